This is an optimization exercise on Yosys and OpenROAD, whose aim is small area, a short achievable clock period and few clock cycles per item, not a production implementation. The RTL was checked by simulation tests, not by an equivalence proof against the original design. Order is by start time. A run may have started before the one above it ended, and the first run may already hold edits. Some runs may be left out. An edit can pass the tests and still lose a function that they never use. Power and IR drop assume default switching activity.

<file path="config.mk">
export PLATFORM = sky130hd
export DESIGN_NAME = scan_engine
export DESIGN_NICKNAME = scan_engine
export VERILOG_FILES = /design/flow/design.v
export SDC_FILE = /design/flow/constraint.sdc
export NUM_CORES = 4
export LEC_CHECK = 0
export CAP_MARGIN = 20
export CORE_MARGIN = 2
export CORE_UTILIZATION = 30
export SLEW_MARGIN = 20
</file>
<file path="constraint.sdc">
create_clock -name core_clock -period 15.0 [get_ports {clk}]
set_input_delay 3.0000 -clock core_clock [delete_from_list [all_inputs] [get_ports {clk}]]
set_output_delay 3.0000 -clock core_clock [all_outputs]
set_load 0.01 [all_outputs]
</file>
<file path="design.v">
module scan_engine (
    input  wire         clk,
    input  wire         rst,          
    input  wire         load_valid,   
    input  wire [127:0] load_word,
    input  wire         start,        
    input  wire         tick,         
    input  wire [15:0]  in_bits,      
    input  wire [39:0]  ana,          
    input  wire [4:0]   dbg_addr,
    output wire         ready,
    output wire [15:0]  out_bits,
    output reg  [31:0]  dbg_data
);
    localparam NB   = 64;
    localparam NI   = 16;
    localparam NT   = 8;
    localparam MAXC = 16;
    localparam ST_OFF = 2'd0, ST_ON = 2'd1, ST_TIMING = 2'd2;
    localparam PH_IDLE = 2'd0, PH_EXEC = 2'd1, PH_DIV = 2'd2;
    reg [127:0] cl      [0:MAXC-1];
    reg [1:0]   c_state [0:MAXC-1];
    reg         c_prev  [0:MAXC-1];
    reg [15:0]  c_count [0:MAXC-1];
    reg [2:0]   c_tslot [0:MAXC-1];
    reg [NB-1:0]    bmem;
    reg [NI*16-1:0] imem;
    reg [NT*32-1:0] tmr;
    reg [15:0]      outlatch;
    reg [4:0] ncomp;
    reg [8:0] nextslot;
    reg [1:0] phase;
    reg [3:0] scanidx;
    reg [4:0]  div_cnt;
    reg [15:0] div_q, div_r, div_d;
    assign ready    = (phase == PH_IDLE);
    assign out_bits = outlatch;
    wire [127:0] d     = cl[scanidx];
    wire [7:0]   opc   = d[7:0];
    wire [7:0]   f_out = d[15:8];
    wire [7:0]   f_a   = d[23:16];
    wire [7:0]   f_b   = d[31:24];
    wire [7:0]   f_c   = d[39:32];
    wire [7:0]   f_d   = d[47:40];
    wire [7:0]   f_e   = d[55:48];
    wire [7:0]   f_f   = d[63:56];
    wire [31:0]  k1    = d[95:64];
    wire [31:0]  k2    = d[127:96];
    wire [1:0]   cur_state = c_state[scanidx];
    wire         cur_prev  = c_prev[scanidx];
    wire [15:0]  cur_count = c_count[scanidx];
    wire [2:0]   cur_tslot = c_tslot[scanidx];
    wire xa = bmem[f_a[5:0]];
    wire xb = bmem[f_b[5:0]];
    wire xc = bmem[f_c[5:0]];
    wire xd = bmem[f_d[5:0]];
    wire xe = bmem[f_e[5:0]];
    wire xf = bmem[f_f[5:0]];
    wire [15:0] ia = imem[{f_a[3:0], 4'b0} +: 16];
    wire [15:0] ib = imem[{f_b[3:0], 4'b0} +: 16];
    wire [15:0] ic = imem[{f_c[3:0], 4'b0} +: 16];
    wire [15:0] id = imem[{f_d[3:0], 4'b0} +: 16];
    wire [15:0] io = imem[{f_out[3:0], 4'b0} +: 16];
    wire [31:0] tval  = tmr[{cur_tslot, 5'b0} +: 32];
    wire        tzero = (tval == 32'd0);
    wire        rise  = xa & ~cur_prev;
    wire [16:0] add_full = {1'b0, ia} + {1'b0, ib};
    wire [31:0] mul_full = ia * ib;
    wire [1:0]  sel2     = {xf, xe};
    reg  [9:0]         raw;
    always @(*) begin
        case (f_a[1:0])
            2'd0: raw = ana[9:0];
            2'd1: raw = ana[19:10];
            2'd2: raw = ana[29:20];
            default: raw = ana[39:30];
        endcase
    end
    wire signed [47:0] asc_prod = $signed({38'd0, raw}) * $signed({{16{k1[31]}}, k1});
    wire signed [47:0] asc_sum  = asc_prod + $signed({{16{k2[31]}}, k2}) + 48'sd32768;
    wire [15:0]        asc_res  = asc_sum[31:16];
    wire [16:0] div_sh   = {div_r, div_q[15]};
    wire        div_ge   = (div_sh >= {1'b0, div_d});
    wire [16:0] div_diff = div_sh - {1'b0, div_d};
    wire [15:0] div_r_nx = div_ge ? div_diff[15:0] : div_sh[15:0];
    wire [15:0] div_q_nx = {div_q[14:0], div_ge};
    reg        bw_en, bw_val;
    reg        iw_en;
    reg [15:0] iw_val;
    reg        tw_en;
    reg [31:0] tw_val;
    reg [1:0]  st_nx;
    reg [15:0] cnt_nx;
    reg        prev_wr;
    reg        is_div;
    always @(*) begin
        bw_en   = 1'b0;
        bw_val  = 1'b0;
        iw_en   = 1'b0;
        iw_val  = 16'd0;
        tw_en   = 1'b0;
        tw_val  = 32'd0;
        st_nx   = cur_state;
        cnt_nx  = cur_count;
        prev_wr = 1'b0;
        is_div  = 1'b0;
        case (opc[7:4])
            4'h0: begin                                    
                bw_en  = 1'b1;
                bw_val = ~xa;
            end
            4'h1: begin                                    
                bw_en = 1'b1;
                case (opc[3:0])
                    4'h0: bw_val = xa & xb;
                    4'h1: bw_val = ~(xa & xb);
                    4'h2: bw_val = xa | xb;
                    4'h3: bw_val = ~(xa | xb);
                    default: bw_val = xa ^ xb;
                endcase
            end
            4'h2: begin                                    
                case (opc[3:0])
                    4'h0: begin
                        iw_en  = 1'b1;
                        iw_val = add_full[16] ? 16'hffff : add_full[15:0];
                    end
                    4'h1: begin
                        iw_en  = 1'b1;
                        iw_val = (ia >= ib) ? (ia - ib) : 16'd0;
                    end
                    4'h2: begin
                        iw_en  = 1'b1;
                        iw_val = (mul_full[31:16] != 16'd0) ? 16'hffff : mul_full[15:0];
                    end
                    default: is_div = 1'b1;
                endcase
            end
            4'h3: begin                                    
                if (xa) begin
                    bw_en = 1'b1; bw_val = 1'b1;
                end else if (xb) begin
                    bw_en = 1'b1; bw_val = 1'b0;
                end
            end
            4'h4: begin                                    
                prev_wr = 1'b1;
                if (rise) begin
                    st_nx = ST_ON; bw_en = 1'b1; bw_val = 1'b1;
                    tw_en = 1'b1;  tw_val = k1;
                end else if (xa) begin
                    if (tzero) begin
                        if (cur_state == ST_ON) begin
                            st_nx = ST_OFF; bw_en = 1'b1; bw_val = 1'b0;
                            tw_en = 1'b1;   tw_val = k2;
                        end else begin
                            st_nx = ST_ON; bw_en = 1'b1; bw_val = 1'b1;
                            tw_en = 1'b1;  tw_val = k1;
                        end
                    end
                end else if (cur_state == ST_ON) begin
                    st_nx = ST_OFF; bw_en = 1'b1; bw_val = 1'b0;
                end
            end
            4'h5: begin                                    
                prev_wr = 1'b1;
                if (rise) begin
                    st_nx = ST_ON; bw_en = 1'b1; bw_val = 1'b1;
                    tw_en = 1'b1;
                    tw_val = opc[0] ? {16'd0, ic} : k1;
                end else if (cur_state == ST_ON && tzero) begin
                    st_nx = ST_OFF; bw_en = 1'b1; bw_val = 1'b0;
                end
            end
            4'h6: begin                                    
                prev_wr = 1'b1;
                if (opc[0] == 1'b0) begin
                    if (xb) begin
                        bw_en = 1'b1; bw_val = 1'b0; cnt_nx = k1[15:0];
                    end else if (rise) begin
                        if (cur_count != 16'd0) cnt_nx = cur_count - 16'd1;
                        if (cur_count <= 16'd1) begin
                            bw_en = 1'b1; bw_val = 1'b1;
                        end
                    end
                end else begin
                    if (xb) begin
                        iw_en = 1'b1; iw_val = 16'd0;
                    end else if (rise && io != 16'hffff) begin
                        iw_en = 1'b1; iw_val = io + 16'd1;
                    end
                end
            end
            4'h7: begin                                    
                prev_wr = 1'b1;
                if (xb) begin
                    bw_en = 1'b1; bw_val = 1'b0; st_nx = ST_OFF;
                end else if (cur_state == ST_OFF) begin
                    if (rise) begin
                        tw_en = 1'b1; tw_val = opc[0] ? {16'd0, ic} : k1;
                        st_nx = ST_TIMING;
                    end
                end else if (cur_state == ST_TIMING) begin
                    if (tzero) begin
                        bw_en = 1'b1; bw_val = 1'b1;
                        tw_en = 1'b1; tw_val = opc[0] ? {16'd0, id} : k2;
                        st_nx = ST_ON;
                    end
                end else begin
                    if (tzero && !xa) begin
                        bw_en = 1'b1; bw_val = 1'b0; st_nx = ST_OFF;
                    end
                end
            end
            4'h8: begin                                    
                bw_en = 1'b1;
                if (opc[0] == 1'b0)
                    bw_val = xe ? xb : xa;
                else
                    case (sel2)
                        2'd0: bw_val = xa;
                        2'd1: bw_val = xb;
                        2'd2: bw_val = xc;
                        default: bw_val = xd;
                    endcase
            end
            4'h9: begin                                    
                iw_en = 1'b1;
                if (opc[0] == 1'b0)
                    iw_val = xe ? ib : ia;
                else
                    case (sel2)
                        2'd0: iw_val = ia;
                        2'd1: iw_val = ib;
                        2'd2: iw_val = ic;
                        default: iw_val = id;
                    endcase
            end
            4'ha: begin                                    
                iw_en  = 1'b1;
                iw_val = asc_res;
            end
            4'hb: begin                                    
                bw_en = 1'b1;
                case (opc[3:0])
                    4'h0: bw_val = (ia <  ib);
                    4'h1: bw_val = (ia <= ib);
                    4'h3: bw_val = (ia >= ib);
                    4'h4: bw_val = (ia >  ib);
                    default: bw_val = (ia == ib);
                endcase
            end
            default: ;
        endcase
    end
    wire last = ({1'b0, scanidx} == ncomp - 5'd1);
    wire is_timed = (load_word[7:4] == 4'h4) || (load_word[7:4] == 4'h5) ||
                    (load_word[7:4] == 4'h7);
    integer k;
    always @(posedge clk) begin
        if (rst) begin
            bmem     <= {NB{1'b0}};
            imem     <= {NI*16{1'b0}};
            tmr      <= {NT*32{1'b0}};
            outlatch <= 16'd0;
            ncomp    <= 5'd0;
            nextslot <= 9'd0;
            phase    <= PH_IDLE;
            scanidx  <= 4'd0;
        end else begin
            case (phase)
                PH_IDLE: begin
                    if (tick)
                        for (k = 0; k < NT; k = k + 1)
                            if (tmr[k*32 +: 32] != 32'd0)
                                tmr[k*32 +: 32] <= tmr[k*32 +: 32] - 32'd1;
                    if (load_valid) begin
                        if (is_timed) nextslot <= nextslot + 9'd1;
                        if (ncomp != MAXC) begin
                            cl[ncomp[3:0]]      <= load_word;
                            c_state[ncomp[3:0]] <= ST_OFF;
                            c_prev[ncomp[3:0]]  <= 1'b0;
                            c_count[ncomp[3:0]] <= (load_word[7:0] == 8'h60) ? load_word[79:64] : 16'd0;
                            c_tslot[ncomp[3:0]] <= nextslot[2:0];
                            ncomp               <= ncomp + 5'd1;
                        end
                    end else if (start) begin
                        outlatch   <= bmem[31:16];
                        bmem[15:0] <= in_bits;
                        scanidx    <= 4'd0;
                        if (ncomp != 5'd0) phase <= PH_EXEC;
                    end
                end
                PH_EXEC: begin
                    if (is_div) begin
                        div_q   <= ia;
                        div_r   <= 16'd0;
                        div_d   <= ib;
                        div_cnt <= 5'd16;
                        phase   <= PH_DIV;
                    end else begin
                        if (bw_en) bmem[f_out[5:0]] <= bw_val;
                        if (iw_en) imem[{f_out[3:0], 4'b0} +: 16] <= iw_val;
                        if (tw_en) tmr[{cur_tslot, 5'b0} +: 32] <= tw_val;
                        c_state[scanidx] <= st_nx;
                        c_count[scanidx] <= cnt_nx;
                        if (prev_wr) c_prev[scanidx] <= xa;
                        if (last) phase <= PH_IDLE;
                        else scanidx <= scanidx + 4'd1;
                    end
                end
                PH_DIV: begin
                    div_q   <= div_q_nx;
                    div_r   <= div_r_nx;
                    div_cnt <= div_cnt - 5'd1;
                    if (div_cnt == 5'd1) begin
                        imem[{f_out[3:0], 4'b0} +: 16] <= (opc[3:0] == 4'h4) ? div_r_nx : div_q_nx;
                        if (last) phase <= PH_IDLE;
                        else begin
                            scanidx <= scanidx + 4'd1;
                            phase   <= PH_EXEC;
                        end
                    end
                end
                default: phase <= PH_IDLE;
            endcase
        end
    end
    always @(*) begin
        dbg_data = 32'd0;
        if (dbg_addr == 5'd0)
            dbg_data = bmem[31:0];
        else if (dbg_addr == 5'd1)
            dbg_data = bmem[63:32];
        else if (dbg_addr[4:3] == 2'b01)
            dbg_data = tmr[{dbg_addr[2:0], 5'b0} +: 32];
        else if (dbg_addr[4] == 1'b1)
            dbg_data = {16'd0, imem[{dbg_addr[3:0], 4'b0} +: 16]};
    end
endmodule
</file>
<file path="run.sh">
#!/bin/bash
# synth_recipe.tcl (not shown) runs the flow's synth.tcl, then flattens the netlist and writes it again
# the make line also repeats each setting of config.mk as NAME=value (left out here)
make -C /OpenROAD-flow-scripts/flow DESIGN_CONFIG=/design/flow/config.mk WORK_HOME=/design/flow/orfs CLKGATE_MAP_FILE= SYNTH_SCRIPT=/design/flow/synth_recipe.tcl finish
</file>
==> results of run 1 <==
[area by class of cell]
type / instances / area share
Sequential cell: 2839 / 0.447
Multi-Input combinational cell: 7663 / 0.408
Tap cell: 6942 / 0.0491
Clock buffer: 377 / 0.0457
Timing Repair Buffer: 546 / 0.0277
Inverter: 669 / 0.0142
Clock inverter: 156 / 0.00802
Antenna cell: 13 / 0.000184
[stage by stage]
step	instances	setup slack (ns)	total power, mW	hold slack, ns	cell area, um^2
finish	19200	1.30	41.3	0.457	177000
CTS	19200	1.36	41.2	0.459	177000
floorplan	12000	2.43	26.8	0.458	157000
global route	19200	0.647	44.1	0.479	177000
global placement	18700	1.42	33.5	0.446	167000
detailed placement	18700	1.41	33.8	0.451	167000
[layout by cell type, fill, tap and decap left out, drive strengths merged, types with 32 or more instances in the layout]
master	synthesis	final
nand2	953	953
clkinv	1	119
buf	290	323
a211oi	312	312
inv	668	682
mux2i	288	288
mux2	91	91
and3	34	34
clkbuf	525	377
and2	138	138
o21ai	445	445
a21oi	457	457
clkdlybuf4s50	0	223
edfxtp	2229	2229
a221oi	148	148
mux4	1158	1158
dfxtp	610	610
xnor2	73	73
o21a	34	34
or4	40	40
o21bai	32	32
nand3	140	140
ha	276	276
a21o	41	41
a31oi	73	73
a22oi	71	71
nor2b	153	153
fa	424	424
nor3	396	396
nand2b	78	78
o211ai	44	44
nor2	1102	1102
or3	71	71
a2111oi	36	36
nor3b	51	51
nand4	32	32
nor4	75	75
[worst min-delay path by stage]
stage / endpoint / slack (ns) / start
floorplan: tmr[196]$_SDFFE_PP0P_ / 0.46 / tmr[196]$_SDFFE_PP0P_
global placement: outlatch[2]$_SDFFE_PP0P_ / 0.45 / outlatch[2]$_SDFFE_PP0P_
detailed placement: outlatch[0]$_SDFFE_PP0P_ / 0.45 / outlatch[0]$_SDFFE_PP0P_
CTS: outlatch[7]$_SDFFE_PP0P_ / 0.46 / outlatch[7]$_SDFFE_PP0P_
global route: outlatch[12]$_SDFFE_PP0P_ / 0.48 / outlatch[12]$_SDFFE_PP0P_
finish: outlatch[4]$_SDFFE_PP0P_ / 0.46 / outlatch[4]$_SDFFE_PP0P_
[cell usage after synthesis (all sizes together) (91+ instances only)]
cell type / number / area share
a211oi: 312 / 0.015
a21oi: 457 / 0.015
a221oi: 148 / 0.0083
and2: 138 / 0.0055
buf: 290 / 0.010
clkbuf: 525 / 0.013
dfxtp: 610 / 0.078
edfxtp: 2229 / 0.43
fa: 424 / 0.054
ha: 276 / 0.022
inv: 668 / 0.016
mux2: 91 / 0.0065
mux2i: 288 / 0.019
mux4: 1158 / 0.17
nand2: 953 / 0.023
nand3: 140 / 0.0045
nor2: 1102 / 0.026
nor2b: 153 / 0.0061
nor3: 396 / 0.013
o21ai: 445 / 0.014
[layer usage]
metal / global-route usage / vias to the layer above / wire, um
li1: - / 45900 / -
met1: 0.252 / 55700 / 202000
met2: 0.305 / 6089 / 241000
met3: 0.0396 / 1316 / 51900
met4: 0.101 / 46 / 33000
met5: 0 / - / 313
[sequential cells by signal (all words and copies together), names as in the netlist, named ones only]
signal / count
bmem: 64
c_count: 256
c_prev: 16
c_state: 32
c_tslot: 48
cl: 1824
div_cnt: 5
div_d: 16
div_q: 16
div_r: 16
imem: 256
ncomp: 5
nextslot: 3
outlatch: 16
phase: 2
scanidx: 4
tmr: 256
[worst reg2reg max path: cells and delay by family (launching register included)]
kind	cells	cell delay, ns
AO/OA/AOI/OAI	12	4.12
adder cells (fa/ha/maj)	7	2.98
buffers and inverters	4	1.01
flip-flops	1	0.78
multiplexers	4	2.18
AND/OR/NAND/NOR	6	2.46
[kinds of logic (layout without fill, tap and decap cells)]
| group | Yosys count | after routing | synth area share |
|---|---|---|---|
| adders and majority gates | 700 | 700 | 0.0762 |
| buffers and inverters | 1484 | 1748 | 0.0388 |
| AOI/OAI and AO/OA | 1977 | 1977 | 0.0839 |
| and+or+nand+nor | 3345 | 3345 | 0.0986 |
| DFF | 2839 | 2839 | 0.505 |
| muxes | 1537 | 1537 | 0.192 |
| xor gates and xnor gates | 104 | 104 | 0.00581 |
| other | 0 | 13 | 0 |
[power breakdown]
| group | internal, mW | switching, mW | total [mW] | leakage (nW) |
|---|---|---|---|---|
| Sequential | 8.96 | 0.651 | 9.61 | 25.1 |
| Combinational | 9.38 | 15.0 | 24.3 | 28.4 |
| Clock | 4.13 | 3.19 | 7.32 | 4.65 |
| Total | 22.5 | 18.8 | 41.3 | 58.2 |
==> results.py, run 1 <==
metrics = {
    "status": {
        "outcome": "timing/DRC/antenna clean",
    },
    "timing": {
        "fin_skew_ns": 0.0784,
        "hold_viol_final": 0,
        "rsz0062_at_grt": "no",
        "tightest_slew_ns": 1.25,
        "period_minus_slack_ns": 13.70,
        "fmax_mhz": 73.0,
        "tns_ns": 0,
        "setup_viol": 0,
        "maxSlewViolCount": 0,
        "fin_crit_sh": 0.913,
        "slew-limit-headroom": 0.158,
    },
    "final_layout": {
        "drive_gt1_frac": 0.178,
        "layout.nets": 12900,
        "register_area_mm2": 0.0792,
        "fillers": 50800,
        "area_growth_pct": 13.0,
        "multiInputGateArea_mm2": 0.0722,
        "final_util": 0.340,
    },
    "critical_path": {
        "r2r-end": "imem[10]$_SDFFE_PP0P_",
        "start_kind": "flop",
        "cp_common_cell": "fa_1",
        "regToRegSetupSlack_ns": 1.30,
        "crit_end": "imem[10]$_SDFFE_PP0P_",
        "crit_path_end_kind": "flop",
        "crit_cells": 33,
        "r2r_cells": 33,
        "cp_slowest_cell": "mux4_4",
        "critPathKind": "flop to flop",
        "arrival_ns": 14.49,
        "slowest_delay_ns": 0.95,
        "critPathBufInv": 4,
        "crit_required_ns": 15.80,
        "critPathTopFamily": "compound AO/OA/AOI/OAI gates",
        "cp_max_fo": 50,
    },
    "job": {
        "drv_cap": 0,
    },
    "yosys": {
        "yosysSeqAreaShare": 0.505,
        "synth.distinct_cells": 105,
        "avgSynthCellArea_um2": 13.1,
        "syn_inst": 12000,
        "synth_warnings": 1,
        "synth_edf_count": 2229,
        "netlist_area_mm2": 0.157,
        "synth_nets": 12900,
        "synth_flop_cell": "edfxtp_1",
        "synthArstFlopShare": 0,
        "ys_ff_latch": 2839,
    },
    "clock_network": {
        "tritoncts": "done",
        "cts_buffers": 296,
        "clock-root-buffer": "clkbuf_16",
        "ctsResizeCount": 0,
        "htreeDepth": 5,
        "clkSinkCount": 2839,
        "clk_pin_slew_ns": 0.06,
        "clk_latency_ns": 0.98,
        "holdBufCountCts": 0,
        "cts_setup_buffers": 0,
        "clock_path_buffers": 4,
    },
    "worst_hold_path": {
        "whs_path_depth": 2,
        "hold_path.class": "flop to flop",
    },
    "routing": {
        "drtIter0Drc": 14200,
        "via_per_inst": 5.68,
        "ant_nets": 0,
        "dr.pass1.iters": 9,
        "routedWlPerCell_um": 27.5,
        "totalWireLength_mm": 528,
        "vias": 109000,
        "drc_errors": 0,
    },
    "place": {
        "gp_congestion": 0.949,
        "hpwl_mm": 342,
        "placement.io_buffers": 228,
    },
    "floorplan": {
        "rows": 265,
        "die_y_um": 727,
        "core_area_mm2": 0.521,
        "io_pins": 243,
        "start_util": 0.301,
        "die_area_mm2": 0.528,
        "die_w_um": 727,
    },
    "global_routing": {
        "grt_overflow": 0,
        "grt_pass1_wl_mm": 758,
        "grt_max_degree": 192,
        "grt_pass1_vias": 104000,
        "grt_usage": 0.194,
        "antenna_found_initial": 67,
    },
    "power": {
        "leakage_nw": 58.2,
        "ir_drop_mv": 0.980,
        "p_per_area_mw_per_mm2": 233,
    },
}
Testbench counts, summed over its fixed seeds: cycles 478,080, scans 15,360.
==> run 2: changes to the inputs <==
==> design.v (replaced) <==
module scan_engine (
    input  wire         clk,
    input  wire         rst,          
    input  wire         load_valid,   
    input  wire [127:0] load_word,
    input  wire         start,        
    input  wire         tick,         
    input  wire [15:0]  in_bits,      
    input  wire [39:0]  ana,          
    input  wire [4:0]   dbg_addr,
    output wire         ready,
    output wire [15:0]  out_bits,
    output reg  [31:0]  dbg_data
);
    localparam NB   = 64;
    localparam NI   = 16;
    localparam NT   = 8;
    localparam MAXC = 16;
    localparam DSTEP = 4;             
    localparam ST_OFF = 2'd0, ST_ON = 2'd1, ST_TIMING = 2'd2;
    localparam O_NOP  = 5'd0,  O_INV  = 5'd1,  O_AND  = 5'd2,  O_NAND = 5'd3,
               O_OR   = 5'd4,  O_NOR  = 5'd5,  O_XOR  = 5'd6,  O_BIST = 5'd7,
               O_BMX2 = 5'd8,  O_BMX4 = 5'd9,  O_CLT  = 5'd10, O_CLE  = 5'd11,
               O_CEQ  = 5'd12, O_CGE  = 5'd13, O_CGT  = 5'd14, O_ADD  = 5'd15,
               O_SUB  = 5'd16, O_MUL  = 5'd17, O_DIV  = 5'd18, O_MOD  = 5'd19,
               O_IMX2 = 5'd20, O_IMX4 = 5'd21, O_ASCL = 5'd22, O_UCNT = 5'd23,
               O_DCNT = 5'd24, O_ASTB = 5'd25, O_MONO = 5'd26, O_VMON = 5'd27,
               O_DLY  = 5'd28, O_VDLY = 5'd29;
    localparam EW = 90;
    reg [EW-1:0] ring [0:MAXC-1];
    reg [NB-1:0]    bmem;
    reg [NI*16-1:0] imem;
    reg [NT*32-1:0] tmr;
    reg [15:0]      outlatch;
    reg [4:0] nload;      
    reg       run;        
    reg [4:0] pos;        
    reg [2:0] tsc;        
    reg        dbusy, dpend, dmod;
    reg [3:0]  dout;
    reg [3:0]  dcnt;
    reg [15:0] dq, dr, dd;
    assign ready    = ~run;
    assign out_bits = outlatch;
    wire go      = ~run & start;                
    wire tick_go = ~run & tick;
    wire [7:0]  w_opc = load_word[7:0];
    reg  [4:0]  w_op;
    always @(*) begin
        case (w_opc)
            8'h01: w_op = O_INV;
            8'h10: w_op = O_AND;
            8'h11: w_op = O_NAND;
            8'h12: w_op = O_OR;
            8'h13: w_op = O_NOR;
            8'h14: w_op = O_XOR;
            8'h20: w_op = O_ADD;
            8'h21: w_op = O_SUB;
            8'h22: w_op = O_MUL;
            8'h23: w_op = O_DIV;
            8'h24: w_op = O_MOD;
            8'h30: w_op = O_BIST;
            8'h40: w_op = O_ASTB;
            8'h50: w_op = O_MONO;
            8'h51: w_op = O_VMON;
            8'h60: w_op = O_DCNT;
            8'h61: w_op = O_UCNT;
            8'h70: w_op = O_DLY;
            8'h71: w_op = O_VDLY;
            8'h80: w_op = O_BMX2;
            8'h81: w_op = O_BMX4;
            8'h90: w_op = O_IMX2;
            8'h91: w_op = O_IMX4;
            8'ha0: w_op = O_ASCL;
            8'hb0: w_op = O_CLT;
            8'hb1: w_op = O_CLE;
            8'hb3: w_op = O_CGE;
            8'hb4: w_op = O_CGT;
            default: w_op = (w_opc[7:4] == 4'hb) ? O_CEQ : O_NOP;
        endcase
    end
    wire [5:0]  w_out = load_word[13:8];
    wire [5:0]  w_a   = load_word[21:16];
    wire [5:0]  w_b   = load_word[29:24];
    wire [5:0]  w_c   = load_word[37:32];
    wire [5:0]  w_d   = load_word[45:40];
    wire [5:0]  w_e   = load_word[53:48];
    wire [5:0]  w_f   = load_word[61:56];
    wire [31:0] w_k1  = load_word[95:64];
    wire [31:0] w_k2  = load_word[127:96];
    wire [63:0] w_k;
    assign w_k[23:0]  = w_k1[23:0] | {w_d, w_c, w_f, w_e} |
                        {8'd0, (w_op == O_UCNT) ? w_out[3:0] : 4'd0, 12'd0};
    assign w_k[47:24] = {w_k2[15:0], w_k1[31:24]};
    assign w_k[63:48] = w_k2[31:16] | ((w_op == O_DCNT) ? w_k1[15:0] : 16'd0);
    wire [EW-1:0] w_ent = {1'b0, ST_OFF, w_k, w_b, w_a, w_out, w_op};
    wire [EW-1:0] e    = ring[0];
    wire [4:0]  op     = e[4:0];
    wire [5:0]  f_o    = e[10:5];
    wire [5:0]  f_x1   = e[16:11];
    wire [5:0]  f_x2   = e[22:17];
    wire [63:0] k      = e[86:23];
    wire [1:0]  cur_st = e[88:87];
    wire        cur_pv = e[89];
    wire [31:0] k1     = k[31:0];
    wire [31:0] k2     = k[63:32];
    wire [15:0] cur_count = k[63:48];
    wire [5:0]  f_e    = k[5:0];
    wire [5:0]  f_f    = k[11:6];
    wire [5:0]  f_c    = k[17:12];
    wire [5:0]  f_d    = k[23:18];
    wire [NB-1:0] bv = {bmem[NB-1:16], go ? in_bits : bmem[15:0]};
    wire xe = bv[f_e];
    wire xf = bv[f_f];
    wire is_bmx = (op == O_BMX2) || (op == O_BMX4);
    wire [5:0] p1_idx = (is_bmx && xe) ? f_x2 : f_x1;
    wire [5:0] p2_idx = (op == O_BMX4) ? (xe ? f_d : f_c) : f_x2;
    wire xa = bv[p1_idx];
    wire xb = bv[p2_idx];
    reg [3:0] qp_idx, qq_idx;
    always @(*) begin
        case (op)
            O_UCNT, O_VMON: qp_idx = f_c[3:0];
            O_VDLY:         qp_idx = (cur_st == ST_OFF) ? f_c[3:0] : f_d[3:0];
            O_IMX4:         qp_idx = xe ? f_x2[3:0] : f_x1[3:0];
            default:        qp_idx = f_x1[3:0];
        endcase
        qq_idx = (op == O_IMX4) ? (xe ? f_d[3:0] : f_c[3:0]) : f_x2[3:0];
    end
    wire [15:0] ia = imem[{qp_idx, 4'b0} +: 16];
    wire [15:0] ib = imem[{qq_idx, 4'b0} +: 16];
    wire [2:0] tslot = run ? tsc : 3'd0;
    reg  [NT-1:0] tz_all;
    integer j;
    always @(*)
        for (j = 0; j < NT; j = j + 1)
            tz_all[j] = tick_go ? (tmr[j*32 +: 32] <= 32'd1) : (tmr[j*32 +: 32] == 32'd0);
    wire tzero = tz_all[tslot];
    wire rise  = xa & ~cur_pv;
    wire [16:0] add_full = {1'b0, ia} + {1'b0, ib};
    wire [31:0] mul_full = ia * ib;
    reg  [9:0] raw;
    always @(*) begin
        case (f_x1[1:0])
            2'd0: raw = ana[9:0];
            2'd1: raw = ana[19:10];
            2'd2: raw = ana[29:20];
            default: raw = ana[39:30];
        endcase
    end
    wire [31:0] asc_sum = raw * k1 + k2 + 32'd32768;
    wire [15:0] asc_res = asc_sum[31:16];
    reg        bw_en, bw_val;
    reg        iw_en;
    reg [15:0] iw_val;
    reg        tw_en;
    reg [31:0] tw_val;
    reg [1:0]  st_nx;
    reg [15:0] cnt_nx;
    reg        pv_nx;
    reg        is_div, timed;
    reg        rd_p, rd_q, wr_i;
    always @(*) begin
        bw_en  = 1'b0;
        bw_val = 1'b0;
        iw_en  = 1'b0;
        iw_val = 16'd0;
        tw_en  = 1'b0;
        tw_val = 32'd0;
        st_nx  = cur_st;
        cnt_nx = cur_count;
        pv_nx  = cur_pv;
        is_div = 1'b0;
        timed  = 1'b0;
        rd_p   = 1'b0;
        rd_q   = 1'b0;
        wr_i   = 1'b0;
        case (op)
            O_INV:  begin bw_en = 1'b1; bw_val = ~xa; end
            O_AND:  begin bw_en = 1'b1; bw_val = xa & xb; end
            O_NAND: begin bw_en = 1'b1; bw_val = ~(xa & xb); end
            O_OR:   begin bw_en = 1'b1; bw_val = xa | xb; end
            O_NOR:  begin bw_en = 1'b1; bw_val = ~(xa | xb); end
            O_XOR:  begin bw_en = 1'b1; bw_val = xa ^ xb; end
            O_BIST: begin
                if (xa) begin
                    bw_en = 1'b1; bw_val = 1'b1;
                end else if (xb) begin
                    bw_en = 1'b1; bw_val = 1'b0;
                end
            end
            O_BMX2: begin bw_en = 1'b1; bw_val = xa; end
            O_BMX4: begin bw_en = 1'b1; bw_val = xf ? xb : xa; end
            O_CLT:  begin bw_en = 1'b1; bw_val = (ia <  ib); rd_p = 1'b1; rd_q = 1'b1; end
            O_CLE:  begin bw_en = 1'b1; bw_val = (ia <= ib); rd_p = 1'b1; rd_q = 1'b1; end
            O_CEQ:  begin bw_en = 1'b1; bw_val = (ia == ib); rd_p = 1'b1; rd_q = 1'b1; end
            O_CGE:  begin bw_en = 1'b1; bw_val = (ia >= ib); rd_p = 1'b1; rd_q = 1'b1; end
            O_CGT:  begin bw_en = 1'b1; bw_val = (ia >  ib); rd_p = 1'b1; rd_q = 1'b1; end
            O_ADD:  begin
                iw_en = 1'b1; rd_p = 1'b1; rd_q = 1'b1; wr_i = 1'b1;
                iw_val = add_full[16] ? 16'hffff : add_full[15:0];
            end
            O_SUB:  begin
                iw_en = 1'b1; rd_p = 1'b1; rd_q = 1'b1; wr_i = 1'b1;
                iw_val = (ia >= ib) ? (ia - ib) : 16'd0;
            end
            O_MUL:  begin
                iw_en = 1'b1; rd_p = 1'b1; rd_q = 1'b1; wr_i = 1'b1;
                iw_val = (mul_full[31:16] != 16'd0) ? 16'hffff : mul_full[15:0];
            end
            O_DIV, O_MOD: begin
                is_div = 1'b1; rd_p = 1'b1; rd_q = 1'b1; wr_i = 1'b1;
            end
            O_IMX2: begin
                iw_en = 1'b1; rd_p = 1'b1; rd_q = 1'b1; wr_i = 1'b1;
                iw_val = xe ? ib : ia;
            end
            O_IMX4: begin
                iw_en = 1'b1; rd_p = 1'b1; rd_q = 1'b1; wr_i = 1'b1;
                iw_val = xf ? ib : ia;
            end
            O_ASCL: begin
                iw_en = 1'b1; wr_i = 1'b1;
                iw_val = asc_res;
            end
            O_ASTB: begin
                timed = 1'b1;
                pv_nx = xa;
                if (rise) begin
                    st_nx = ST_ON; bw_en = 1'b1; bw_val = 1'b1;
                    tw_en = 1'b1;  tw_val = k1;
                end else if (xa) begin
                    if (tzero) begin
                        if (cur_st == ST_ON) begin
                            st_nx = ST_OFF; bw_en = 1'b1; bw_val = 1'b0;
                            tw_en = 1'b1;   tw_val = k2;
                        end else begin
                            st_nx = ST_ON; bw_en = 1'b1; bw_val = 1'b1;
                            tw_en = 1'b1;  tw_val = k1;
                        end
                    end
                end else if (cur_st == ST_ON) begin
                    st_nx = ST_OFF; bw_en = 1'b1; bw_val = 1'b0;
                end
            end
            O_MONO, O_VMON: begin
                timed = 1'b1;
                pv_nx = xa;
                rd_p  = (op == O_VMON);
                if (rise) begin
                    st_nx = ST_ON; bw_en = 1'b1; bw_val = 1'b1;
                    tw_en = 1'b1;
                    tw_val = (op == O_VMON) ? {16'd0, ia} : k1;
                end else if (cur_st == ST_ON && tzero) begin
                    st_nx = ST_OFF; bw_en = 1'b1; bw_val = 1'b0;
                end
            end
            O_DCNT: begin
                pv_nx = xa;
                if (xb) begin
                    bw_en = 1'b1; bw_val = 1'b0; cnt_nx = k1[15:0];
                end else if (rise) begin
                    if (cur_count != 16'd0) cnt_nx = cur_count - 16'd1;
                    if (cur_count <= 16'd1) begin
                        bw_en = 1'b1; bw_val = 1'b1;
                    end
                end
            end
            O_UCNT: begin
                pv_nx = xa; rd_p = 1'b1; wr_i = 1'b1;
                if (xb) begin
                    iw_en = 1'b1; iw_val = 16'd0;
                end else if (rise && ia != 16'hffff) begin
                    iw_en = 1'b1; iw_val = ia + 16'd1;
                end
            end
            O_DLY, O_VDLY: begin
                timed = 1'b1;
                pv_nx = xa;
                rd_p  = (op == O_VDLY);
                if (xb) begin
                    bw_en = 1'b1; bw_val = 1'b0; st_nx = ST_OFF;
                end else if (cur_st == ST_OFF) begin
                    if (rise) begin
                        tw_en = 1'b1; tw_val = (op == O_VDLY) ? {16'd0, ia} : k1;
                        st_nx = ST_TIMING;
                    end
                end else if (cur_st == ST_TIMING) begin
                    if (tzero) begin
                        bw_en = 1'b1; bw_val = 1'b1;
                        tw_en = 1'b1; tw_val = (op == O_VDLY) ? {16'd0, ia} : k2;
                        st_nx = ST_ON;
                    end
                end else begin
                    if (tzero && !xa) begin
                        bw_en = 1'b1; bw_val = 1'b0; st_nx = ST_OFF;
                    end
                end
            end
            default: ;
        endcase
    end
    wire dact  = dbusy | dpend;
    wire stall = dact & (is_div |
                         (rd_p && qp_idx == dout) |
                         (rd_q && qq_idx == dout) |
                         (wr_i && f_o[3:0] == dout));
    wire exec  = go | (run & ~pos[4]);
    wire adv   = exec & ~stall;
    wire launch = adv & is_div;
    wire dlast  = dbusy & (dcnt == 16 / DSTEP - 1);
    wire dfree  = ~(adv & iw_en);
    wire dwrite = (dpend | dlast) & dfree;
    wire div_idle_after = ~launch & ((~dbusy & ~dpend) | dwrite);
    wire last_adv = adv & (pos == 5'd15);
    wire run_nx = go | (run & ~((last_adv | pos[4]) & div_idle_after));
    reg [15:0] sq, sr;
    reg [16:0] ssh;
    integer s;
    always @(*) begin
        sq = dq;
        sr = dr;
        for (s = 0; s < DSTEP; s = s + 1) begin
            ssh = {sr, sq[15]};
            if (ssh >= {1'b0, dd}) begin
                sr = ssh[15:0] - dd;
                sq = {sq[14:0], 1'b1};
            end else begin
                sr = ssh[15:0];
                sq = {sq[14:0], 1'b0};
            end
        end
    end
    wire [EW-1:0] e_upd = {pv_nx, st_nx,
                           (op == O_DCNT) ? cnt_nx : e[86:71],
                           e[70:0]};
    wire do_load = ~run & load_valid & ~nload[4];
    integer i;
    always @(posedge clk) begin
        if (do_load | adv) begin
            for (i = 0; i < MAXC - 1; i = i + 1)
                ring[i] <= ring[i+1];
            ring[MAXC-1] <= do_load ? w_ent : e_upd;
        end
        if (rst)
            for (i = 0; i < MAXC; i = i + 1)
                ring[i][4:0] <= O_NOP;
    end
    always @(posedge clk) begin
        if (rst) begin
            bmem     <= {NB{1'b0}};
            imem     <= {NI*16{1'b0}};
            tmr      <= {NT*32{1'b0}};
            outlatch <= 16'd0;
            nload    <= 5'd0;
            run      <= 1'b0;
            pos      <= 5'd0;
            tsc      <= 3'd0;
            dbusy    <= 1'b0;
            dpend    <= 1'b0;
        end else begin
            run <= run_nx;
            if (do_load) nload <= nload + 5'd1;
            if (go) begin
                outlatch   <= bmem[31:16];
                bmem[15:0] <= in_bits;
            end
            if (tick_go)
                for (i = 0; i < NT; i = i + 1)
                    if (tmr[i*32 +: 32] != 32'd0)
                        tmr[i*32 +: 32] <= tmr[i*32 +: 32] - 32'd1;
            if (go) pos <= {4'd0, adv};
            else if (adv) pos <= pos + 5'd1;
            if (adv) tsc <= tslot + {2'd0, timed};
            if (adv) begin
                if (bw_en) bmem[f_o] <= bw_val;
                if (iw_en) imem[{f_o[3:0], 4'b0} +: 16] <= iw_val;
                if (tw_en) tmr[{tslot, 5'b0} +: 32] <= tw_val;
            end
            if (launch) begin
                dbusy <= 1'b1;
                dq    <= ia;
                dr    <= 16'd0;
                dd    <= ib;
                dcnt  <= 4'd0;
                dmod  <= (op == O_MOD);
                dout  <= f_o[3:0];
            end else if (dbusy) begin
                dq   <= sq;
                dr   <= sr;
                dcnt <= dcnt + 4'd1;
                if (dlast) begin
                    dbusy <= 1'b0;
                    dpend <= ~dfree;
                end
            end
            if (dwrite) begin
                imem[{dout, 4'b0} +: 16] <= dpend ? (dmod ? dr : dq) : (dmod ? sr : sq);
                dpend <= 1'b0;
            end
        end
    end
    always @(*) begin
        dbg_data = 32'd0;
        if (dbg_addr == 5'd0)
            dbg_data = bmem[31:0];
        else if (dbg_addr == 5'd1)
            dbg_data = bmem[63:32];
        else if (dbg_addr[4:3] == 2'b01)
            dbg_data = tmr[{dbg_addr[2:0], 5'b0} +: 32];
        else if (dbg_addr[4] == 1'b1)
            dbg_data = {16'd0, imem[{dbg_addr[3:0], 4'b0} +: 16]};
    end
endmodule
==> results.py, run 2 <==
metrics = {
    "power": {
        "leakage_nw": 47.8,
        "switching_share": 0.418,
        "p_seq_frac": 0.302,
        "clkPwrFrac": 0.206,
        "power_frac_comb": 0.492,
        "p_int_mw": 15.8,
        "ir_drop_mv": 0.816,
        "p_switching_mw": 11.3,
        "p_per_area_mw_per_mm2": 206,
    },
    "floorplan": {
        "io_pins": 243,
        "start_util": 0.301,
        "die_area_mm2": 0.381,
        "die_w_um": 617,
        "core_area_mm2": 0.375,
        "die_y_um": 617,
        "rows": 225,
    },
    "critical_path": {
        "cp_slowest_cell": "or4_1",
        "regToRegSetupSlack_ns": 0.85,
        "critPathTopFamily": "compound AO/OA/AOI/OAI gates",
        "critPathKind": "input pin to flop",
        "crit_cells": 43,
        "critPathBufInv": 11,
        "start_kind": "input pin",
        "crit_required_ns": 15.67,
        "arrival_ns": 15.19,
        "reg2reg_from": "dd[1]$_DFFE_PP_",
        "r2r_cells": 53,
        "cp_max_fo": 35,
        "slowest_delay_ns": 0.57,
        "r2r-end": "imem[174]$_SDFF_PP0_",
        "crit_path_end_kind": "flop",
    },
    "final_layout": {
        "fillers": 36800,
        "stdcell_area_mm2": 0.132,
        "final_cell_mix": "edfxtp_1 (1417), nand2_1 (1198), dfxtp_1 (688)",
        "top_regs": "ring x1440, imem x256, tmr x256",
        "final_common_cell": "edfxtp_1",
        "largest_reg_flops": 1440,
        "area_growth_pct": 16.8,
        "layout.nets": 11200,
        "multiInputGateArea_mm2": 0.0520,
        "register_area_mm2": 0.0563,
        "final_util": 0.351,
        "drive_gt1_frac": 0.133,
        "fin_cells": 15400,
    },
    "routing": {
        "routedWlPerCell_um": 25.0,
        "vias": 83600,
        "totalWireLength_mm": 385,
        "drc_errors": 0,
        "via_per_inst": 5.42,
        "drtIter0Drc": 10400,
        "dr.pass1.iters": 8,
        "ant_nets": 0,
    },
    "timing": {
        "fin_skew_ns": 0.134,
        "setup_viol": 0,
        "maxSlewViolCount": 0,
        "hold_viol_final": 0,
        "tightest_slew_ns": 1.27,
        "layout_setup_ws_ns": 0.474,
        "period_minus_slack_ns": 14.53,
        "fin_crit_sh": 0.968,
        "slew-limit-headroom": 0.151,
        "fmax_mhz": 68.8,
        "rsz0062_at_grt": "no",
    },
    "global_routing": {
        "grt_overflow": 0,
        "grt_pass1_wl_mm": 552,
        "grt_max_degree": 204,
        "antenna_found_initial": 25,
        "grt_pass1_vias": 79000,
        "grt_usage": 0.196,
    },
    "clock_network": {
        "clk_pin_slew_ns": 0.06,
        "clock_path_buffers": 4,
        "tritoncts": "done",
        "htreeDepth": 4,
        "cts_buffers": 217,
        "holdBufCountCts": 0,
        "clkSinkCount": 2105,
        "clk_latency_ns": 0.98,
        "clock-root-buffer": "clkbuf_16",
    },
    "yosys": {
        "synthTopCellsByArea": "edfxtp_1 (38%), dfxtp_1 (12%), fa_1 (7.6%)",
        "yosysMostFrequentCell": "edfxtp_1",
        "synth_top_area_frac": 0.377,
        "ys_ff_latch": 2105,
        "avgSynthCellArea_um2": 11.6,
        "netlist_area_mm2": 0.113,
        "muxShareOfSynthArea": 0.0890,
        "synth_largest_area_cell": "edfxtp_1",
        "synthAdderAreaFrac": 0.111,
        "syn_inst": 9758,
        "synthArstFlopShare": 0,
        "synth_comb_area_leader": "simple AND/OR/NAND/NOR gates",
        "synth_compound_area_frac": 0.113,
        "synth_warnings": 2,
        "synth_edf_count": 1417,
        "synth-simple-area-share": 0.115,
        "yosysSeqAreaShare": 0.499,
        "synth_common_cells": "edfxtp_1 (1417), nand2_1 (1199), dfxtp_1 (688)",
        "synth_nets": 10700,
        "synth.distinct_cells": 117,
        "synth_flop_cell": "edfxtp_1",
        "synthXorXnorAreaFrac": 0.0301,
    },
    "place": {
        "post_dp_cell_area_mm2": 0.124,
        "hpwl_mm": 275,
        "gp_congestion": 0.973,
        "place_inst": 15000,
        "placement.io_buffers": 228,
        "pre_cts_ws_ns": -0.418,
    },
    "status": {
        "outcome": "timing/DRC/antenna clean",
    },
    "worst_hold_path": {
        "hold_path.class": "flop to flop",
        "hold_end": "ring[9][63]$_DFFE_PP_",
        "whs_path_depth": 0,
        "min-delay-start": "ring[10][63]$_DFFE_PP_",
    },
    "job": {
        "drv_cap": 0,
    },
}
run 2: cell types whose count changed in the layout (fill, tap and decap cells not counted), sizes merged, moves of 114 or more:
cell    change
nand2     +246
edfxtp    -812
o21ai     -200
nor2      -538
mux4      -928
a211oi    -252
o22ai     +459
xnor2     +193
a221oi    -114
a21oi     -115
nor3      -220
buf       +273
mux2i     +128
run 2: worst max-delay path by stage:
stage                from              endpoint  slack, ns
floorplan           start  imem[136]$_SDFF_PP0_       0.24
global placement    start   imem[15]$_SDFF_PP0_      -0.41
detailed placement  start   imem[15]$_SDFF_PP0_      -0.42
CTS                 start   imem[15]$_SDFF_PP0_       0.43
global route        start  imem[200]$_SDFF_PP0_      0.006
finish              start  imem[174]$_SDFF_PP0_       0.47
run 2: worst register-to-register path, delay by kind of cell, from the launching register on:
family	cells	cell delay [ns]
and+or+nand+nor	7	1.60
DFF	1	0.45
adders and majority gates	4	1.41
muxes	3	1.06
AOI/OAI and AO/OA	32	7.84
buffers and inverters	7	1.54
run 2: power by group through the flow:
stage | Sequential, mW | Combinational, mW | Clock [mW]
2_1_floorplan | 8.03 | 8.42 | 0
3_3_place_gp | 8.23 | 13.1 | 0
3_5_place_dp | 8.28 | 13.2 | 0
4_1_cts | 8.16 | 13.3 | 5.69
5_1_grt | 8.27 | 14.5 | 5.91
6_report | 8.18 | 13.3 | 5.57
run 2: layout make-up:
type / count / share of cell area
flip-flops and latches: 2105 / 0.427
multi-input cells: 6460 / 0.394
repair buffers: 822 / 0.0574
well taps: 4994 / 0.0474
clock buffers: 267 / 0.0445
inverters: 630 / 0.0180
clock inverters: 122 / 0.0106
diodes: 6 / 0.000114
run 2: routing by layer:
metal	wire length [um]	track usage	vias up
met5	34	0	-
met4	19000	0.0838	6
met3	41400	0.0506	870
met2	164000	0.289	4264
met1	161000	0.270	41600
li1	-	-	36800
run 2: cell families (layout without fill, tap and decap cells):
| family | Yosys count | in the layout |
|---|---|---|
| AND/OR/NAND/NOR | 2765 | 2765 |
| flip-flops | 2105 | 2105 |
| AO/OA/AOI/OAI | 1860 | 1860 |
| buffers and inverters | 1193 | 1841 |
| adder cells (fa/ha/maj) | 741 | 741 |
| multiplexers | 707 | 707 |
| XOR/XNOR | 387 | 387 |
| other | 0 | 6 |
run 2: timing repair:
item                       CTS  global route
setup endpoints to repair    0           189
gates resized for setup      0             8
setup buffers                0             1
run 2: stage by stage:
step,TNS [ns],hold slack (ns),power (mW)
after floorplan,0,0.400,16.4
after global routing,0,0.348,28.7
after CTS,0,0.330,27.1
final,0,0.340,27.1
after global placement,-44.13,0.400,21.4
after detailed placement,-49.54,0.405,21.5
Testbench counts for the RTL of run 2, summed over its fixed seeds: cycles 266,400, scans 15,360.
==> run 3: changes to the inputs <==
--- a/design.v
+++ b/design.v
@@ -17,5 +17,5 @@
     localparam NT   = 8;
     localparam MAXC = 16;
-    localparam DSTEP = 4;             
+    localparam DSTEP = 2;             
     localparam ST_OFF = 2'd0, ST_ON = 2'd1, ST_TIMING = 2'd2;
     localparam O_NOP  = 5'd0,  O_INV  = 5'd1,  O_AND  = 5'd2,  O_NAND = 5'd3,
@@ -28,5 +28,7 @@
                O_DLY  = 5'd28, O_VDLY = 5'd29;
     localparam EW = 90;
-    reg [EW-1:0] ring [0:MAXC-1];
+    localparam NR = MAXC / 2;
+    reg [EW-1:0] ringa [0:NR-1];
+    reg [EW-1:0] ringb [0:NR-1];
     reg [NB-1:0]    bmem;
     reg [NI*16-1:0] imem;
@@ -37,5 +39,8 @@
     reg [4:0] pos;        
     reg [2:0] tsc;        
+    reg       ph;         
+    reg       phn;        
     reg        dbusy, dpend, dmod;
+    reg [39:0] areg;      
     reg [3:0]  dout;
     reg [3:0]  dcnt;
@@ -44,4 +49,5 @@
     assign out_bits = outlatch;
     wire go      = ~run & start;                
+    wire do_load = ~run & load_valid & ~nload[4];
     wire tick_go = ~run & tick;
     wire [7:0]  w_opc = load_word[7:0];
@@ -90,10 +96,14 @@
     wire [31:0] w_k2  = load_word[127:96];
     wire [63:0] w_k;
-    assign w_k[23:0]  = w_k1[23:0] | {w_d, w_c, w_f, w_e} |
-                        {8'd0, (w_op == O_UCNT) ? w_out[3:0] : 4'd0, 12'd0};
+    wire w_balt = (w_op == O_UCNT) || (w_op == O_VMON) || (w_op == O_VDLY);
+    assign w_k[23:0]  = w_k1[23:0] | {w_f, w_e} |
+                        (w_balt ? {w_b, w_a, 12'd0} : {w_d, w_c, 12'd0});
+    wire [5:0] w_x1 = (w_op == O_UCNT) ? w_out : w_balt ? w_c : w_a;
+    wire [5:0] w_x2 = w_balt ? w_d : w_b;
     assign w_k[47:24] = {w_k2[15:0], w_k1[31:24]};
     assign w_k[63:48] = w_k2[31:16] | ((w_op == O_DCNT) ? w_k1[15:0] : 16'd0);
-    wire [EW-1:0] w_ent = {1'b0, ST_OFF, w_k, w_b, w_a, w_out, w_op};
-    wire [EW-1:0] e    = ring[0];
+    wire [EW-1:0] w_ent = {1'b0, ST_OFF, w_k, w_x2, w_x1, w_out, w_op};
+    wire          phc  = ph;
+    wire [EW-1:0] e    = phc ? ringb[0] : ringa[0];
     wire [4:0]  op     = e[4:0];
     wire [5:0]  f_o    = e[10:5];
@@ -110,24 +120,20 @@
     wire [5:0]  f_c    = k[17:12];
     wire [5:0]  f_d    = k[23:18];
-    wire [NB-1:0] bv = {bmem[NB-1:16], go ? in_bits : bmem[15:0]};
-    wire xe = bv[f_e];
-    wire xf = bv[f_f];
-    wire is_bmx = (op == O_BMX2) || (op == O_BMX4);
-    wire [5:0] p1_idx = (is_bmx && xe) ? f_x2 : f_x1;
-    wire [5:0] p2_idx = (op == O_BMX4) ? (xe ? f_d : f_c) : f_x2;
-    wire xa = bv[p1_idx];
-    wire xb = bv[p2_idx];
-    reg [3:0] qp_idx, qq_idx;
-    always @(*) begin
-        case (op)
-            O_UCNT, O_VMON: qp_idx = f_c[3:0];
-            O_VDLY:         qp_idx = (cur_st == ST_OFF) ? f_c[3:0] : f_d[3:0];
-            O_IMX4:         qp_idx = xe ? f_x2[3:0] : f_x1[3:0];
-            default:        qp_idx = f_x1[3:0];
-        endcase
-        qq_idx = (op == O_IMX4) ? (xe ? f_d[3:0] : f_c[3:0]) : f_x2[3:0];
-    end
+    wire [NB-1:0] bv = {bmem[NB-1:16], run ? bmem[15:0] : in_bits};
+    wire xe  = bv[f_e];
+    wire xf  = bv[f_f];
+    wire px1 = bv[f_x1];
+    wire px2 = bv[f_x2];
+    wire pc  = bv[f_c];
+    wire pd  = bv[f_d];
+    wire is_balt = (op == O_UCNT) || (op == O_VMON) || (op == O_VDLY);
+    wire xa = is_balt ? pc : px1;
+    wire xb = is_balt ? pd : px2;
+    wire [3:0] qp_idx = f_x1[3:0];
+    wire [3:0] qq_idx = f_x2[3:0];
     wire [15:0] ia = imem[{qp_idx, 4'b0} +: 16];
     wire [15:0] ib = imem[{qq_idx, 4'b0} +: 16];
+    wire x_imx4 = (op == O_IMX4);
+    wire [15:0] yia, yib;
     wire [2:0] tslot = run ? tsc : 3'd0;
     reg  [NT-1:0] tz_all;
@@ -143,8 +149,8 @@
     always @(*) begin
         case (f_x1[1:0])
-            2'd0: raw = ana[9:0];
-            2'd1: raw = ana[19:10];
-            2'd2: raw = ana[29:20];
-            default: raw = ana[39:30];
+            2'd0: raw = areg[9:0];
+            2'd1: raw = areg[19:10];
+            2'd2: raw = areg[29:20];
+            default: raw = areg[39:30];
         endcase
     end
@@ -190,6 +196,6 @@
                 end
             end
-            O_BMX2: begin bw_en = 1'b1; bw_val = xa; end
-            O_BMX4: begin bw_en = 1'b1; bw_val = xf ? xb : xa; end
+            O_BMX2: begin bw_en = 1'b1; bw_val = xe ? px2 : px1; end
+            O_BMX4: begin bw_en = 1'b1; bw_val = xf ? (xe ? pd : pc) : (xe ? px2 : px1); end
             O_CLT:  begin bw_en = 1'b1; bw_val = (ia <  ib); rd_p = 1'b1; rd_q = 1'b1; end
             O_CLE:  begin bw_en = 1'b1; bw_val = (ia <= ib); rd_p = 1'b1; rd_q = 1'b1; end
@@ -210,5 +216,10 @@
             end
             O_DIV, O_MOD: begin
-                is_div = 1'b1; rd_p = 1'b1; rd_q = 1'b1; wr_i = 1'b1;
+                rd_p = 1'b1; rd_q = 1'b1; wr_i = 1'b1;
+                if (ib == 16'd0 || ia < ib) begin
+                    iw_en  = 1'b1;
+                    iw_val = (op == O_MOD) ? ia : (ib == 16'd0) ? 16'hffff : 16'd0;
+                end else
+                    is_div = 1'b1;
             end
             O_IMX2: begin
@@ -218,5 +229,5 @@
             O_IMX4: begin
                 iw_en = 1'b1; rd_p = 1'b1; rd_q = 1'b1; wr_i = 1'b1;
-                iw_val = xf ? ib : ia;
+                iw_val = xf ? (xe ? yib : yia) : (xe ? ib : ia);
             end
             O_ASCL: begin
@@ -251,5 +262,5 @@
                     st_nx = ST_ON; bw_en = 1'b1; bw_val = 1'b1;
                     tw_en = 1'b1;
-                    tw_val = (op == O_VMON) ? {16'd0, ia} : k1;
+                    tw_val = (op == O_VMON) ? {16'd0, ia} : k1;    
                 end else if (cur_st == ST_ON && tzero) begin
                     st_nx = ST_OFF; bw_en = 1'b1; bw_val = 1'b0;
@@ -279,4 +290,5 @@
                 pv_nx = xa;
                 rd_p  = (op == O_VDLY);
+                rd_q  = (op == O_VDLY);
                 if (xb) begin
                     bw_en = 1'b1; bw_val = 1'b0; st_nx = ST_OFF;
@@ -289,5 +301,5 @@
                     if (tzero) begin
                         bw_en = 1'b1; bw_val = 1'b1;
-                        tw_en = 1'b1; tw_val = (op == O_VDLY) ? {16'd0, ia} : k2;
+                        tw_en = 1'b1; tw_val = (op == O_VDLY) ? {16'd0, ib} : k2;
                         st_nx = ST_ON;
                     end
@@ -301,6 +313,82 @@
         endcase
     end
+    wire [EW-1:0] ey    = phn ? ringb[0] : ringa[0];
+    wire [4:0]  y_op    = ey[4:0];
+    wire [5:0]  y_o     = ey[10:5];
+    wire [5:0]  y_x1    = ey[16:11];
+    wire [5:0]  y_x2    = ey[22:17];
+    wire [5:0]  y_e     = ey[28:23];
+    wire [5:0]  y_f     = ey[34:29];
+    wire [5:0]  y_c     = ey[40:35];
+    wire [5:0]  y_d     = ey[46:41];
+    wire y_bit  = (y_op >= O_INV) && (y_op <= O_BMX4);      
+    wire y_cmp  = (y_op >= O_CLT) && (y_op <= O_CGT);
+    wire y_ar   = (y_op == O_ADD) || (y_op == O_SUB);
+    wire y_imx  = (y_op == O_IMX2);
+    wire y_ok   = (y_op == O_NOP) || y_bit || y_cmp || y_ar || y_imx;
+    wire y_wi   = y_ar || y_imx;                             
+    wire y_ri   = y_cmp || y_ar || y_imx;                    
+    wire ye = bv[y_e];
+    wire yf = bv[y_f];
+    wire y_bmx = (y_op == O_BMX2) || (y_op == O_BMX4);
+    wire [5:0] yp1_idx = (y_bmx && ye) ? y_x2 : y_x1;
+    wire [5:0] yp2_idx = (y_op == O_BMX4) ? (ye ? y_d : y_c) : y_x2;
+    wire ya = bv[yp1_idx];
+    wire yb = bv[yp2_idx];
+    wire [3:0] yqp_idx = x_imx4 ? f_c[3:0] : y_x1[3:0];
+    wire [3:0] yqq_idx = x_imx4 ? f_d[3:0] : y_x2[3:0];
+    assign yia = imem[{yqp_idx, 4'b0} +: 16];
+    assign yib = imem[{yqq_idx, 4'b0} +: 16];
+    wire [16:0] y_sum  = {1'b0, yia} + {1'b0, yib};
+    wire [16:0] y_diff = {1'b0, yia} - {1'b0, yib};
+    reg        ybw_en, ybw_val;
+    reg [15:0] yiw_val;
+    always @(*) begin
+        ybw_en  = 1'b0;
+        ybw_val = 1'b0;
+        yiw_val = 16'd0;
+        case (y_op)
+            O_INV:  begin ybw_en = 1'b1; ybw_val = ~ya; end
+            O_AND:  begin ybw_en = 1'b1; ybw_val = ya & yb; end
+            O_NAND: begin ybw_en = 1'b1; ybw_val = ~(ya & yb); end
+            O_OR:   begin ybw_en = 1'b1; ybw_val = ya | yb; end
+            O_NOR:  begin ybw_en = 1'b1; ybw_val = ~(ya | yb); end
+            O_XOR:  begin ybw_en = 1'b1; ybw_val = ya ^ yb; end
+            O_BIST: begin
+                if (ya) begin
+                    ybw_en = 1'b1; ybw_val = 1'b1;
+                end else if (yb) begin
+                    ybw_en = 1'b1; ybw_val = 1'b0;
+                end
+            end
+            O_BMX2: begin ybw_en = 1'b1; ybw_val = ya; end
+            O_BMX4: begin ybw_en = 1'b1; ybw_val = yf ? yb : ya; end
+            O_CLT:  begin ybw_en = 1'b1; ybw_val = y_diff[16]; end
+            O_CLE:  begin ybw_en = 1'b1; ybw_val = y_diff[16] | (yia == yib); end
+            O_CEQ:  begin ybw_en = 1'b1; ybw_val = (yia == yib); end
+            O_CGE:  begin ybw_en = 1'b1; ybw_val = ~y_diff[16]; end
+            O_CGT:  begin ybw_en = 1'b1; ybw_val = ~y_diff[16] & (yia != yib); end
+            O_ADD:  yiw_val = y_sum[16] ? 16'hffff : y_sum[15:0];
+            O_SUB:  yiw_val = y_diff[16] ? 16'd0 : y_diff[15:0];
+            O_IMX2: yiw_val = ye ? yib : yia;
+            default: ;
+        endcase
+    end
+    reg x_wb;
+    always @(*)
+        case (op)
+            O_INV, O_AND, O_NAND, O_OR, O_NOR, O_XOR, O_BIST, O_BMX2, O_BMX4,
+            O_CLT, O_CLE, O_CEQ, O_CGE, O_CGT, O_ASTB, O_MONO, O_VMON,
+            O_DCNT, O_DLY, O_VDLY: x_wb = 1'b1;
+            default: x_wb = 1'b0;
+        endcase
+    wire dep_b = x_wb & ((y_bit & ((f_o == y_x1) | (f_o == y_x2) | (f_o == y_e) |
+                                   (f_o == y_f) | (f_o == y_c) | (f_o == y_d))) |
+                         (y_imx & ((f_o == y_e) | (f_o == y_f))));
+    wire dep_i = wr_i & ((y_ri & ((f_o[3:0] == y_x1[3:0]) | (f_o[3:0] == y_x2[3:0]))) |
+                         (is_div & y_wi & (f_o[3:0] == y_o[3:0])));
     wire dact  = dbusy | dpend;
-    wire stall = dact & (is_div |
+    wire stall = (~run & (op == O_ASCL)) | dact & (is_div |
+                         (x_imx4 && (f_c[3:0] == dout || f_d[3:0] == dout)) |
                          (rd_p && qp_idx == dout) |
                          (rd_q && qq_idx == dout) |
@@ -309,12 +397,39 @@
     wire adv   = exec & ~stall;
     wire launch = adv & is_div;
+    wire y_dhaz = dact & ((y_ri & ((y_x1[3:0] == dout) | (y_x2[3:0] == dout))) |
+                          (y_wi & (y_o[3:0] == dout)));
+    wire dual = adv & ~x_imx4 & y_ok & ~dep_b & ~dep_i & ~y_dhaz & (pos != 5'd15);
+    wire rota = do_load ? ~nload[0] : (adv & ~phc) | (dual & phc);
+    wire rotb = do_load ?  nload[0] : (adv &  phc) | (dual & ~phc);
+    wire        eiw_en  = adv & iw_en;
     wire dlast  = dbusy & (dcnt == 16 / DSTEP - 1);
-    wire dfree  = ~(adv & iw_en);
+    wire dfree  = ~eiw_en;
     wire dwrite = (dpend | dlast) & dfree;
     wire div_idle_after = ~launch & ((~dbusy & ~dpend) | dwrite);
-    wire last_adv = adv & (pos == 5'd15);
+    wire last_adv = adv & ((pos == 5'd15) | (dual & (pos == 5'd14)));
     wire run_nx = go | (run & ~((last_adv | pos[4]) & div_idle_after));
+    function [16:0] ks_sub;
+        input [16:0] a;
+        input [16:0] b;
+        reg [16:0] x, gg, pp;
+        reg [17:0] c;
+        integer n, dst;
+        begin
+            x  = a ^ ~b;
+            gg = a & ~b;
+            pp = a | ~b;
+            for (dst = 1; dst < 17; dst = dst * 2)
+                for (n = 16; n >= dst; n = n - 1) begin
+                    gg[n] = gg[n] | (pp[n] & gg[n-dst]);
+                    pp[n] = pp[n] & pp[n-dst];
+                end
+            c[0] = 1'b1;
+            for (n = 0; n < 17; n = n + 1)
+                c[n+1] = gg[n] | pp[n];
+            ks_sub = {c[17], x[15:0] ^ c[15:0]};
+        end
+    endfunction
     reg [15:0] sq, sr;
-    reg [16:0] ssh;
+    reg [16:0] ssh, sdf;
     integer s;
     always @(*) begin
@@ -323,11 +438,7 @@
         for (s = 0; s < DSTEP; s = s + 1) begin
             ssh = {sr, sq[15]};
-            if (ssh >= {1'b0, dd}) begin
-                sr = ssh[15:0] - dd;
-                sq = {sq[14:0], 1'b1};
-            end else begin
-                sr = ssh[15:0];
-                sq = {sq[14:0], 1'b0};
-            end
+            sdf = ks_sub(ssh, {1'b0, dd});
+            sr  = sdf[16] ? sdf[15:0] : ssh[15:0];
+            sq  = {sq[14:0], sdf[16]};
         end
     end
@@ -335,15 +446,21 @@
                            (op == O_DCNT) ? cnt_nx : e[86:71],
                            e[70:0]};
-    wire do_load = ~run & load_valid & ~nload[4];
     integer i;
     always @(posedge clk) begin
-        if (do_load | adv) begin
-            for (i = 0; i < MAXC - 1; i = i + 1)
-                ring[i] <= ring[i+1];
-            ring[MAXC-1] <= do_load ? w_ent : e_upd;
+        if (rota) begin
+            for (i = 0; i < NR - 1; i = i + 1)
+                ringa[i] <= ringa[i+1];
+            ringa[NR-1] <= do_load ? w_ent : phn ? e_upd : ringa[0];
+        end
+        if (rotb) begin
+            for (i = 0; i < NR - 1; i = i + 1)
+                ringb[i] <= ringb[i+1];
+            ringb[NR-1] <= do_load ? w_ent : phn ? ringb[0] : e_upd;
         end
         if (rst)
-            for (i = 0; i < MAXC; i = i + 1)
-                ring[i][4:0] <= O_NOP;
+            for (i = 0; i < NR; i = i + 1) begin
+                ringa[i][4:0] <= O_NOP;
+                ringb[i][4:0] <= O_NOP;
+            end
     end
     always @(posedge clk) begin
@@ -357,10 +474,17 @@
             pos      <= 5'd0;
             tsc      <= 3'd0;
+            ph       <= 1'b0;
+            phn      <= 1'b1;
             dbusy    <= 1'b0;
             dpend    <= 1'b0;
         end else begin
             run <= run_nx;
-            if (do_load) nload <= nload + 5'd1;
+            if (do_load) begin
+                nload <= nload + 5'd1;
+                ph    <= ~ph;
+                phn   <= ph;
+            end
             if (go) begin
+                areg       <= ana;
                 outlatch   <= bmem[31:16];
                 bmem[15:0] <= in_bits;
@@ -370,10 +494,16 @@
                     if (tmr[i*32 +: 32] != 32'd0)
                         tmr[i*32 +: 32] <= tmr[i*32 +: 32] - 32'd1;
-            if (go) pos <= {4'd0, adv};
-            else if (adv) pos <= pos + 5'd1;
-            if (adv) tsc <= tslot + {2'd0, timed};
+            if (go) pos <= {3'd0, dual, adv & ~dual};
+            else if (adv) pos <= pos + {3'd0, dual, ~dual};
+            if (go | adv) begin
+                ph  <= phc ^ (adv & ~dual);
+                phn <= ~(phc ^ (adv & ~dual));
+            end
+            if (go | adv) tsc <= tslot + {2'd0, adv & timed};
             if (adv) begin
                 if (bw_en) bmem[f_o] <= bw_val;
+                if (dual & ybw_en) bmem[y_o] <= ybw_val;
                 if (iw_en) imem[{f_o[3:0], 4'b0} +: 16] <= iw_val;
+                if (dual & y_wi) imem[{y_o[3:0], 4'b0} +: 16] <= yiw_val;
                 if (tw_en) tmr[{tslot, 5'b0} +: 32] <= tw_val;
             end
==> flow/run.sh (new file) <==
#!/bin/bash
# Layout flow: the standard ORFS flow, with one synthesis change:
# Yosys's full/half-adder extraction (ADDER_MAP_FILE) is skipped, so that
# ABC maps all combinational logic, adders included, for delay.
# Registers are untouched by this change.
set -euo pipefail
bash standard.sh ADDER_MAP_FILE= finish > flow_make.log 2>&1
==> standard.sh (new file) <==
#!/bin/bash
# synth_recipe.tcl (not shown) runs the flow's synth.tcl, then flattens the netlist and writes it again
# the make line also repeats each setting of config.mk as NAME=value (left out here)
make -C /OpenROAD-flow-scripts/flow DESIGN_CONFIG=/design/flow/config.mk WORK_HOME=/design/flow/orfs CLKGATE_MAP_FILE= SYNTH_SCRIPT=/design/flow/synth_recipe.tcl "${@:-finish}"
--- a/config.mk
+++ b/config.mk
@@ -8,4 +8,5 @@
 export CAP_MARGIN = 20
 export CORE_MARGIN = 2
-export CORE_UTILIZATION = 30
+export CORE_UTILIZATION = 45
+export SETUP_SLACK_MARGIN = 5
 export SLEW_MARGIN = 20
removed: run.sh
==> results.py, run 3 <==
metrics = {
    "status": {
        "outcome": "timing/DRC/antenna clean",
    },
    "timing": {
        "maxSlewViolCount": 0,
        "slew-limit-headroom": 0.0919,
        "hold_viol_final": 0,
        "setup_viol": 0,
        "tightest_slew_ns": 1.36,
        "fin_skew_ns": 0.0721,
        "tns_ns": 0,
        "rsz0062_at_grt": "yes",
        "holdWs_ns": 0.373,
        "fmax_mhz": 99.7,
        "fin_crit_sh": 0.669,
        "period_minus_slack_ns": 10.03,
    },
    "yosys": {
        "synth_nets": 14200,
        "synth_largest_area_cell": "edfxtp_1",
        "synthTopCellsByArea": "edfxtp_1 (32%), dfxtp_1 (10%), mux4_2 (6.2%)",
        "avgSynthCellArea_um2": 9.86,
        "synth_edf_count": 1457,
        "synth_top_area_frac": 0.316,
        "netlist_area_mm2": 0.138,
        "ys_ff_latch": 2147,
        "synth_common_cells": "nand2_1 (1491), nor2_1 (1461), edfxtp_1 (1457)",
        "synth_warnings": 3,
        "syn_inst": 14000,
        "synth.distinct_cells": 137,
        "synth_flop_cell": "edfxtp_1",
        "yosysSeqAreaShare": 0.416,
        "yosysMostFrequentCell": "nand2_1",
        "synthArstFlopShare": 0,
    },
    "critical_path": {
        "critPathTopFamily": "compound AO/OA/AOI/OAI gates",
        "critPathBufInv": 1,
        "cp_max_fo": 14,
        "slowest_delay_ns": 1.20,
        "start_kind": "input pin",
        "cp_slowest_cell": "a21oi_1",
        "cp_common_cell": "a21oi_1",
        "arrival_ns": 10.92,
        "cp_cell_sequence": "clkdlybuf4s50_1, mux2_2, nor2_1, a211oi_1, nor3_1, a311oi_1, a31oi_1, o211ai_1, o21ai_0, mux2_2, nand2b_1, a31oi_1, nand2b_1, a221o_1, nand3_1, a21oi_1, nor2_1, a21oi_1, o21ai_0, a21oi_1",
        "crit_required_ns": 15.88,
        "critPathKind": "input pin to flop",
        "crit_path_end_kind": "flop",
    },
    "final_layout": {
        "fillers": 27900,
        "layout.nets": 14400,
        "top_regs": "ringa x720, ringb x720",
        "final_common_cell": "nand2_1",
        "final_cell_mix": "nand2_1 (1475), edfxtp_1 (1457), nor2_1 (1425)",
        "area_growth_pct": 14.5,
        "drive_gt1_frac": 0.160,
    },
    "floorplan": {
        "core_area_mm2": 0.306,
        "rows": 203,
        "die_area_mm2": 0.312,
        "die_y_um": 559,
        "start_util": 0.453,
        "die_w_um": 559,
        "io_pins": 243,
    },
    "clock_network": {
        "clock-root-buffer": "clkbuf_16",
        "htreeDepth": 4,
        "cts_buffers": 229,
        "clock_path_buffers": 4,
        "clk_pin_slew_ns": 0.06,
        "clkSinkCount": 2147,
        "tritoncts": "done",
        "clk_latency_ns": 0.97,
    },
    "global_routing": {
        "grt_overflow": 0,
        "grt_pass1_vias": 115000,
        "grt_pass1_wl_mm": 877,
        "grt_max_degree": 153,
        "antenna_found_initial": 52,
        "grt_usage": 0.394,
    },
    "routing": {
        "totalWireLength_mm": 633,
        "routedWlPerCell_um": 34.2,
        "drtIter0Drc": 19900,
        "ant_nets": 0,
        "dr.pass1.iters": 9,
        "via_per_inst": 6.83,
        "drc_errors": 0,
        "vias": 127000,
    },
    "power": {
        "p_per_area_mw_per_mm2": 275,
        "leakage_nw": 54.7,
        "ir_drop_mv": 0.943,
    },
    "job": {
        "drv_cap": 0,
    },
    "place": {
        "placement.io_buffers": 228,
        "gp_congestion": 1.11,
        "hpwl_mm": 441,
    },
    "worst_hold_path": {
        "hold_path.class": "flop to flop",
    },
}
-- run 3: layout make-up --
class / count / area, um^2 / share of cell area
clock buffers: 301 / 6260 / 0.0395
clock inverters: 111 / 1270 / 0.00802
inverters: 161 / 662 / 0.00417
repair buffers: 965 / 8920 / 0.0563
diodes: 44 / 110 / 0.000694
flip-flops and latches: 2147 / 57600 / 0.363
well taps: 4100 / 5130 / 0.0323
multi-input cells: 10700 / 78700 / 0.496
-- run 3: kinds of logic after synthesis --
| logic type | synth area share |
|---|---|
| adder cells (fa/ha/maj) | 0.0258 |
| XOR/XNOR | 0.0887 |
| flip-flops | 0.416 |
| AND/OR/NAND/NOR | 0.142 |
| buffers and inverters | 0.0362 |
| multiplexers | 0.109 |
| AO/OA/AOI/OAI | 0.183 |
-- run 3: worst paths after layout --
| path | start | endpoint | slack (ns) | cells past startpoint |
|---|---|---|---|---|
| setup / recovery | in_bits[15] | imem[34]$_SDFF_PP0_ | 4.97 | 20 |
| setup reg to reg | ph$_SDFFE_PP0P_ | imem[165]$_SDFF_PP0_ | 4.99 | 36 |
| hold reg to reg | ringb[3][70]$_DFFE_PP_ | ringb[2][70]$_DFFE_PP_ | 0.37 | 0 |
| hold / removal | ringb[3][70]$_DFFE_PP_ | ringb[2][70]$_DFFE_PP_ | 0.37 | 0 |
-- run 3: stage by stage --
| step | util | worst slack [ns] | power (mW) | std cells | area (um^2) |
|---|---|---|---|---|---|
| floorplan | - | 5.76 | 27.7 | 14000 | 139000 |
| global placement | 0.481 | 2.32 | 35.2 | 17900 | 147000 |
| detailed placement | 0.481 | 2.20 | 35.6 | 17900 | 147000 |
| CTS | 0.512 | 5.00 | 41.9 | 18400 | 157000 |
| global route | 0.518 | 4.90 | 45.7 | 18500 | 158000 |
| finish | 0.518 | 4.97 | 43.6 | 18500 | 159000 |
-- run 3: timing repair --
action / in CTS / in global routing
hold buffers: 0 / 0
pin swaps: 29 / 54
gates cloned: 9 / 3
setup endpoints to repair: 2102 / 1295
resized for setup: 226 / 239
setup buffers: 86 / 62
-- run 3: where the power goes --
group          switching, mW  internal (mW)  total (mW)
combinational           18.6           11.0        29.5
sequential             0.480           7.77        8.25
clock                   2.51           3.29        5.79
total                   21.5           22.0        43.6
-- run 3: worst reg2reg max path, delay by kind of cell (launching register included) --
kind,cells,cell delay (ns)
muxes,3,0.86
AOI/OAI and AO/OA,9,2.53
xor gates and xnor gates,6,1.54
and+or+nand+nor,7,1.85
buffers and inverters,9,1.90
adders and majority gates,2,0.84
DFF,1,0.37
-- run 3: routing by layer --
layer | track usage | up-vias | wire (um)
li1 | - | 53500 | -
met5 | 0.0182 | - | 752
met3 | 0.168 | 2414 | 88900
met4 | 0.279 | 52 | 57200
met1 | 0.503 | 61900 | 241000
met2 | 0.528 | 8885 | 246000
Testbench counts for the RTL of run 3, summed over its fixed seeds: cycles 175,791, scans 15,360.
==> run 4: changes to the inputs <==
--- a/design.v
+++ b/design.v
@@ -132,8 +132,14 @@
     wire [3:0] qp_idx = f_x1[3:0];
     wire [3:0] qq_idx = f_x2[3:0];
-    wire [15:0] ia = imem[{qp_idx, 4'b0} +: 16];
-    wire [15:0] ib = imem[{qq_idx, 4'b0} +: 16];
+    wire [15:0] ia_a = imem[{ringa[0][14:11], 4'b0} +: 16];
+    wire [15:0] ib_a = imem[{ringa[0][20:17], 4'b0} +: 16];
+    wire [15:0] ia_b = imem[{ringb[0][14:11], 4'b0} +: 16];
+    wire [15:0] ib_b = imem[{ringb[0][20:17], 4'b0} +: 16];
+    wire [15:0] ia = phc ? ia_b : ia_a;
+    wire [15:0] ib = phc ? ib_b : ib_a;
+    wire [15:0] ic = imem[{f_c[3:0], 4'b0} +: 16];
+    wire [15:0] id = imem[{f_d[3:0], 4'b0} +: 16];
     wire x_imx4 = (op == O_IMX4);
-    wire [15:0] yia, yib;
+    wire x_dm   = (op == O_DIV) || (op == O_MOD);
     wire [2:0] tslot = run ? tsc : 3'd0;
     reg  [NT-1:0] tz_all;
@@ -145,5 +151,17 @@
     wire rise  = xa & ~cur_pv;
     wire [16:0] add_full = {1'b0, ia} + {1'b0, ib};
-    wire [31:0] mul_full = ia * ib;
+    wire [16:0] mul_lo = ia * ib;
+    reg  [15:0] ia_sfx;                   
+    reg         mul_big;
+    integer m;
+    always @(*) begin
+        ia_sfx[15] = ia[15];
+        for (m = 14; m >= 0; m = m - 1)
+            ia_sfx[m] = ia_sfx[m+1] | ia[m];
+        mul_big = 1'b0;
+        for (m = 1; m < 16; m = m + 1)
+            mul_big = mul_big | (ib[m] & ia_sfx[16-m]);
+    end
+    wire mul_ovf = mul_big | mul_lo[16];
     reg  [9:0] raw;
     always @(*) begin
@@ -213,5 +231,5 @@
             O_MUL:  begin
                 iw_en = 1'b1; rd_p = 1'b1; rd_q = 1'b1; wr_i = 1'b1;
-                iw_val = (mul_full[31:16] != 16'd0) ? 16'hffff : mul_full[15:0];
+                iw_val = mul_ovf ? 16'hffff : mul_lo[15:0];
             end
             O_DIV, O_MOD: begin
@@ -229,5 +247,5 @@
             O_IMX4: begin
                 iw_en = 1'b1; rd_p = 1'b1; rd_q = 1'b1; wr_i = 1'b1;
-                iw_val = xf ? (xe ? yib : yia) : (xe ? ib : ia);
+                iw_val = xf ? (xe ? id : ic) : (xe ? ib : ia);
             end
             O_ASCL: begin
@@ -326,7 +344,10 @@
     wire y_ar   = (y_op == O_ADD) || (y_op == O_SUB);
     wire y_imx  = (y_op == O_IMX2);
-    wire y_ok   = (y_op == O_NOP) || y_bit || y_cmp || y_ar || y_imx;
-    wire y_wi   = y_ar || y_imx;                             
-    wire y_ri   = y_cmp || y_ar || y_imx;                    
+    wire y_mul  = (y_op == O_MUL);
+    wire y_dm   = (y_op == O_DIV) || (y_op == O_MOD);
+    wire y_ok   = (y_op == O_NOP) || y_bit || y_cmp || y_ar || y_imx || y_mul ||
+                  (y_dm && y_dfast);
+    wire y_wi   = y_ar || y_imx || y_mul || y_dm;            
+    wire y_ri   = y_cmp || y_ar || y_imx || y_mul || y_dm;   
     wire ye = bv[y_e];
     wire yf = bv[y_f];
@@ -336,10 +357,21 @@
     wire ya = bv[yp1_idx];
     wire yb = bv[yp2_idx];
-    wire [3:0] yqp_idx = x_imx4 ? f_c[3:0] : y_x1[3:0];
-    wire [3:0] yqq_idx = x_imx4 ? f_d[3:0] : y_x2[3:0];
-    assign yia = imem[{yqp_idx, 4'b0} +: 16];
-    assign yib = imem[{yqq_idx, 4'b0} +: 16];
+    wire [15:0] yia = phn ? ia_b : ia_a;
+    wire [15:0] yib = phn ? ib_b : ib_a;
     wire [16:0] y_sum  = {1'b0, yia} + {1'b0, yib};
     wire [16:0] y_diff = {1'b0, yia} - {1'b0, yib};
+    wire        y_dfast = (yib == 16'd0) || y_diff[16];
+    wire [16:0] ymul_lo = yia * yib;
+    reg  [15:0] yia_sfx;
+    reg         ymul_big;
+    always @(*) begin
+        yia_sfx[15] = yia[15];
+        for (m = 14; m >= 0; m = m - 1)
+            yia_sfx[m] = yia_sfx[m+1] | yia[m];
+        ymul_big = 1'b0;
+        for (m = 1; m < 16; m = m + 1)
+            ymul_big = ymul_big | (yib[m] & yia_sfx[16-m]);
+    end
+    wire ymul_ovf = ymul_big | ymul_lo[16];
     reg        ybw_en, ybw_val;
     reg [15:0] yiw_val;
@@ -372,4 +404,7 @@
             O_SUB:  yiw_val = y_diff[16] ? 16'd0 : y_diff[15:0];
             O_IMX2: yiw_val = ye ? yib : yia;
+            O_MUL:  yiw_val = ymul_ovf ? 16'hffff : ymul_lo[15:0];
+            O_DIV:  yiw_val = (yib == 16'd0) ? 16'hffff : 16'd0;
+            O_MOD:  yiw_val = yia;
             default: ;
         endcase
@@ -387,7 +422,7 @@
                          (y_imx & ((f_o == y_e) | (f_o == y_f))));
     wire dep_i = wr_i & ((y_ri & ((f_o[3:0] == y_x1[3:0]) | (f_o[3:0] == y_x2[3:0]))) |
-                         (is_div & y_wi & (f_o[3:0] == y_o[3:0])));
+                         (x_dm & y_wi & (f_o[3:0] == y_o[3:0])));
     wire dact  = dbusy | dpend;
-    wire stall = (~run & (op == O_ASCL)) | dact & (is_div |
+    wire stall = (~run & (op == O_ASCL)) | dact & (x_dm |
                          (x_imx4 && (f_c[3:0] == dout || f_d[3:0] == dout)) |
                          (rd_p && qp_idx == dout) |
@@ -399,5 +434,5 @@
     wire y_dhaz = dact & ((y_ri & ((y_x1[3:0] == dout) | (y_x2[3:0] == dout))) |
                           (y_wi & (y_o[3:0] == dout)));
-    wire dual = adv & ~x_imx4 & y_ok & ~dep_b & ~dep_i & ~y_dhaz & (pos != 5'd15);
+    wire dual = adv & y_ok & ~dep_b & ~dep_i & ~y_dhaz & (pos != 5'd15);
     wire rota = do_load ? ~nload[0] : (adv & ~phc) | (dual & phc);
     wire rotb = do_load ?  nload[0] : (adv &  phc) | (dual & ~phc);
==> flow/run.sh (replaced) <==
#!/bin/bash
# Layout flow: the standard ORFS flow (standard.sh) with two changes:
#  - Yosys's full/half-adder extraction (ADDER_MAP_FILE) is skipped, so
#    that ABC maps all combinational logic, adders included, for delay;
#  - timing repair aims at a setup slack of 6.5 ns at the design's clock
#    period instead of config.mk's 5 ns.
# Registers are untouched by either change.  The make output goes to
# flow_make.log; ORFS keeps each step's log under orfs/logs.
set -euo pipefail
bash standard.sh ADDER_MAP_FILE= SETUP_SLACK_MARGIN=6.5 finish > flow_make.log 2>&1
==> results.py, run 4 <==
metrics = {
    "routing": {
        "totalWireLength_mm": 640,
        "ant_nets": 0,
        "vias": 127000,
        "routedWlPerCell_um": 34.3,
        "drc_errors": 0,
        "via_per_inst": 6.78,
        "dr.pass1.iters": 22,
        "drtIter0Drc": 19300,
    },
    "clock_network": {
        "clock-root-buffer": "clkbuf_16",
        "clkSinkCount": 2147,
        "clock_path_buffers": 4,
        "clk_pin_slew_ns": 0.06,
        "clk_latency_ns": 0.98,
        "htreeDepth": 4,
        "tritoncts": "done",
        "cts_buffers": 231,
        "holdBufCountCts": 0,
    },
    "global_routing": {
        "grt_pass1_vias": 113000,
        "grt_max_degree": 119,
        "grt_usage": 0.384,
        "antenna_found_initial": 49,
        "grt_overflow": 0,
        "grt_pass1_wl_mm": 869,
    },
    "yosys": {
        "ys_ff_latch": 2147,
        "synth_edf_count": 1457,
        "synth_warnings": 3,
        "avgSynthCellArea_um2": 10.1,
        "netlist_area_mm2": 0.140,
        "synth_largest_area_cell": "edfxtp_1",
        "synth.distinct_cells": 117,
        "synth_top_area_frac": 0.312,
        "syn_inst": 13900,
        "synthArstFlopShare": 0,
        "synthTopCellsByArea": "edfxtp_1 (31%), dfxtp_1 (9.8%), mux4_2 (9.6%)",
        "yosysMostFrequentCell": "nor2_1",
        "synth_common_cells": "nor2_1 (1676), edfxtp_1 (1457), nand2_1 (1282)",
        "synth_nets": 14100,
        "synth_flop_cell": "edfxtp_1",
        "yosysSeqAreaShare": 0.410,
    },
    "worst_hold_path": {
        "hold_path.class": "flop to flop",
        "whs_path_depth": 0,
    },
    "job": {
        "drv_cap": 0,
    },
    "timing": {
        "layout_setup_ws_ns": 6.15,
        "slew-limit-headroom": 0.143,
        "period_minus_slack_ns": 8.85,
        "fmax_mhz": 113,
        "tns_ns": 0,
        "fin_skew_ns": 0.0910,
        "tightest_slew_ns": 1.27,
        "hold_viol_final": 0,
        "fin_crit_sh": 0.590,
        "maxSlewViolCount": 0,
        "setup_viol": 0,
        "rsz0062_at_grt": "yes",
    },
    "floorplan": {
        "die_area_mm2": 0.316,
        "core_area_mm2": 0.309,
        "die_y_um": 562,
        "start_util": 0.453,
        "rows": 204,
        "io_pins": 243,
        "die_w_um": 562,
    },
    "critical_path": {
        "cp_cell_sequence": "buf_16, buf_4, buf_16, mux4_2, mux4_2, a222oi_1, a21oi_2, buf_2",
        "arrival_ns": 5.85,
        "slowest_delay_ns": 0.75,
        "r2r-end": "imem[102]$_SDFF_PP0_",
        "cp_max_fo": 6,
        "critPathKind": "input pin to output pin",
        "regToRegSetupSlack_ns": 6.39,
        "crit_end": "dbg_data[5]",
        "crit_required_ns": 12.00,
        "r2r_cells": 30,
        "cp_slowest_cell": "a222oi_1",
        "start_kind": "input pin",
        "cp-startpoint": "dbg_addr[0]",
        "crit_path_end_kind": "output pin",
        "reg2reg_from": "ph$_SDFFE_PP0P_",
    },
    "power": {
        "p_per_area_mw_per_mm2": 245,
        "leakage_nw": 57.3,
        "ir_drop_mv": 1.13,
    },
    "place": {
        "pre_cts_ws_ns": 4.00,
        "placement.io_buffers": 228,
        "hpwl_mm": 433,
        "gp_congestion": 1.09,
    },
    "status": {
        "outcome": "timing/DRC/antenna clean",
    },
    "final_layout": {
        "final_cell_mix": "nor2_1 (1625), edfxtp_1 (1457), nand2_1 (1262)",
        "fillers": 27900,
        "layout.nets": 14500,
        "area_growth_pct": 16.8,
        "final_common_cell": "nor2_1",
        "drive_gt1_frac": 0.187,
        "top_regs": "ringa x720, ringb x720",
    },
}
-- run 4: per-stage QoR --
step	total power, mW	utilization	hold WS (ns)	cells	area [um^2]
after floorplan	24.7	-	0.400	13900	140000
after global placement	31.0	0.480	0.400	17800	148000
after detailed placement	31.2	0.480	0.405	17800	148000
after CTS	37.5	0.516	0.360	18400	160000
after global routing	42.0	0.529	0.373	18600	164000
final	40.1	0.529	0.370	18700	164000
-- run 4: how the worst min path moves through the flow --
stage	from	endpoint	slack (ns)
final	ringb[6][74]$_DFFE_PP_	ringb[5][74]$_DFFE_PP_	0.37
after CTS	ringb[6][74]$_DFFE_PP_	ringb[5][74]$_DFFE_PP_	0.36
after global routing	ringb[6][79]$_DFFE_PP_	ringb[5][79]$_DFFE_PP_	0.37
after global placement	ringb[4][74]$_DFFE_PP_	ringb[3][74]$_DFFE_PP_	0.40
after detailed placement	ringa[1][15]$_DFFE_PP_	ringa[0][15]$_DFFE_PP_	0.40
after floorplan	ringa[1][10]$_DFFE_PP_	ringa[0][10]$_DFFE_PP_	0.40
-- run 4: critical path: cells and delay by family --
| family | cells | cell delay, ns |
|---|---|---|
| multiplexers | 2 | 1.15 |
| AO/OA/AOI/OAI | 2 | 0.98 |
| buffers and inverters | 4 | 0.70 |
-- run 4: final cells by class --
class / count / area [um^2] / share of cell area
multi-input cells: 10500 / 80700 / 0.493
flip-flops and latches: 2147 / 57600 / 0.352
repair buffers: 1166 / 11700 / 0.0715
clock buffers: 279 / 6110 / 0.0373
well taps: 4120 / 5150 / 0.0315
clock inverters: 144 / 1530 / 0.00931
inverters: 236 / 917 / 0.00560
diodes: 31 / 77.6 / 0.000474
-- run 4: cells by family (layout without fill, tap and decap cells) --
group           after synthesis  after routing  synth area share
fa+ha+maj                   372            372            0.0267
xor+xnor                   1253           1253            0.0878
other cells                   0             31                 0
mux                        1280           1286             0.146
buf+inv                    1277           1825            0.0368
flops                      2147           2147             0.410
compound gates             3359           3360             0.159
simple gates               4250           4256             0.133
-- run 4: power by group --
part	switching (mW)	internal (mW)	total (mW)
sequential	0.444	7.68	8.12
combinational	16.6	9.49	26.1
clock	2.54	3.32	5.87
total	19.6	20.5	40.1
-- run 4: layer usage --
metal,wire length (um),global-route usage,share of wire
met5,460,0.00407,0.00072
met4,64100,0.290,0.10
met3,87700,0.146,0.14
met2,256000,0.541,0.40
met1,231000,0.475,0.36
-- run 4: timing repair --
item | in CTS | in global routing
setup buffers | 145 | 225
gates resized for setup | 372 | 340
pin swaps | 36 | 100
endpoints found under the setup margin | 1980 | 1315
cloned | 27 | 29
Testbench counts for the RTL of run 4, summed over its fixed seeds: cycles 160,675, scans 15,360.
==> run 5: changes to the inputs <==
--- a/design.v
+++ b/design.v
@@ -346,20 +346,21 @@
     wire y_mul  = (y_op == O_MUL);
     wire y_dm   = (y_op == O_DIV) || (y_op == O_MOD);
-    wire y_ok   = (y_op == O_NOP) || y_bit || y_cmp || y_ar || y_imx || y_mul ||
-                  (y_dm && y_dfast);
-    wire y_wi   = y_ar || y_imx || y_mul || y_dm;            
-    wire y_ri   = y_cmp || y_ar || y_imx || y_mul || y_dm;   
-    wire ye = bv[y_e];
-    wire yf = bv[y_f];
-    wire y_bmx = (y_op == O_BMX2) || (y_op == O_BMX4);
-    wire [5:0] yp1_idx = (y_bmx && ye) ? y_x2 : y_x1;
-    wire [5:0] yp2_idx = (y_op == O_BMX4) ? (ye ? y_d : y_c) : y_x2;
-    wire ya = bv[yp1_idx];
-    wire yb = bv[yp2_idx];
+    wire y_tmd  = (y_op == O_ASTB) || (y_op == O_MONO) || (y_op == O_VMON) ||
+                  (y_op == O_DLY) || (y_op == O_VDLY);
+    wire y_cnt  = (y_op == O_UCNT) || (y_op == O_DCNT);
+    wire y_balt = (y_op == O_UCNT) || (y_op == O_VMON) || (y_op == O_VDLY);
+    wire ye  = bv[y_e];
+    wire yf  = bv[y_f];
+    wire ypx1 = bv[y_x1];
+    wire ypx2 = bv[y_x2];
+    wire ypc  = bv[y_c];
+    wire ypd  = bv[y_d];
+    wire ya = y_balt ? ypc : ypx1;
+    wire yb = y_balt ? ypd : ypx2;
     wire [15:0] yia = phn ? ia_b : ia_a;
     wire [15:0] yib = phn ? ib_b : ib_a;
     wire [16:0] y_sum  = {1'b0, yia} + {1'b0, yib};
     wire [16:0] y_diff = {1'b0, yia} - {1'b0, yib};
-    wire        y_dfast = (yib == 16'd0) || y_diff[16];
+    wire        y_dfast = (yib == 16'd0) || (yia == 16'd0);
     wire [16:0] ymul_lo = yia * yib;
     reg  [15:0] yia_sfx;
@@ -374,10 +375,35 @@
     end
     wire ymul_ovf = ymul_big | ymul_lo[16];
+    wire y_ok   = (y_op == O_NOP) || y_bit || y_cmp || y_ar || y_imx || y_mul ||
+                  (y_dm && y_dfast) || y_tmd || y_cnt;
+    wire y_wi   = y_ar || y_imx || y_mul || y_dm || (y_op == O_UCNT);   
+    wire y_ri   = y_cmp || y_ar || y_imx || y_mul || y_dm || y_balt;    
+    wire y_rb   = y_bit || y_imx || y_tmd || y_cnt;                     
+    wire [31:0] y_k1     = ey[54:23];
+    wire [31:0] y_k2     = ey[86:55];
+    wire [15:0] y_count  = ey[86:71];
+    wire [1:0]  y_st     = ey[88:87];
+    wire        y_pv     = ey[89];
+    wire [2:0]  ytslot   = tslot + {2'd0, timed};
+    wire        ytzero   = tz_all[ytslot];
+    wire        yrise    = ya & ~y_pv;
     reg        ybw_en, ybw_val;
+    reg        yiw_en;
     reg [15:0] yiw_val;
+    reg        ytw_en;
+    reg [31:0] ytw_val;
+    reg [1:0]  yst_nx;
+    reg [15:0] ycnt_nx;
+    reg        ypv_nx;
     always @(*) begin
         ybw_en  = 1'b0;
         ybw_val = 1'b0;
+        yiw_en  = y_wi & (y_op != O_UCNT);
         yiw_val = 16'd0;
+        ytw_en  = 1'b0;
+        ytw_val = 32'd0;
+        yst_nx  = y_st;
+        ycnt_nx = y_count;
+        ypv_nx  = y_pv;
         case (y_op)
             O_INV:  begin ybw_en = 1'b1; ybw_val = ~ya; end
@@ -394,6 +420,6 @@
                 end
             end
-            O_BMX2: begin ybw_en = 1'b1; ybw_val = ya; end
-            O_BMX4: begin ybw_en = 1'b1; ybw_val = yf ? yb : ya; end
+            O_BMX2: begin ybw_en = 1'b1; ybw_val = ye ? ypx2 : ypx1; end
+            O_BMX4: begin ybw_en = 1'b1; ybw_val = yf ? (ye ? ypd : ypc) : (ye ? ypx2 : ypx1); end
             O_CLT:  begin ybw_en = 1'b1; ybw_val = y_diff[16]; end
             O_CLE:  begin ybw_en = 1'b1; ybw_val = y_diff[16] | (yia == yib); end
@@ -407,4 +433,73 @@
             O_DIV:  yiw_val = (yib == 16'd0) ? 16'hffff : 16'd0;
             O_MOD:  yiw_val = yia;
+            O_ASTB: begin
+                ypv_nx = ya;
+                if (yrise) begin
+                    yst_nx = ST_ON; ybw_en = 1'b1; ybw_val = 1'b1;
+                    ytw_en = 1'b1;  ytw_val = y_k1;
+                end else if (ya) begin
+                    if (ytzero) begin
+                        if (y_st == ST_ON) begin
+                            yst_nx = ST_OFF; ybw_en = 1'b1; ybw_val = 1'b0;
+                            ytw_en = 1'b1;   ytw_val = y_k2;
+                        end else begin
+                            yst_nx = ST_ON; ybw_en = 1'b1; ybw_val = 1'b1;
+                            ytw_en = 1'b1;  ytw_val = y_k1;
+                        end
+                    end
+                end else if (y_st == ST_ON) begin
+                    yst_nx = ST_OFF; ybw_en = 1'b1; ybw_val = 1'b0;
+                end
+            end
+            O_MONO, O_VMON: begin
+                ypv_nx = ya;
+                if (yrise) begin
+                    yst_nx = ST_ON; ybw_en = 1'b1; ybw_val = 1'b1;
+                    ytw_en = 1'b1;
+                    ytw_val = (y_op == O_VMON) ? {16'd0, yia} : y_k1;
+                end else if (y_st == ST_ON && ytzero) begin
+                    yst_nx = ST_OFF; ybw_en = 1'b1; ybw_val = 1'b0;
+                end
+            end
+            O_DCNT: begin
+                ypv_nx = ya;
+                if (yb) begin
+                    ybw_en = 1'b1; ybw_val = 1'b0; ycnt_nx = y_k1[15:0];
+                end else if (yrise) begin
+                    if (y_count != 16'd0) ycnt_nx = y_count - 16'd1;
+                    if (y_count <= 16'd1) begin
+                        ybw_en = 1'b1; ybw_val = 1'b1;
+                    end
+                end
+            end
+            O_UCNT: begin
+                ypv_nx = ya;
+                if (yb) begin
+                    yiw_en = 1'b1; yiw_val = 16'd0;
+                end else if (yrise && yia != 16'hffff) begin
+                    yiw_en = 1'b1; yiw_val = yia + 16'd1;
+                end
+            end
+            O_DLY, O_VDLY: begin
+                ypv_nx = ya;
+                if (yb) begin
+                    ybw_en = 1'b1; ybw_val = 1'b0; yst_nx = ST_OFF;
+                end else if (y_st == ST_OFF) begin
+                    if (yrise) begin
+                        ytw_en = 1'b1; ytw_val = (y_op == O_VDLY) ? {16'd0, yia} : y_k1;
+                        yst_nx = ST_TIMING;
+                    end
+                end else if (y_st == ST_TIMING) begin
+                    if (ytzero) begin
+                        ybw_en = 1'b1; ybw_val = 1'b1;
+                        ytw_en = 1'b1; ytw_val = (y_op == O_VDLY) ? {16'd0, yib} : y_k2;
+                        yst_nx = ST_ON;
+                    end
+                end else begin
+                    if (ytzero && !ya) begin
+                        ybw_en = 1'b1; ybw_val = 1'b0; yst_nx = ST_OFF;
+                    end
+                end
+            end
             default: ;
         endcase
@@ -418,7 +513,6 @@
             default: x_wb = 1'b0;
         endcase
-    wire dep_b = x_wb & ((y_bit & ((f_o == y_x1) | (f_o == y_x2) | (f_o == y_e) |
-                                   (f_o == y_f) | (f_o == y_c) | (f_o == y_d))) |
-                         (y_imx & ((f_o == y_e) | (f_o == y_f))));
+    wire dep_b = x_wb & y_rb & ((f_o == y_x1) | (f_o == y_x2) | (f_o == y_e) |
+                                (f_o == y_f) | (f_o == y_c) | (f_o == y_d));
     wire dep_i = wr_i & ((y_ri & ((f_o[3:0] == y_x1[3:0]) | (f_o[3:0] == y_x2[3:0]))) |
                          (x_dm & y_wi & (f_o[3:0] == y_o[3:0])));
@@ -481,4 +575,7 @@
                            (op == O_DCNT) ? cnt_nx : e[86:71],
                            e[70:0]};
+    wire [EW-1:0] ey_upd = {ypv_nx, yst_nx,
+                            (y_op == O_DCNT) ? ycnt_nx : ey[86:71],
+                            ey[70:0]};
     integer i;
     always @(posedge clk) begin
@@ -486,10 +583,10 @@
             for (i = 0; i < NR - 1; i = i + 1)
                 ringa[i] <= ringa[i+1];
-            ringa[NR-1] <= do_load ? w_ent : phn ? e_upd : ringa[0];
+            ringa[NR-1] <= do_load ? w_ent : phn ? e_upd : ey_upd;
         end
         if (rotb) begin
             for (i = 0; i < NR - 1; i = i + 1)
                 ringb[i] <= ringb[i+1];
-            ringb[NR-1] <= do_load ? w_ent : phn ? ringb[0] : e_upd;
+            ringb[NR-1] <= do_load ? w_ent : phn ? ey_upd : e_upd;
         end
         if (rst)
@@ -535,11 +632,12 @@
                 phn <= ~(phc ^ (adv & ~dual));
             end
-            if (go | adv) tsc <= tslot + {2'd0, adv & timed};
+            if (go | adv) tsc <= tslot + {2'd0, adv & timed} + {2'd0, dual & y_tmd};
             if (adv) begin
                 if (bw_en) bmem[f_o] <= bw_val;
                 if (dual & ybw_en) bmem[y_o] <= ybw_val;
                 if (iw_en) imem[{f_o[3:0], 4'b0} +: 16] <= iw_val;
-                if (dual & y_wi) imem[{y_o[3:0], 4'b0} +: 16] <= yiw_val;
+                if (dual & yiw_en) imem[{y_o[3:0], 4'b0} +: 16] <= yiw_val;
                 if (tw_en) tmr[{tslot, 5'b0} +: 32] <= tw_val;
+                if (dual & ytw_en) tmr[{ytslot, 5'b0} +: 32] <= ytw_val;
             end
             if (launch) begin
==> results.py, run 5 <==
metrics = {
    "routing": {
        "drc_errors": 0,
        "totalWireLength_mm": 806,
        "via_per_inst": 7.03,
        "routedWlPerCell_um": 38.4,
        "ant_nets": 0,
        "drtIter0Drc": 24700,
        "vias": 147000,
        "dr.pass1.iters": 14,
    },
    "yosys": {
        "avgSynthCellArea_um2": 9.44,
        "yosysMostFrequentCell": "nand2_1",
        "synth_top_area_frac": 0.291,
        "synth_largest_area_cell": "edfxtp_1",
        "synth_warnings": 3,
        "yosysSeqAreaShare": 0.383,
        "syn_inst": 15900,
        "synth_edf_count": 1457,
        "netlist_area_mm2": 0.150,
        "synth_nets": 16100,
        "synthTopCellsByArea": "edfxtp_1 (29%), dfxtp_1 (9.2%), mux4_2 (7.1%)",
        "synth_flop_cell": "edfxtp_1",
        "ys_ff_latch": 2147,
        "synth.distinct_cells": 120,
        "synth_common_cells": "nand2_1 (1842), nor2_1 (1666), edfxtp_1 (1457)",
        "synthArstFlopShare": 0,
    },
    "global_routing": {
        "grt_overflow": 0,
        "met1_usage": 0.552,
        "grt_pass1_wl_mm": 1080,
        "antenna_found_initial": 82,
        "use_met3": 0.172,
        "grt_usage": 0.453,
        "gr-max-usage-layer": "met2",
        "grt_pass1_vias": 131000,
        "use_met2": 0.615,
        "grt_max_degree": 183,
    },
    "clock_network": {
        "cts_buffers": 234,
        "clock-root-buffer": "clkbuf_16",
        "htreeDepth": 4,
        "clk_latency_ns": 1.04,
        "clkSinkCount": 2147,
        "clk_pin_slew_ns": 0.06,
        "clock_path_buffers": 4,
        "tritoncts": "done",
    },
    "power": {
        "leakage_nw": 62.0,
        "p_per_area_mw_per_mm2": 289,
        "ir_drop_mv": 1.36,
    },
    "place": {
        "placement.io_buffers": 228,
        "gp_congestion": 1.10,
        "hpwl_mm": 554,
        "pre_cts_ws_ns": 3.95,
    },
    "timing": {
        "fin_skew_ns": 0.144,
        "setup_viol": 0,
        "hold_viol_final": 0,
        "tns_ns": 0,
        "slew-limit-headroom": 0.0557,
        "maxSlewViolCount": 0,
        "fmax_mhz": 111,
        "fin_crit_sh": 0.601,
        "period_minus_slack_ns": 9.01,
        "tightest_slew_ns": 1.42,
        "rsz0062_at_grt": "yes",
        "layout_setup_ws_ns": 5.99,
    },
    "final_layout": {
        "top_regs": "ringa x720, ringb x720",
        "final_cell_mix": "nand2_1 (1824), nor2_1 (1598), edfxtp_1 (1457)",
        "multiInputGateArea_mm2": 0.0913,
        "fillers": 30300,
        "area_growth_pct": 17.7,
        "drive_gt1_frac": 0.182,
        "layout.nets": 16500,
        "final_common_cell": "nand2_1",
        "register_area_mm2": 0.0576,
    },
    "critical_path": {
        "arrival_ns": 6.01,
        "crit_path_end_kind": "output pin",
        "crit_required_ns": 12.00,
        "start_kind": "input pin",
        "cp-startpoint": "dbg_addr[0]",
        "critPathKind": "input pin to output pin",
        "reg2reg_from": "phn$_SDFFE_PP1P_",
        "r2r_cells": 21,
        "cp_max_fo": 6,
    },
    "floorplan": {
        "io_pins": 243,
        "die_y_um": 582,
        "core_area_mm2": 0.333,
        "rows": 212,
        "start_util": 0.452,
        "die_w_um": 582,
        "die_area_mm2": 0.339,
    },
    "worst_hold_path": {
        "whs_path_depth": 0,
        "min-delay-start": "ringa[7][23]$_DFFE_PP_",
        "hold_path.class": "flop to flop",
    },
    "job": {
        "drv_cap": 0,
    },
    "status": {
        "outcome": "timing/DRC/antenna clean",
    },
}
-- run 5: cell types whose count changed in the layout (fill, tap and decap cells not counted), sizes merged, moves of 81 or more --
| cell | delta |
|---|---|
| mux2i | +121 |
| buf | +163 |
| a221oi | +116 |
| a21oi | +262 |
| o21ai | +173 |
| a211oi | -194 |
| a22oi | +177 |
| nand2 | +559 |
| mux4 | -127 |
| nor3 | +81 |
| o22ai | +172 |
-- run 5: what timing repair did --
action,4_1_cts,5_1_grt
hold buffers,0,0
pin swaps,81,117
gates cloned,43,24
setup endpoints to repair,1611,917
setup buffers,168,184
resized for setup,520,451
-- run 5: final timing paths --
path                            end  slack (ns)
max                     dbg_data[4]        5.99
min          ringa[6][23]$_DFFE_PP_        0.35
max reg2reg    imem[208]$_SDFF_PP0_        6.23
min reg2reg  ringa[6][23]$_DFFE_PP_        0.35
-- run 5: metrics by stage --
stage	total power [mW]	std cells	hold WS [ns]	utilization	area, um^2
2_1_floorplan	29.9	15900	0.400	-	150000
3_3_place_gp	39.4	20000	0.400	0.480	160000
3_5_place_dp	39.6	20000	0.405	0.480	160000
4_1_cts	47.8	20700	0.357	0.518	173000
5_1_grt	53.3	20900	0.368	0.531	177000
6_report	51.1	21000	0.354	0.532	177000
-- run 5: cells by family (layout without fill, tap and decap cells) --
family,Yosys count,in the layout,share of synthesized area
and+or+nand+nor,5088,5090,0.150
xor gates and xnor gates,1297,1297,0.0867
muxes,1321,1324,0.129
adders and majority gates,372,372,0.0248
other,0,76,0
buffers and inverters,1400,1965,0.0382
AOI/OAI and AO/OA,4306,4306,0.189
DFF,2147,2147,0.383
-- run 5: routing by layer --
| metal | wire, um | vias up | part of all wire |
|---|---|---|---|
| met5 | 755 | - | 0.00094 |
| met2 | 314000 | 11400 | 0.39 |
| met3 | 109000 | 3469 | 0.14 |
| met4 | 93200 | 42 | 0.12 |
| met1 | 288000 | 71600 | 0.36 |
| li1 | - | 60900 | - |
-- run 5: final cells by class --
cell class	instances	share of cell area
Clock buffer	296	0.0359
Inverter	202	0.00460
Timing Repair Buffer	1325	0.0766
Tap cell	4387	0.0310
Sequential cell	2147	0.325
Clock inverter	142	0.00936
Antenna cell	76	0.00107
Multi-Input combinational cell	12400	0.516
-- run 5: worst max-delay path, cell delays in order --
cell       delay [ns]
clkbuf_16        0.18
buf_12           0.13
buf_16           0.15
buf_12           0.13
mux4_2           0.48
mux4_2           0.60
a222oi_1         0.96
a21oi_1          0.16
buf_2            0.19
-- run 5: report_power, final --
part	switching, mW	internal, mW
registers	0.476	7.75
logic	23.4	13.4
clock network	2.65	3.47
Testbench counts for the RTL of run 5, summed over its fixed seeds: cycles 145,117, scans 15,360.
==> run 6: changes to the inputs <==
--- a/design.v
+++ b/design.v
@@ -664,14 +664,14 @@
         end
     end
+    reg [31:0] dsel;
+    integer q;
     always @(*) begin
-        dbg_data = 32'd0;
-        if (dbg_addr == 5'd0)
-            dbg_data = bmem[31:0];
-        else if (dbg_addr == 5'd1)
-            dbg_data = bmem[63:32];
-        else if (dbg_addr[4:3] == 2'b01)
-            dbg_data = tmr[{dbg_addr[2:0], 5'b0} +: 32];
-        else if (dbg_addr[4] == 1'b1)
-            dbg_data = {16'd0, imem[{dbg_addr[3:0], 4'b0} +: 16]};
+        for (q = 0; q < 32; q = q + 1)
+            dsel[q] = (dbg_addr == q);
+        dbg_data = ({32{dsel[0]}} & bmem[31:0]) | ({32{dsel[1]}} & bmem[63:32]);
+        for (q = 0; q < NT; q = q + 1)
+            dbg_data = dbg_data | ({32{dsel[8+q]}} & tmr[q*32 +: 32]);
+        for (q = 0; q < NI; q = q + 1)
+            dbg_data = dbg_data | {16'd0, {16{dsel[16+q]}} & imem[q*16 +: 16]};
     end
 endmodule
==> results.py, run 6 <==
metrics = {
    "global_routing": {
        "gr-max-usage-layer": "met2",
        "grt_pass1_wl_mm": 1170,
        "grt_pass1_vias": 133000,
        "grt_max_degree": 217,
        "use_met3": 0.238,
        "antenna_found_initial": 147,
        "met1_usage": 0.589,
        "grt_overflow": 0,
        "grt_usage": 0.502,
        "use_met2": 0.668,
    },
    "power": {
        "power_frac_comb": 0.698,
        "p_seq_frac": 0.178,
        "switching_share": 0.530,
        "p_int_mw": 22.7,
        "ir_drop_mv": 0.741,
        "p_switching_mw": 25.6,
        "power.total_mw": 48.4,
        "leakage_nw": 60.8,
        "p_per_area_mw_per_mm2": 275,
        "clkPwrFrac": 0.124,
    },
    "floorplan": {
        "core_area_mm2": 0.333,
        "die_w_um": 582,
        "die_y_um": 582,
        "start_util": 0.451,
        "die_area_mm2": 0.338,
        "io_pins": 243,
        "rows": 212,
    },
    "critical_path": {
        "slowest_delay_ns": 1.18,
        "critPathKind": "flop to flop",
        "r2r-end": "imem[81]$_SDFF_PP0_",
        "r2r_cells": 26,
        "critPathTopFamily": "multiplexers",
        "crit_required_ns": 15.87,
        "crit_path_end_kind": "flop",
        "cp_max_fo": 18,
        "arrival_ns": 9.76,
        "regToRegSetupSlack_ns": 6.12,
        "critPathBufInv": 5,
        "cp_slowest_cell": "mux2i_2",
        "start_kind": "flop",
        "reg2reg_from": "ringb[0][19]$_DFFE_PP_",
    },
    "timing": {
        "slew-limit-headroom": -0.0479,
        "fin_skew_ns": 0.0998,
        "period_minus_slack_ns": 8.88,
        "rsz0062_at_grt": "yes",
        "layout_setup_ws_ns": 6.12,
        "setup_viol": 0,
        "fmax_mhz": 113,
        "holdWs_ns": 0.370,
        "maxSlewViolCount": 3,
        "tns_ns": 0,
        "tightest_slew_ns": 1.54,
        "hold_viol_final": 0,
        "fin_crit_sh": 0.592,
    },
    "yosys": {
        "synth_top_area_frac": 0.291,
        "yosysSeqAreaShare": 0.383,
        "synth.distinct_cells": 161,
        "syn_inst": 16000,
        "synthArstFlopShare": 0,
        "yosysMostFrequentCell": "nand2_1",
        "synth_flop_cell": "edfxtp_1",
        "synthTopCellsByArea": "edfxtp_1 (29%), dfxtp_1 (9.2%), xnor2_1 (5.2%)",
        "synth_edf_count": 1457,
        "ys_ff_latch": 2147,
        "synth_warnings": 3,
        "synth_common_cells": "nand2_1 (1718), nor2_1 (1683), edfxtp_1 (1457)",
        "synth_largest_area_cell": "edfxtp_1",
        "synth_nets": 16200,
        "netlist_area_mm2": 0.150,
        "avgSynthCellArea_um2": 9.39,
    },
    "final_layout": {
        "final_cell_mix": "nand2_1 (1699), nor2_1 (1616), edfxtp_1 (1457)",
        "fin_cells": 21100,
        "final_common_cell": "nand2_1",
        "final_util": 0.528,
        "area_growth_pct": 17.1,
        "drive_gt1_frac": 0.181,
        "top_regs": "ringa x720, ringb x720",
        "layout.nets": 16600,
        "stdcell_area_mm2": 0.176,
    },
    "clock_network": {
        "clock-root-buffer": "clkbuf_16",
        "holdBufCountCts": 0,
        "clk_pin_slew_ns": 0.07,
        "clk_latency_ns": 1.07,
        "tritoncts": "done",
        "htreeDepth": 4,
        "clkSinkCount": 2147,
        "cts_buffers": 230,
        "clock_path_buffers": 4,
    },
    "worst_hold_path": {
        "min-delay-start": "ringa[2][23]$_DFFE_PP_",
        "hold_end": "ringa[1][23]$_DFFE_PP_",
        "whs_path_depth": 0,
        "hold_path.class": "flop to flop",
    },
    "place": {
        "placement.io_buffers": 228,
        "place_inst": 20100,
        "hpwl_mm": 643,
        "gp_congestion": 1.14,
        "post_dp_cell_area_mm2": 0.159,
        "pre_cts_ws_ns": 3.86,
    },
    "status": {
        "outcome": "failed layout checks",
        "so.violations": "max-capacitance violations",
    },
    "routing": {
        "routedWlPerCell_um": 42.5,
        "totalWireLength_mm": 894,
        "via_per_inst": 7.29,
        "dr.pass1.iters": 17,
        "ant_nets": 0,
        "drc_errors": 0,
        "vias": 154000,
        "drtIter0Drc": 26700,
    },
    "job": {
        "drv_cap": 1,
    },
}
==> run 6: cell types whose count changed after synthesis, moves of 64 or more <==
cell / previous run / this run
a21oi_1: 1149 / 953
a221oi_1: 304 / 462
a22o_1: 39 / 105
a22oi_1: 219 / 291
clkbuf_1: 866 / 780
mux4_2: 471 / 292
nand2_1: 1842 / 1718
o21ai_0: 811 / 916
xnor2_1: 831 / 895
==> run 6: metal layers <==
layer	vias to the layer above	part of all wire
met3	4352	0.15
met4	94	0.12
met5	-	0.0023
met1	74600	0.35
met2	13300	0.38
li1	61400	-
==> run 6: kinds of logic after synthesis <==
kind of cell / Yosys count / share of synthesized area
AND/OR/NAND/NOR: 5078 / 0.152
AO/OA/AOI/OAI: 4531 / 0.205
flip-flops: 2147 / 0.383
buffers and inverters: 1431 / 0.0448
XOR/XNOR: 1316 / 0.0864
multiplexers: 1142 / 0.105
adder cells (fa/ha/maj): 340 / 0.0229
==> run 6: how the worst max path moves through the flow <==
stage                                      start              endpoint  slack (ns)  cells past startpoint
after global routing      ringa[0][19]$_DFFE_PP_   imem[47]$_SDFF_PP0_        6.22                     34
after detailed placement  ringa[0][13]$_DFFE_PP_  imem[237]$_SDFF_PP0_        3.86                     24
final                     ringb[0][19]$_DFFE_PP_   imem[81]$_SDFF_PP0_        6.12                     26
after floorplan                      in_bits[15]  imem[107]$_SDFF_PP0_        6.42                     23
after global placement    ringa[0][13]$_DFFE_PP_  imem[237]$_SDFF_PP0_        3.89                     24
after CTS                            in_bits[14]   imem[45]$_SDFF_PP0_        6.47                     27
==> run 6: worst register-to-register path, cell delays in order, from the launching register on <==
cell,delay (ns)
edfxtp_1,0.37
buf_12,0.22
clkbuf_16,0.33
mux4_2,0.55
mux2_4,0.38
mux2_2,0.46
and2_1,0.28
maj3_1,0.38
mux2i_2,1.18
xnor2_1,0.50
xnor3_2,0.56
nand2_1,0.09
a2111oi_0,0.06
a31oi_1,0.25
o31ai_4,0.14
o221a_4,0.32
o221ai_4,0.26
o211ai_2,0.15
xnor2_2,0.38
and3_4,0.32
buf_12,0.13
a21oi_1,0.07
a2111oi_2,0.33
buf_6,0.26
clkinvlp_4,0.31
a221oi_1,0.37
a221oi_1,0.12
==> run 6: cell type report <==
type,count,area (um^2)
diodes,127,318
clock buffers,289,6170
clock inverters,136,1670
fillers,30600,157000
inverters,241,976
multi-input cells,12400,90700
flip-flops and latches,2147,57600
well taps,4387,5490
repair buffers,1322,12800
==> run 6: power groups by stage <==
stage          logic [mW]  registers (mW)  clock network, mW
3_5_place_dp         29.8            8.65                  0
2_1_floorplan        21.2            8.28                  0
6_report             33.7            8.61               6.01
4_1_cts              30.9            8.53               6.04
3_3_place_gp         29.6            8.59                  0
5_1_grt              35.0            8.64               6.26
==> run 6: timing repair <==
item,CTS,global route
setup buffers,144,174
setup endpoints to repair,1508,1078
cloned,18,23
gates resized for setup,482,487
pin swaps,58,103
Testbench counts for the RTL of run 6, summed over its fixed seeds: cycles 145,117, scans 15,360.

==> static timing again, ports no longer ideal <==
The results above use ideal ports. As a check the final layouts listed here were re-extracted and re-timed, cells and wires unchanged.
Step 1: set_driving_cell puts a clkbuf_16 on clk and a buf_2 on each other input, an assumption about the parent block.
Step 2 also shifts input and output timing later by t, the mid clock arrival at the registers, as if the neighbouring blocks saw the same clock.
Slacks: ideal ports / drivers / drivers and shift; pairs: ideal ports / drivers.
run | t (ns) | slack for setup (ns) | hold slack, ns | slew at the worst register clock pin (ns) | worst data-port slew with drivers (ns)
run 1 | 1.057 | 1.304 / 1.304 / 1.304 | 0.457 / 0.457 / 0.457 | 0.07 / 0.07 | 0.28
run 2 | 1.002 | 0.474 / 0.545 / -0.457 | 0.340 / 0.340 / 0.340 | 0.09 / 0.09 | 0.24
run 3 | 1.040 | 4.966 / 4.895 / 4.002 | 0.373 / 0.373 / 0.373 | 0.07 / 0.07 | 0.21
run 4 | 1.048 | 6.145 / 5.689 / 5.469 | 0.370 / 0.370 / 0.370 | 0.08 / 0.08 | 0.52
run 5 | 1.088 | 5.991 / 5.502 / 5.379 | 0.354 / 0.354 / 0.354 | 0.10 / 0.10 | 0.51
run 6 | 1.143 | 6.115 / 6.115 / 5.214 | 0.370 / 0.370 / 0.370 | 0.09 / 0.09 | 0.19
Met with ideal ports but missed after step 2: setup timing in run 2. The setup slack of run 3, which loses most, moves by -0.071 ns with the drivers and by -0.964 ns with both steps.
